This design comes from an exercise in tuning for small area on the open sky130 flow, not from production work. RTL that was checked went through simulation tests only; none was proved equivalent to the original. Order is by start time. A run may have started before the one above it ended, and the first run may already hold edits. Not every run is shown, and edits may drop behaviour that the tests do not exercise. No functional check of the RTL was part of run 3. No activity file was given, so power comes from the tool's default toggle rates.

## design/flow/run.sh

```bash
#!/bin/bash
# synth_recipe.tcl (not shown) runs the flow's synth.tcl, then flattens the netlist and writes it again
# the make line also repeats each setting of config.mk as NAME=value (left out here)
make -C /OpenROAD-flow-scripts/flow DESIGN_CONFIG=/design/flow/config.mk WORK_HOME=/design/flow/orfs CLKGATE_MAP_FILE= SYNTH_SCRIPT=/design/flow/synth_recipe.tcl finish
```

## design/flow/config.mk

```make
export PLATFORM = sky130hd
export DESIGN_NAME = vdl2_frame_stage
export DESIGN_NICKNAME = vdl2_frame_stage
export VERILOG_FILES = /design/flow/design.v
export SDC_FILE = /design/flow/constraint.sdc
export NUM_CORES = 4
export LEC_CHECK = 0
export CAP_MARGIN = 20
export CORE_MARGIN = 2
export CORE_UTILIZATION = 40
export SLEW_MARGIN = 20
```

## design/flow/constraint.sdc

```tcl
create_clock -name core_clock -period 8.0 [get_ports {clk}]
set_input_delay 1.6000 -clock core_clock [delete_from_list [all_inputs] [get_ports {clk}]]
set_output_delay 1.6000 -clock core_clock [all_outputs]
set_load 0.01 [all_outputs]
```

## design/flow/design.v

```verilog
module vdl2_destuff (
    input  wire        clk,
    input  wire        rst,
    input  wire        bit_valid,
    input  wire        bit_in,
    input  wire        bit_first,
    input  wire        bit_last,
    output reg         oct_valid,    
    output reg  [7:0]  oct_data,
    output reg         emit_valid,   
    output reg  [13:0] emit_idx,     
    output reg         abort_valid,  
    output reg         abort_code    
);
    reg        active;      
    reg  [2:0] ones;        
    reg        pz;          
    reg  [6:0] part;        
    reg  [2:0] cnt;         
    reg        seg_oct;     
    reg [13:0] idx;         
    wire        s_act   = bit_first | active;
    wire [2:0]  s_ones  = bit_first ? 3'd0 : ones;
    wire        s_pz    = bit_first ? 1'b0 : pz;
    wire [6:0]  s_part  = bit_first ? 7'd0 : part;
    wire [2:0]  s_cnt   = bit_first ? 3'd0 : cnt;
    wire        s_seg   = bit_first ? 1'b0 : seg_oct;
    wire [13:0] s_idx   = bit_first ? 14'd0 : idx;
    function [7:0] pend_bits;
        input       p;
        input [2:0] n;
        reg   [6:0] run;
        begin
            run = (7'd1 << n) - 7'd1;
            pend_bits = p ? {run, 1'b0} : {1'b0, run};
        end
    endfunction
    reg        stuff_err;   
    reg        flag_end;    
    reg  [2:0] n_ones;
    reg        n_pz;
    reg  [7:0] com_bits;    
    reg  [3:0] com_len;
    reg [14:0] acc;
    reg  [4:0] acc_len;
    reg        octet_done;
    reg        seg_end;     
    reg        n_seg;
    always @* begin
        stuff_err = 1'b0;
        flag_end  = 1'b0;
        n_ones    = s_ones;
        n_pz      = s_pz;
        com_bits  = 8'd0;
        com_len   = 4'd0;
        if (bit_in) begin
            if (s_ones == 3'd6)
                stuff_err = 1'b1;
            else
                n_ones = s_ones + 3'd1;
        end else begin
            if (s_ones == 3'd5) begin
                com_bits = pend_bits(s_pz, s_ones);
                com_len  = {1'b0, s_ones} + {3'd0, s_pz};
                n_pz     = 1'b0;
                n_ones   = 3'd0;
            end else if (s_ones == 3'd6) begin
                flag_end = 1'b1;
                n_pz     = 1'b0;
                n_ones   = 3'd0;
            end else begin
                com_bits = pend_bits(s_pz, s_ones);
                com_len  = {1'b0, s_ones} + {3'd0, s_pz};
                n_pz     = 1'b1;
                n_ones   = 3'd0;
            end
        end
        if (bit_last && !stuff_err && !flag_end) begin
            com_bits = com_bits | (pend_bits(n_pz, n_ones) << com_len);
            com_len  = com_len + {1'b0, n_ones} + {3'd0, n_pz};
        end
        acc        = {8'd0, s_part} | ({7'd0, com_bits} << s_cnt);
        acc_len    = {2'd0, s_cnt} + {1'b0, com_len};
        octet_done = acc_len >= 5'd8;
        n_seg      = s_seg | octet_done;
        seg_end    = !stuff_err && (flag_end || bit_last);
    end
    always @(posedge clk) begin
        if (rst) begin
            active      <= 1'b0;
            ones        <= 3'd0;
            pz          <= 1'b0;
            part        <= 7'd0;
            cnt         <= 3'd0;
            seg_oct     <= 1'b0;
            idx         <= 14'd0;
            oct_valid   <= 1'b0;
            oct_data    <= 8'd0;
            emit_valid  <= 1'b0;
            emit_idx    <= 14'd0;
            abort_valid <= 1'b0;
            abort_code  <= 1'b0;
        end else begin
            oct_valid   <= 1'b0;
            emit_valid  <= 1'b0;
            abort_valid <= 1'b0;
            if (bit_valid && s_act) begin
                ones <= n_ones;
                pz   <= n_pz;
                idx  <= s_idx;
                if (octet_done) begin
                    oct_valid <= 1'b1;
                    oct_data  <= acc[7:0];
                    part      <= acc[14:8];
                    cnt       <= acc_len[2:0];
                end else begin
                    part      <= acc[6:0];
                    cnt       <= acc_len[2:0];
                end
                seg_oct <= n_seg;
                active  <= !bit_last;
                if (stuff_err) begin
                    abort_valid <= 1'b1;
                    abort_code  <= 1'b0;
                    active      <= 1'b0;
                end else if (seg_end) begin
                    seg_oct <= 1'b0;
                    part    <= 7'd0;
                    cnt     <= 3'd0;
                    if (acc_len[2:0] != 3'd0) begin
                        abort_valid <= 1'b1;
                        abort_code  <= 1'b1;
                        active      <= 1'b0;
                    end else if (n_seg) begin
                        emit_valid <= 1'b1;
                        emit_idx   <= s_idx;
                        idx        <= s_idx + 14'd1;
                    end
                end
            end
        end
    end
endmodule
module vdl2_avlc (
    input  wire        clk,
    input  wire        rst,
    input  wire        oct_valid,
    input  wire [7:0]  oct_data,
    input  wire        end_valid,    
    input  wire        clear,        
    output wire [1:0]  status,       
    output wire [13:0] len,
    output wire [23:0] dst_id,
    output wire [2:0]  dst_type,
    output wire        dst_status,
    output wire [23:0] src_id,
    output wire [2:0]  src_type,
    output wire        src_status,
    output wire [1:0]  ctl_kind,     
    output wire [2:0]  ctl_ns,
    output wire [2:0]  ctl_nr,
    output wire        ctl_pf,
    output wire [1:0]  ctl_sfunc,
    output wire [7:0]  ctl_ufunc,
    output wire [1:0]  route,        
    output wire [1:0]  proto         
);
    localparam [15:0] CRC_INIT = 16'hFFFF;
    localparam [15:0] CRC_GOOD = 16'hF0B8;
    reg [15:0] crc;
    reg [13:0] cnt;
    reg [7:0]  hdr [0:11];
    integer    i;
    function [15:0] crc16_octet;
        input [15:0] c;
        input [7:0]  b;
        integer      k;
        reg   [15:0] x;
        begin
            x = c ^ {8'd0, b};
            for (k = 0; k < 8; k = k + 1)
                x = x[0] ? ((x >> 1) ^ 16'h8408) : (x >> 1);
            crc16_octet = x;
        end
    endfunction
    always @(posedge clk) begin
        if (rst || end_valid || clear) begin
            crc <= CRC_INIT;
            cnt <= 14'd0;
            for (i = 0; i < 12; i = i + 1)
                hdr[i] <= 8'd0;
        end else if (oct_valid) begin
            crc <= crc16_octet(crc, oct_data);
            cnt <= cnt + 14'd1;
            for (i = 0; i < 12; i = i + 1)
                if (cnt == i)
                    hdr[i] <= oct_data;
        end
    end
    function [27:0] addr_decode;
        input [7:0] a0, a1, a2, a3;
        reg   [27:0] v;
        integer      k;
        begin
            v = {a3[7:1], a2[7:1], a1[7:1], a0[7:1]};
            for (k = 0; k < 28; k = k + 1)
                addr_decode[k] = v[27 - k];
        end
    endfunction
    wire [27:0] dst = addr_decode(hdr[0], hdr[1], hdr[2], hdr[3]);
    wire [27:0] src = addr_decode(hdr[4], hdr[5], hdr[6], hdr[7]);
    wire [7:0]  ctl = hdr[8];
    assign status     = (cnt < 14'd11)   ? 2'd1 :
                        (crc != CRC_GOOD) ? 2'd2 : 2'd0;
    assign len        = cnt;
    assign dst_id     = dst[23:0];
    assign dst_type   = dst[26:24];
    assign dst_status = dst[27];
    assign src_id     = src[23:0];
    assign src_type   = src[26:24];
    assign src_status = src[27];
    assign ctl_kind  = !ctl[0] ? 2'd0 : !ctl[1] ? 2'd1 : 2'd2;
    assign ctl_ns    = ctl[3:1];
    assign ctl_nr    = ctl[7:5];
    assign ctl_pf    = ctl[4];
    assign ctl_sfunc = ctl[3:2];
    assign ctl_ufunc = ctl & 8'hEC;
    wire acars_sig = (cnt >= 14'd14) && hdr[9] == 8'hFF && hdr[10] == 8'hFF &&
                     hdr[11] == 8'h01;
    assign route = (ctl_kind == 2'd0) ? (acars_sig ? 2'd0 : 2'd1) :
                   (ctl_kind == 2'd2 && ctl_ufunc == 8'hAC) ? 2'd2 : 2'd3;
    assign proto = (route == 2'd0) ? 2'd0 : (route == 2'd1) ? 2'd1 : 2'd2;
endmodule
module vdl2_frame_stage (
    input  wire        clk,
    input  wire        rst,
    input  wire        bit_valid,
    input  wire        bit_in,
    input  wire        bit_first,
    input  wire        bit_last,
    output wire        oct_valid,
    output wire [7:0]  oct_data,
    output reg         frm_valid,
    output reg  [1:0]  frm_status,
    output reg  [13:0] frm_len,
    output reg  [13:0] frm_idx,
    output reg  [23:0] dst_id,
    output reg  [2:0]  dst_type,
    output reg         dst_status,
    output reg  [23:0] src_id,
    output reg  [2:0]  src_type,
    output reg         src_status,
    output reg  [1:0]  ctl_kind,
    output reg  [2:0]  ctl_ns,
    output reg  [2:0]  ctl_nr,
    output reg         ctl_pf,
    output reg  [1:0]  ctl_sfunc,
    output reg  [7:0]  ctl_ufunc,
    output reg  [1:0]  route,
    output reg  [1:0]  proto,
    output reg         abort_valid,
    output reg         abort_code
);
    wire        ds_emit, ds_abort, ds_abort_code;
    wire [13:0] ds_idx;
    vdl2_destuff u_destuff (
        .clk(clk), .rst(rst),
        .bit_valid(bit_valid), .bit_in(bit_in),
        .bit_first(bit_first), .bit_last(bit_last),
        .oct_valid(oct_valid), .oct_data(oct_data),
        .emit_valid(ds_emit), .emit_idx(ds_idx),
        .abort_valid(ds_abort), .abort_code(ds_abort_code)
    );
    reg        end_d, abort_d, abort_code_d;
    reg [13:0] idx_d;
    always @(posedge clk) begin
        if (rst) begin
            end_d        <= 1'b0;
            abort_d      <= 1'b0;
            abort_code_d <= 1'b0;
            idx_d        <= 14'd0;
        end else begin
            end_d        <= ds_emit;
            abort_d      <= ds_abort;
            abort_code_d <= ds_abort_code;
            idx_d        <= ds_idx;
        end
    end
    wire [1:0]  p_status, p_kind, p_sfunc, p_route, p_proto;
    wire [13:0] p_len;
    wire [23:0] p_dst_id, p_src_id;
    wire [2:0]  p_dst_type, p_src_type, p_ns, p_nr;
    wire        p_dst_status, p_src_status, p_pf;
    wire [7:0]  p_ufunc;
    vdl2_avlc u_avlc (
        .clk(clk), .rst(rst),
        .oct_valid(oct_valid), .oct_data(oct_data),
        .end_valid(end_d), .clear(abort_d),
        .status(p_status), .len(p_len),
        .dst_id(p_dst_id), .dst_type(p_dst_type), .dst_status(p_dst_status),
        .src_id(p_src_id), .src_type(p_src_type), .src_status(p_src_status),
        .ctl_kind(p_kind), .ctl_ns(p_ns), .ctl_nr(p_nr), .ctl_pf(p_pf),
        .ctl_sfunc(p_sfunc), .ctl_ufunc(p_ufunc),
        .route(p_route), .proto(p_proto)
    );
    always @(posedge clk) begin
        if (rst) begin
            frm_valid   <= 1'b0;
            frm_status  <= 2'd0;
            frm_len     <= 14'd0;
            frm_idx     <= 14'd0;
            dst_id      <= 24'd0;
            dst_type    <= 3'd0;
            dst_status  <= 1'b0;
            src_id      <= 24'd0;
            src_type    <= 3'd0;
            src_status  <= 1'b0;
            ctl_kind    <= 2'd0;
            ctl_ns      <= 3'd0;
            ctl_nr      <= 3'd0;
            ctl_pf      <= 1'b0;
            ctl_sfunc   <= 2'd0;
            ctl_ufunc   <= 8'd0;
            route       <= 2'd0;
            proto       <= 2'd0;
            abort_valid <= 1'b0;
            abort_code  <= 1'b0;
        end else begin
            frm_valid   <= end_d;
            abort_valid <= abort_d;
            if (abort_d)
                abort_code <= abort_code_d;
            if (end_d) begin
                frm_status <= p_status;
                frm_len    <= p_len;
                frm_idx    <= idx_d;
                dst_id     <= p_dst_id;
                dst_type   <= p_dst_type;
                dst_status <= p_dst_status;
                src_id     <= p_src_id;
                src_type   <= p_src_type;
                src_status <= p_src_status;
                ctl_kind   <= p_kind;
                ctl_ns     <= p_ns;
                ctl_nr     <= p_nr;
                ctl_pf     <= p_pf;
                ctl_sfunc  <= p_sfunc;
                ctl_ufunc  <= p_ufunc;
                route      <= p_route;
                proto      <= p_proto;
            end
        end
    end
endmodule
```

==> results.py, run 1 <==
metrics = {
    "outcome": {
        "status": "complete, no violations",
    },
    "detailed_routing": {
        "drc_errors": 0,
        "via_per_inst": 5.20,
        "first_iter_violations": 831,
        "drt_wl_total_mm": 33.5,
        "via_count": 10578,
        "drt-wirelength-per-cell_um": 16.4,
        "dr.pass1.iters": 5,
        "ant_nets": 0,
    },
    "sta": {
        "fin_hold_ws_ps": 433,
        "post-route-period-util_pct": 82.4,
        "report.final.setup_viol": 0,
        "max_freq_ghz": 0.152,
        "hold_violations": 0,
        "fin_ws_ps": 1410,
        "relSlewSlack_pct": 34.0,
        "skew_ps": 24.5,
        "fin_tns_setup_ps": 0,
        "rsz0062_at_grt": "no",
        "drv_slew": 0,
        "max_slew.worst_pin.slew_ps": 989,
        "finalCriticalPeriod_ps": 6590,
    },
    "synthesis": {
        "synthFlopType": "dfxtp_1",
        "synth_xor_area_share_pct": 3.64,
        "synth-simple-area-share_pct": 21.9,
        "synth-compound-area-share_pct": 12.7,
        "async_flop_share_pct": 0,
        "ys_ff_latch": 293,
        "synth_edf_count": 0,
        "synth-warning-count": 4,
        "synthDominantCellAreaShare_pct": 45.1,
        "muxShareOfSynthArea_pct": 10.2,
        "post_synth.cell_area_avg_um2": 8.65,
        "yosys.area_share.adder_pct": 2.04,
        "yosysTopAreaCell": "dfxtp_1",
        "synth_area_mm2": 0.0130,
        "synthTopCellsByArea": "dfxtp_1 (45%), mux2i_1 (9.9%), nor2_1 (6.1%)",
        "synth_comb_area_leader": "simple AND/OR/NAND/NOR gates",
        "synthDistinctLibCells": 90,
        "syn-instance-count": 1504,
        "ys_seq_area_share_pct": 45.1,
    },
    "hold_path": {
        "hold_path_end": "end_d",
        "hp-start": "u_destuff.emit_valid",
        "hold_class": "reg -> reg",
        "holdPathStages": 1,
    },
    "critical_path": {
        "critical_path_class": "in -> reg",
        "r2r_end": "u_destuff.idx[8]",
        "r2r_start": "u_destuff.ones[1]",
        "required_ps": 8430,
        "setup.worst_path.start_class": "input pin",
        "cp_max_fo": 17,
        "rrSetupSlack_ps": 2350,
        "r2r_cells": 20,
        "worstPathArrival_ps": 7020,
        "cp-end-kind": "register",
    },
    "finish": {
        "final_cells": 2035,
        "num-nets-final": 1598,
        "diodes": 0,
        "register_area_mm2": 0.00587,
        "multi_input_area_mm2": 0.00658,
        "fillers": 3106,
        "drive_above_1_share_pct": 6.47,
        "area_growth_pct": 19.4,
        "design_area_mm2": 0.0155,
    },
    "global_routing": {
        "grt_antenna_before_repair": 0,
        "grt_use_met1_pct": 28.2,
        "grt_max_degree": 107,
        "grt_pass1_vias": 9979,
        "overflow": 0,
        "met3_usage_pct": 3.10,
        "grt_usage_pct": 19.4,
        "grt_pass1_wl_mm": 53.8,
        "grt-busiest-layer": "met2",
        "grt_use_met2_pct": 30.1,
    },
    "place": {
        "gp_congestion": 0.882,
        "place_area_mm2": 0.0145,
        "dpl.cell_count": 1980,
        "place_ws_ps": 839,
        "port_buffers": 123,
        "dp_hpwl_mm": 22.3,
    },
    "power_and_ir_drop": {
        "leakage_nw": 5.49,
        "power_density_mw_per_mm2": 192,
        "ir_worst_vdd_uv": 200,
    },
    "cts": {
        "cts_hold_buf": 0,
        "clockRootBuffer": "clkbuf_16",
        "clk_latency_ps": 560,
        "numClockSinks": 293,
        "numCtsBuffers": 30,
        "cts-resized-gates": 0,
        "post_cts_buffers": 0,
        "clk_pin_slew_ps": 60,
        "cts_buffer_depth": 3,
        "tritoncts": "done",
        "htreeDepth": 1,
    },
    "die": {
        "die-area_mm2": 0.0340,
        "die_w_um": 184,
        "die_height_um": 184,
        "pin_count": 127,
        "start_util_pct": 40.3,
        "rows": 66,
        "coreArea_mm2": 0.0323,
    },
    "run": {
        "drv_cap": 0,
    },
}
[flip-flops by register name, indices dropped and copies added (netlist names), 7 cells and up]
register,count
dst_id,24
frm_idx,14
frm_len,14
idx_d,14
src_id,24
u_avlc.cnt,14
u_avlc.crc,16
u_avlc.hdr,88
u_destuff.emit_idx,14
u_destuff.idx,14
u_destuff.oct_data,8
u_destuff.part,7
[report_power, final]
group / switching (mW) / internal (mW)
registers: 0.00358 / 1.46
clock network: 0.570 / 0.826
logic: 0.0794 / 0.0330
[Yosys cell counts (8+ instances only)]
cell type	count
nor2_1	213
buf_1	10
nand2b_1	11
buf_2	8
clkbuf_1	81
o211ai_1	10
ha_1	18
inv_1	21
nand3_1	90
nor3_1	25
a21oi_1	111
xor2_1	14
o21ai_0	35
nor2b_1	31
xnor2_1	40
nand4_1	18
nand2_1	174
a211oi_1	9
dfxtp_1	293
buf_4	13
mux2i_1	128
[layout make-up]
class | instances | share of cell area [%]
well taps | 442 | 3.56
clock buffers | 46 | 5.74
multi-input cells | 1077 | 42.4
inverters | 22 | 0.532
flip-flops and latches | 293 | 37.8
repair buffers | 148 | 9.36
clock inverters | 7 | 0.637
[cell usage in the layout (no fill, tap or decap), types with 4 or more instances in the layout]
master / instances
or3_1: 4
nor2_1: 213
nor3_1: 24
nor4_1: 4
mux2i_1: 128
o21ai_0: 34
nand3_1: 90
a21o_1: 5
a311oi_1: 4
dfxtp_1: 292
a211oi_1: 9
clkbuf_16: 30
clkdlybuf4s50_1: 122
a21oi_1: 111
o21a_1: 6
and2_1: 4
ha_1: 18
nand2_1: 174
nand4_1: 18
o21ai_1: 8
buf_4: 23
nand2b_1: 11
a32oi_1: 4
clkbuf_1: 8
a31oi_1: 4
and3b_1: 4
xnor2_1: 40
a22oi_1: 7
o211ai_1: 10
inv_1: 21
and3_1: 4
nand3b_1: 5
o2111ai_1: 4
nor2b_1: 31
clkbuf_8: 8
xor2_1: 14
[worst max-delay path: stages]
cell	delay, ps
clkdlybuf4s50_1	470
nand2b_1	260
inv_1	170
ha_1	460
and4bb_2	420
nor2_1	210
nand2_1	140
nand2_1	60
ha_1	240
fa_1	480
nand2_1	50
o21ai_0	130
inv_1	100
fa_1	450
xnor2_1	170
nor3b_1	340
nand2_1	190
a211oi_4	590
nand4_1	200
xnor2_1	210
nor2_1	60
[layer usage]
layer / part of all wire (%) / routed length [um]
met5: 0 / 0
met3: 4.8 / 1590
met2: 43 / 14400
met1: 50 / 16700
met4: 2.1 / 708
[per-stage QoR]
step | total power [mW] | utilization (%)
2_1_floorplan | 1.58 | -
3_3_place_gp | 1.61 | 44.9
3_5_place_dp | 1.61 | 44.9
4_1_cts | 3.00 | 47.9
5_1_grt | 3.08 | 48.1
6_report | 2.97 | 48.1
[worst max-delay path by stage]
stage | startpoint | to | cells after the start
floorplan | bit_first | u_destuff.idx[3] | 26
global placement | bit_first | u_destuff.idx[10] | 21
detailed placement | bit_first | u_destuff.idx[13] | 21
CTS | bit_first | u_destuff.idx[12] | 21
global route | bit_first | u_destuff.idx[8] | 21
finish | bit_first | u_destuff.idx[8] | 21
[kinds of logic after synthesis]
| family | after synthesis |
|---|---|
| multiplexers | 131 |
| AND/OR/NAND/NOR | 616 |
| AO/OA/AOI/OAI | 253 |
| buffers and inverters | 136 |
| adder cells (fa/ha/maj) | 20 |
| other | 1 |
| flip-flops | 293 |
| XOR/XNOR | 54 |
==> run 2, diff against run 1 <==
==> design/flow/design.v (replaced) <==
module vdl2_destuff (
    input  wire        clk,
    input  wire        rst,
    input  wire        bit_valid,
    input  wire        bit_in,
    input  wire        bit_first,
    input  wire        bit_last,
    output wire        app,          
    output wire        seg_start,    
    output wire [16:0] pos,          
    output reg  [16:0] cnt,          
    output reg         fresh,        
    output reg         pz,           
    output reg         oct_valid,
    output reg  [7:0]  oct_data,
    output reg         emit_valid,   
    output reg  [13:0] emit_idx,     
    output reg         abort_valid,
    output wire        abort_code    
);
    reg        active;    
    reg  [2:0] ones;      
    wire       v     = bit_valid & (bit_first | active);
    wire [2:0] o     = bit_first ? 3'd0 : ones;
    wire       pzs   = seg_start ? 1'b0 : pz;
    wire stuff_err = bit_in & (o == 3'd6);
    wire stuffed   = ~bit_in & (o == 3'd5);
    wire flag_end  = ~bit_in & (o == 3'd6);
    assign seg_start = bit_first | fresh;
    assign pos       = seg_start ? 17'd0 : cnt;
    assign app       = v & ~stuff_err & ~stuffed & ~flag_end;
    wire [16:0] cnt_n  = pos + 17'd1;
    wire flag_ok    = (cnt[2:0] == {2'b11, pz});
    wire flag_frame = flag_ok & (cnt[16:3] != 14'd0);
    wire tail_ok    = app ? (cnt_n[2:0] == 3'd0) : (cnt[2:0] == 3'd0);
    wire tail_end   = bit_last & ~flag_end & ~stuff_err;
    assign abort_code = ~&ones;
    always @(posedge clk) begin
        if (v) begin
            ones  <= bit_in ? o + 3'd1 : 3'd0;
            fresh <= flag_end;
            if (~bit_in & (o < 3'd5))
                pz <= 1'b1;
            else if (stuffed)
                pz <= 1'b0;
            else
                pz <= pzs;
        end
        if (app) begin
            cnt      <= cnt_n;
            oct_data <= {bit_in, oct_data[7:1]};
        end
        if (v & bit_first)
            emit_idx <= 14'd0;
        else if (emit_valid)
            emit_idx <= emit_idx + 14'd1;
    end
    always @(posedge clk) begin
        if (rst) begin
            active      <= 1'b0;
            oct_valid   <= 1'b0;
            emit_valid  <= 1'b0;
            abort_valid <= 1'b0;
        end else begin
            oct_valid   <= app & (cnt_n[2:0] == 3'd0);
            emit_valid  <= v & ((flag_end & flag_frame) | (tail_end & tail_ok));
            abort_valid <= v & (stuff_err | (flag_end & ~flag_ok) |
                                (tail_end & ~tail_ok));
            if (v)
                active <= ~bit_last & ~stuff_err & ~(flag_end & ~flag_ok);
        end
    end
endmodule
module vdl2_avlc (
    input  wire        clk,
    input  wire        app,          
    input  wire        bit_in,
    input  wire        seg_start,    
    input  wire [16:0] pos,          
    input  wire [16:0] cnt,          
    input  wire        flag,         
    input  wire        pz,           
    output wire [1:0]  status,       
    output wire [13:0] len,
    output wire [23:0] dst_id,
    output wire [2:0]  dst_type,
    output wire        dst_status,
    output wire [23:0] src_id,
    output wire [2:0]  src_type,
    output wire        src_status,
    output wire [1:0]  ctl_kind,     
    output wire [2:0]  ctl_ns,
    output wire [2:0]  ctl_nr,
    output wire        ctl_pf,
    output wire [1:0]  ctl_sfunc,
    output wire [7:0]  ctl_ufunc,
    output wire [1:0]  route,        
    output wire [1:0]  proto         
);
    localparam [15:0] CRC_GOOD  = 16'hF0B8;
    localparam [15:0] CRC_GOOD6 = 16'hD92F;   
    localparam [15:0] CRC_GOOD7 = 16'h4F85;   
    reg [15:0] crc;
    reg [63:0] hdr;    
    reg        sig;    
    wire [15:0] c = seg_start ? 16'hFFFF : crc;
    wire [15:0] x = {c[15:1], c[0] ^ bit_in};
    wire hdr_bit = ((pos[16:6] == 11'd0) & (pos[2:0] != 3'd0)) |
                   (pos[16:3] == 14'd8);
    wire sig_bit = (pos[16:3] == 14'd9) | (pos[16:3] == 14'd10) |
                   (pos[16:3] == 14'd11);
    wire sig_exp = (pos[16:3] != 14'd11) | (pos[2:0] == 3'd0);
    always @(posedge clk) begin
        if (app) begin
            crc <= x[0] ? ((x >> 1) ^ 16'h8408) : (x >> 1);
            if (hdr_bit)
                hdr <= {hdr[62:0], bit_in};
            if (sig_bit)
                sig <= ((pos[16:3] == 14'd9) & (pos[2:0] == 3'd0) | sig) &
                       (bit_in == sig_exp);
        end
    end
    wire [15:0] good = !flag ? CRC_GOOD : pz ? CRC_GOOD7 : CRC_GOOD6;
    assign len    = cnt[16:3];
    assign status = (len < 14'd11) ? 2'd1 : (crc != good) ? 2'd2 : 2'd0;
    assign dst_status = hdr[63];
    assign dst_type   = hdr[62:60];
    assign dst_id     = hdr[59:36];
    assign src_status = hdr[35];
    assign src_type   = hdr[34:32];
    assign src_id     = hdr[31:8];
    wire [7:0] ctl;
    genvar k;
    generate
        for (k = 0; k < 8; k = k + 1) begin : g_ctl
            assign ctl[k] = hdr[7 - k];
        end
    endgenerate
    assign ctl_kind  = !ctl[0] ? 2'd0 : !ctl[1] ? 2'd1 : 2'd2;
    assign ctl_ns    = ctl[3:1];
    assign ctl_nr    = ctl[7:5];
    assign ctl_pf    = ctl[4];
    assign ctl_sfunc = ctl[3:2];
    assign ctl_ufunc = ctl & 8'hEC;
    wire acars_sig = (len >= 14'd14) & sig;
    assign route = (ctl_kind == 2'd0) ? (acars_sig ? 2'd0 : 2'd1) :
                   (ctl_kind == 2'd2 && ctl_ufunc == 8'hAC) ? 2'd2 : 2'd3;
    assign proto = (route == 2'd0) ? 2'd0 : (route == 2'd1) ? 2'd1 : 2'd2;
endmodule
module vdl2_frame_stage (
    input  wire        clk,
    input  wire        rst,
    input  wire        bit_valid,
    input  wire        bit_in,
    input  wire        bit_first,
    input  wire        bit_last,
    output wire        oct_valid,
    output wire [7:0]  oct_data,
    output wire        frm_valid,
    output wire [1:0]  frm_status,
    output wire [13:0] frm_len,
    output wire [13:0] frm_idx,
    output wire [23:0] dst_id,
    output wire [2:0]  dst_type,
    output wire        dst_status,
    output wire [23:0] src_id,
    output wire [2:0]  src_type,
    output wire        src_status,
    output wire [1:0]  ctl_kind,
    output wire [2:0]  ctl_ns,
    output wire [2:0]  ctl_nr,
    output wire        ctl_pf,
    output wire [1:0]  ctl_sfunc,
    output wire [7:0]  ctl_ufunc,
    output wire [1:0]  route,
    output wire [1:0]  proto,
    output wire        abort_valid,
    output wire        abort_code
);
    wire        app, seg_start, fresh, pz;
    wire [16:0] pos, cnt;
    vdl2_destuff u_destuff (
        .clk(clk), .rst(rst),
        .bit_valid(bit_valid), .bit_in(bit_in),
        .bit_first(bit_first), .bit_last(bit_last),
        .app(app), .seg_start(seg_start), .pos(pos), .cnt(cnt),
        .fresh(fresh), .pz(pz),
        .oct_valid(oct_valid), .oct_data(oct_data),
        .emit_valid(frm_valid), .emit_idx(frm_idx),
        .abort_valid(abort_valid), .abort_code(abort_code)
    );
    vdl2_avlc u_avlc (
        .clk(clk),
        .app(app), .bit_in(bit_in), .seg_start(seg_start),
        .pos(pos), .cnt(cnt), .flag(fresh), .pz(pz),
        .status(frm_status), .len(frm_len),
        .dst_id(dst_id), .dst_type(dst_type), .dst_status(dst_status),
        .src_id(src_id), .src_type(src_type), .src_status(src_status),
        .ctl_kind(ctl_kind), .ctl_ns(ctl_ns), .ctl_nr(ctl_nr), .ctl_pf(ctl_pf),
        .ctl_sfunc(ctl_sfunc), .ctl_ufunc(ctl_ufunc),
        .route(route), .proto(proto)
    );
endmodule
==> run 2 against run 1 <==
Against the previous run:
- still clean on timing, DRC and antenna
- global-route usage shrank 4.5 points
- area after synthesis down 59%
- register-to-register slack better by 2600 ps
- cell area down 54%
- power fell by 48%
- setup slack gained 2100 ps
- synthesized cell count decreased by 74%
- utilization increased by 5.9 points
- via count shrank 69%
- non-clock buffer count fell by 22
- clock power fell by 52%
- clock skew is 19 ps lower
- highest routed layer unchanged
==> results.py, run 2 <==
metrics = {
    "outcome": {
        "status": "complete, no violations",
    },
    "sta": {
        "max_freq_ghz": 0.225,
        "max_slew.worst_pin.slew_ps": 703,
        "hold_violations": 0,
        "drv_slew": 0,
        "fin_ws_ps": 3550,
        "rsz0062_at_grt": "no",
        "skew_ps": 5.32,
        "post-route-period-util_pct": 55.6,
        "relSlewSlack_pct": 53.0,
        "finalCriticalPeriod_ps": 4450,
        "report.final.setup_viol": 0,
        "fin_tns_setup_ps": 0,
    },
    "cts": {
        "tritoncts": "done",
        "clk_latency_ps": 400,
        "cts_hold_buf": 0,
        "clk_pin_slew_ps": 60,
        "cts_buffer_depth": 2,
        "cts-resized-gates": 0,
        "clockRootBuffer": "clkbuf_16",
        "numCtsBuffers": 17,
        "post_cts_buffers": 0,
        "numClockSinks": 129,
        "htreeDepth": 4,
    },
    "synthesis": {
        "ys_seq_area_share_pct": 68.8,
        "synth_edf_count": 111,
        "yosys-top-cells-count": "edfxtp_1 (111), nor2_1 (45), buf_4 (30)",
        "synth_xor_area_share_pct": 5.36,
        "async_flop_share_pct": 0,
        "synth-simple-area-share_pct": 15.0,
        "synth_comb_area_leader": "simple AND/OR/NAND/NOR gates",
        "post_synth.cell_area_avg_um2": 13.7,
        "ys_ff_latch": 129,
        "yosys.area_share.adder_pct": 1.12,
        "synthDominantCellAreaShare_pct": 62.1,
        "synth_most_common_cell": "edfxtp_1",
        "synthDistinctLibCells": 54,
        "syn-instance-count": 393,
        "synthTopCellsByArea": "edfxtp_1 (62%), dfxtp_1 (6.7%), buf_4 (4.2%)",
        "synthFlopType": "edfxtp_1",
        "yosysTopAreaCell": "edfxtp_1",
        "synth_area_mm2": 0.00537,
        "synth-compound-area-share_pct": 3.33,
        "synth-warning-count": 2,
        "muxShareOfSynthArea_pct": 0.373,
    },
    "detailed_routing": {
        "first_iter_violations": 204,
        "via_count": 3321,
        "via_per_inst": 4.87,
        "drt-wirelength-per-cell_um": 15.3,
        "dr.pass1.iters": 4,
        "ant_nets": 0,
        "drc_errors": 0,
        "drt_wl_total_mm": 10.4,
    },
    "run": {
        "drv_cap": 0,
    },
    "critical_path": {
        "required_ps": 8070,
        "setup.worst_path.start_class": "input pin",
        "worstPathArrival_ps": 4510,
        "crit_top_cell": "nand2_1",
        "cp_slowest_cell": "clkdlybuf4s50_1",
        "cp-end-kind": "register",
        "cpPeakStageDelay_ps": 770,
        "cp_cell_sequence": "clkdlybuf4s50_1, nor2_1, nand2_1, ha_1, o21ai_0, nand2_1, a21oi_4, buf_4",
        "critical_path_class": "in -> reg",
        "cp_max_fo": 31,
    },
    "die": {
        "start_util_pct": 40.7,
        "die-area_mm2": 0.0144,
        "pin_count": 127,
        "die_w_um": 120,
        "coreArea_mm2": 0.0132,
        "die_height_um": 120,
        "rows": 42,
    },
    "finish": {
        "top_regs": "u_avlc.hdr: 64 flops, u_destuff.cnt: 17 flops, u_avlc.crc: 16 flops",
        "drive_above_1_share_pct": 9.49,
        "final_common_cell": "clkdlybuf4s50_1",
        "area_growth_pct": 32.7,
        "num-nets-final": 505,
        "diodes": 0,
        "largest_reg_flops": 64,
        "final_cell_mix": "clkdlybuf4s50_1 (123), edfxtp_1 (111), nor2_1 (45)",
        "top_register": "u_avlc.hdr",
    },
    "power_and_ir_drop": {
        "intPower_mw": 1.20,
        "comb_power_share_pct": 6.2,
        "leakage_nw": 2.40,
        "p_switching_uw": 348,
        "pwr-share-seq_pct": 50.4,
        "ir_worst_vdd_uv": 134,
        "power_density_mw_per_mm2": 217,
        "switching_share_pct": 22.5,
        "clock_power_share_pct": 43.4,
    },
    "global_routing": {
        "grt_pass1_vias": 3151,
        "grt_max_degree": 46,
        "grt_usage_pct": 14.9,
        "grt_pass1_wl_mm": 16.5,
        "grt_antenna_before_repair": 0,
        "overflow": 0,
    },
    "place": {
        "dp_hpwl_mm": 7.05,
        "place_ws_ps": 2600,
        "port_buffers": 123,
        "gp_congestion": 0.802,
    },
    "hold_path": {
        "hold_class": "reg -> reg",
    },
}
## run 2: per-layer routing
| metal | vias to the layer above | wire length (um) | global-route usage (%) |
|---|---|---|---|
| met5 | - | 0 | 0 |
| met4 | 0 | 111 | 5.29 |
| met3 | 6 | 580 | 4.99 |
| met2 | 98 | 4810 | 22.3 |
| met1 | 1629 | 4910 | 20.4 |
| li1 | 1588 | - | - |
## run 2: area by class of cell
cell class                      count  area, um2
Clock buffer                       18        429
Clock inverter                     12       90.1
Fill cell                        1087       6070
Inverter                            8       30.0
Multi-Input combinational cell    213       1390
Sequential cell                   129       3690
Tap cell                          176        220
Timing Repair Buffer              126       1270
## run 2: worst max-delay path: cells and delay by family
| family | cells | cell delay, ps |
|---|---|---|
| AND/OR/NAND/NOR | 3 | 930 |
| AO/OA/AOI/OAI | 2 | 510 |
| adder cells (fa/ha/maj) | 1 | 240 |
| buffers and inverters | 2 | 1220 |
## run 2: final timing paths
path / startpoint / endpoint / cells after the start / slack [ps]
worst max-delay path: bit_first / u_avlc.hdr[33] / 8 / 3550
worst min-delay path: u_avlc.hdr[8] / u_avlc.hdr[9] / 0 / 440
worst min register to register: u_avlc.hdr[8] / u_avlc.hdr[9] / 0 / 440
worst max register to register: u_destuff.fresh / u_avlc.hdr[33] / 7 / 4950
## run 2: power groups by stage
stage / Combinational, mW / Clock (mW) / Sequential [mW]
floorplan: 0.0512 / 0 / 0.793
global placement: 0.0934 / 0 / 0.792
detailed placement: 0.0945 / 0 / 0.792
CTS: 0.0948 / 0.689 / 0.779
global route: 0.103 / 0.718 / 0.782
finish: 0.0951 / 0.670 / 0.779
## run 2: through the flow
stage	util, %	area (um2)	total power [mW]	cells	hold slack [ps]
2_1_floorplan	-	5380	0.844	395	467
3_3_place_gp	49.9	6580	0.886	651	432
3_5_place_dp	49.9	6580	0.887	651	431
4_1_cts	53.8	7100	1.56	681	446
5_1_grt	54.0	7120	1.60	682	457
6_report	54.0	7120	1.54	682	445
## run 2: cell families (layout without fill, tap and decap cells)
| group | count (synthesis) | in the layout |
|---|---|---|
| simple gates | 142 | 142 |
| fa+ha+maj | 5 | 5 |
| buf+inv | 53 | 164 |
| other cells | 1 | 3 |
| xor+xnor | 32 | 32 |
| compound gates | 29 | 29 |
| mux | 2 | 2 |
| flops | 129 | 129 |
==> run 3, diff against run 2 <==
--- a/design/flow/design.v
+++ b/design/flow/design.v
@@ -19,7 +19,6 @@
     output wire        abort_code    
 );
-    reg        active;    
     reg  [2:0] ones;      
-    wire       v     = bit_valid & (bit_first | active);
+    wire       v     = bit_valid & (bit_first | ~&ones);
     wire [2:0] o     = bit_first ? 3'd0 : ones;
     wire       pzs   = seg_start ? 1'b0 : pz;
@@ -28,15 +27,16 @@
     wire flag_end  = ~bit_in & (o == 3'd6);
     assign seg_start = bit_first | fresh;
-    assign pos       = seg_start ? 17'd0 : cnt;
+    assign pos       = cnt;    
     assign app       = v & ~stuff_err & ~stuffed & ~flag_end;
-    wire [16:0] cnt_n  = pos + 17'd1;
+    wire [16:0] cnt_n  = seg_start ? 17'd1 : cnt + 17'd1;
     wire flag_ok    = (cnt[2:0] == {2'b11, pz});
     wire flag_frame = flag_ok & (cnt[16:3] != 14'd0);
     wire tail_ok    = app ? (cnt_n[2:0] == 3'd0) : (cnt[2:0] == 3'd0);
     wire tail_end   = bit_last & ~flag_end & ~stuff_err;
-    assign abort_code = ~&ones;
+    assign abort_code = ~&ones | fresh;
     always @(posedge clk) begin
         if (v) begin
-            ones  <= bit_in ? o + 3'd1 : 3'd0;
+            ones  <= bit_in ? o + 3'd1 :
+                     (flag_end & ~flag_ok) ? 3'd7 : 3'd0;
             fresh <= flag_end;
             if (~bit_in & (o < 3'd5))
@@ -58,15 +58,12 @@
     always @(posedge clk) begin
         if (rst) begin
-            active      <= 1'b0;
             oct_valid   <= 1'b0;
             emit_valid  <= 1'b0;
             abort_valid <= 1'b0;
         end else begin
-            oct_valid   <= app & (cnt_n[2:0] == 3'd0);
+            oct_valid   <= app & ~seg_start & (cnt[2:0] == 3'd7);
             emit_valid  <= v & ((flag_end & flag_frame) | (tail_end & tail_ok));
             abort_valid <= v & (stuff_err | (flag_end & ~flag_ok) |
                                 (tail_end & ~tail_ok));
-            if (v)
-                active <= ~bit_last & ~stuff_err & ~(flag_end & ~flag_ok);
         end
     end
@@ -106,8 +103,8 @@
     wire [15:0] c = seg_start ? 16'hFFFF : crc;
     wire [15:0] x = {c[15:1], c[0] ^ bit_in};
-    wire hdr_bit = ((pos[16:6] == 11'd0) & (pos[2:0] != 3'd0)) |
-                   (pos[16:3] == 14'd8);
-    wire sig_bit = (pos[16:3] == 14'd9) | (pos[16:3] == 14'd10) |
-                   (pos[16:3] == 14'd11);
+    wire hdr_bit = ~seg_start & (((pos[16:6] == 11'd0) & (pos[2:0] != 3'd0)) |
+                                 (pos[16:3] == 14'd8));
+    wire sig_bit = ~seg_start & ((pos[16:3] == 14'd9) | (pos[16:3] == 14'd10) |
+                                 (pos[16:3] == 14'd11));
     wire sig_exp = (pos[16:3] != 14'd11) | (pos[2:0] == 3'd0);
     always @(posedge clk) begin
--- a/design/flow/config.mk
+++ b/design/flow/config.mk
@@ -9,3 +9,4 @@
 export CORE_MARGIN = 2
 export CORE_UTILIZATION = 40
+export CTS_BUF_LIST = sky130_fd_sc_hd__clkbuf_4
 export SLEW_MARGIN = 20
==> run 3 against run 2 <==
Against the previous run:
- first-iteration DRC count increased by 20%
- area after synthesis increased by 0.89%
- synthesized cell count increased by 3.8%
- die area increased by 0.85%
- clock skew increased by 10 ps
- clock power decreased by 39%
- combinational power decreased by 7.3%
- setup slack improved by 150 ps
- critical path type is now reg -> out
- critical endpoint is now frm_status[1]
- largest power group unchanged
==> results.py, run 3 <==
metrics = {
    "critical_path": {
        "cp-end-kind": "output pin",
        "worstPathArrival_ps": 2690,
        "required_ps": 6400,
        "setup.worst_path.start_class": "register",
        "cp_max_fo": 21,
        "r2r_cells": 4,
        "critical_path_class": "reg -> out",
        "r2r_start": "u_destuff.fresh",
        "rrSetupSlack_ps": 5020,
        "r2r_end": "u_avlc.hdr[33]",
    },
    "synthesis": {
        "async_flop_share_pct": 0,
        "ys_seq_area_share_pct": 67.8,
        "synth_most_common_cell": "edfxtp_1",
        "synth_xor_area_share_pct": 3.56,
        "synthFlopType": "edfxtp_1",
        "muxShareOfSynthArea_pct": 0.762,
        "synthDominantCellAreaShare_pct": 61.6,
        "yosys.area_share.adder_pct": 0.924,
        "post_synth.cell_area_avg_um2": 13.3,
        "synth-compound-area-share_pct": 4.64,
        "synthTopCellsByArea": "edfxtp_1 (62%), dfxtp_1 (6.3%), buf_4 (4.2%)",
        "synthDistinctLibCells": 53,
        "synth_area_mm2": 0.00542,
        "yosysTopAreaCell": "edfxtp_1",
        "synth_comb_area_leader": "simple AND/OR/NAND/NOR gates",
        "ys_ff_latch": 128,
        "yosys-top-cells-count": "edfxtp_1 (111), nor2_1 (34), buf_4 (30)",
        "syn-instance-count": 408,
        "synth-warning-count": 2,
        "synth-simple-area-share_pct": 16.2,
        "synth_edf_count": 111,
    },
    "detailed_routing": {
        "via_count": 3438,
        "dr.pass1.iters": 4,
        "drt-wirelength-per-cell_um": 15.6,
        "drt_wl_total_mm": 10.9,
        "first_iter_violations": 245,
        "ant_nets": 0,
        "via_per_inst": 4.94,
        "drc_errors": 0,
    },
    "global_routing": {
        "grt-busiest-layer": "met1",
        "grt_pass1_wl_mm": 17.4,
        "grt_pass1_vias": 3229,
        "met3_usage_pct": 5.24,
        "grt_usage_pct": 15.7,
        "overflow": 0,
        "grt_max_degree": 65,
        "grt_use_met1_pct": 22.5,
        "grt_use_met2_pct": 22.4,
        "grt_antenna_before_repair": 0,
    },
    "hold_path": {
        "hold_class": "reg -> reg",
        "hold_path_end": "u_avlc.hdr[56]",
        "hp-start": "u_avlc.hdr[55]",
        "holdPathStages": 0,
    },
    "place": {
        "gp_congestion": 0.825,
        "place_area_mm2": 0.00661,
        "port_buffers": 123,
        "place_ws_ps": 3180,
        "dp_hpwl_mm": 7.39,
    },
    "finish": {
        "multi_input_area_mm2": 0.00144,
        "register_area_mm2": 0.00367,
        "largest_reg_flops": 64,
        "top_regs": "u_avlc.hdr: 64 flops, u_destuff.cnt: 17 flops, u_avlc.crc: 16 flops",
        "final_cell_mix": "clkdlybuf4s50_1 (123), edfxtp_1 (111), nor2_1 (34)",
        "fillers": 1166,
        "post-route-util_pct": 51.9,
        "final_common_cell": "clkdlybuf4s50_1",
        "drive_above_1_share_pct": 8.08,
        "num-nets-final": 517,
        "top_register": "u_avlc.hdr",
        "area_growth_pct": 26.9,
        "diodes": 0,
        "design_area_mm2": 0.00687,
    },
    "power_and_ir_drop": {
        "clock_power_share_pct": 32.2,
        "switching_share_pct": 25.2,
        "p_switching_uw": 319,
        "intPower_uw": 946,
        "power_density_mw_per_mm2": 184,
        "comb_power_share_pct": 7.0,
        "leakage_nw": 2.20,
        "ir_worst_vdd_uv": 82.1,
        "pwr-share-seq_pct": 60.9,
    },
    "sta": {
        "fin_ws_ps": 3710,
        "rsz0062_at_grt": "no",
        "max_slew.worst_pin.slew_ps": 970,
        "fin_hold_ws_ps": 461,
        "finalCriticalPeriod_ps": 4290,
        "skew_ps": 15.7,
        "relSlewSlack_pct": 35.1,
        "hold_violations": 0,
        "drv_slew": 0,
        "report.final.setup_viol": 0,
        "post-route-period-util_pct": 53.7,
        "fin_tns_setup_ps": 0,
        "max_freq_ghz": 0.233,
    },
    "cts": {
        "numClockSinks": 128,
        "htreeDepth": 4,
        "cts_buffer_depth": 2,
        "numCtsBuffers": 17,
        "clk_pin_slew_ps": 120,
        "cts_hold_buf": 0,
        "cts-resized-gates": 0,
        "clockRootBuffer": "clkbuf_4",
        "tritoncts": "done",
        "post_cts_buffers": 0,
        "clk_latency_ps": 540,
    },
    "die": {
        "pin_count": 127,
        "die_w_um": 120,
        "coreArea_mm2": 0.0132,
        "die-area_mm2": 0.0145,
        "rows": 42,
        "die_height_um": 120,
        "start_util_pct": 40.9,
    },
    "outcome": {
        "status": "complete, no violations",
    },
    "run": {
        "drv_cap": 0,
    },
}
run 3: cell types whose count changed in the layout (fill, tap and decap cells not counted), sizes merged, moves of 3 or more:
cell | before | now
and3 | 5 | 1
nand2 | 20 | 24
o21ai | 6 | 9
nor2 | 45 | 34
xor2 | 20 | 5
nor4 | 3 | 9
a21oi | 10 | 16
and4 | 6 | 1
xnor2 | 12 | 17
nor2b | 3 | 6
or3 | 16 | 24
o211ai | 0 | 3
nand4 | 5 | 9
run 3: power groups by stage:
stage | registers (mW) | logic, mW | clock network, mW
after floorplan | 0.777 | 0.0608 | 0
after global placement | 0.784 | 0.0880 | 0
after detailed placement | 0.785 | 0.0893 | 0
after CTS | 0.770 | 0.0900 | 0.423
after global routing | 0.774 | 0.0968 | 0.445
final | 0.770 | 0.0882 | 0.407
run 3: worst max path at each step:
stage	cells after the start	slack [ps]	from	end
detailed placement	5	3180	bit_first	u_avlc.hdr[4]
floorplan	4	1550	bit_valid	u_avlc.hdr[0]
global placement	5	3240	bit_first	u_avlc.hdr[26]
global route	5	3550	u_destuff.fresh	frm_status[1]
CTS	5	3670	u_destuff.cnt[11]	proto[0]
finish	5	3710	u_destuff.fresh	frm_status[1]
run 3: per-layer routing:
metal	share of wire, %	wire (um)	vias to the layer above
met3	6.6	712	12
met4	1.4	148	0
met2	45	4890	115
li1	-	-	1676
met5	0	0	-
met1	47	5110	1635
run 3: logic make-up after synthesis:
| kind of cell | Yosys count |
|---|---|
| AO/OA/AOI/OAI | 41 |
| XOR/XNOR | 22 |
| adder cells (fa/ha/maj) | 4 |
| buffers and inverters | 55 |
| flip-flops | 128 |
| multiplexers | 4 |
| other | 1 |
| AND/OR/NAND/NOR | 153 |
run 3: stage by stage:
step	total power, mW	instances
2_1_floorplan	0.837	410
3_3_place_gp	0.872	664
3_5_place_dp	0.874	664
4_1_cts	1.28	696
5_1_grt	1.32	696
6_report	1.26	696
run 3: final cells by class:
cell class	instances	share of cell area, %
timing repair buffer	125	18.1
clock buffer	19	2.08
clock inverter	13	1.68
multi-input combinational	227	21.0
tap	176	3.21
sequential	128	53.5
inverter	8	0.437
run 3: critical path, cell delays in order (launching register included):
cell and delay [ps]:
edfxtp_1 750, nor4bb_1 300, a21oi_1 80, nor4bb_1 350
a31oi_1 170, clkdlybuf4s50_1 510
==> run 4, diff against run 3 <==
--- a/design/flow/design.v
+++ b/design/flow/design.v
@@ -30,4 +30,27 @@
     assign app       = v & ~stuff_err & ~stuffed & ~flag_end;
     wire [16:0] cnt_n  = seg_start ? 17'd1 : cnt + 17'd1;
+    wire [16:0] cnt_carry;
+    wire [13:0] idx_carry;
+    assign cnt_carry[0] = 1'b1;
+    assign idx_carry[0] = 1'b1;
+    genvar k;
+    generate
+        for (k = 1; k < 17; k = k + 1) begin : g_cc
+            assign cnt_carry[k] = cnt_carry[k-1] & cnt[k-1];
+        end
+        for (k = 1; k < 14; k = k + 1) begin : g_ic
+            assign idx_carry[k] = idx_carry[k-1] & emit_idx[k-1];
+        end
+        for (k = 0; k < 17; k = k + 1) begin : g_cnt
+            always @(posedge clk)
+                if (app & (seg_start | cnt_carry[k]))
+                    cnt[k] <= (k == 0) ? (seg_start | ~cnt[k]) : (~seg_start & ~cnt[k]);
+        end
+        for (k = 0; k < 14; k = k + 1) begin : g_idx
+            always @(posedge clk)
+                if ((v & bit_first) | (emit_valid & idx_carry[k]))
+                    emit_idx[k] <= ~(v & bit_first) & ~emit_idx[k];
+        end
+    endgenerate
     wire flag_ok    = (cnt[2:0] == {2'b11, pz});
     wire flag_frame = flag_ok & (cnt[16:3] != 14'd0);
@@ -48,11 +71,6 @@
         end
         if (app) begin
-            cnt      <= cnt_n;
             oct_data <= {bit_in, oct_data[7:1]};
         end
-        if (v & bit_first)
-            emit_idx <= 14'd0;
-        else if (emit_valid)
-            emit_idx <= emit_idx + 14'd1;
     end
     always @(posedge clk) begin
--- a/design/flow/config.mk
+++ b/design/flow/config.mk
@@ -8,5 +8,5 @@
 export CAP_MARGIN = 20
 export CORE_MARGIN = 2
-export CORE_UTILIZATION = 40
-export CTS_BUF_LIST = sky130_fd_sc_hd__clkbuf_4
+export CORE_UTILIZATION = 60
+export CTS_BUF_LIST = sky130_fd_sc_hd__clkbuf_4 sky130_fd_sc_hd__clkbuf_8
 export SLEW_MARGIN = 20
==> run 4 against run 3 <==
Against the previous run:
- still clean on timing, DRC and antenna
- power up 15%
- non-clock buffer count down 1
- critical path depth up 5
- utilization up 27 points
==> results.py, run 4 <==
metrics = {
    "global_routing": {
        "grt_antenna_before_repair": 0,
        "grt_max_degree": 65,
        "grt_usage_pct": 22.2,
        "met3_usage_pct": 6.59,
        "grt-busiest-layer": "met2",
        "grt_pass1_wl_mm": 16.3,
        "grt_use_met2_pct": 34.4,
        "grt_pass1_vias": 3112,
        "grt_use_met1_pct": 30.2,
        "overflow": 0,
    },
    "critical_path": {
        "cp-end-kind": "register",
        "r2r_end": "u_destuff.cnt[15]",
        "rrSetupSlack_ps": 5090,
        "critical_path_class": "in -> reg",
        "required_ps": 8110,
        "worstPathArrival_ps": 4730,
        "r2r_start": "u_destuff.ones[0]",
        "cp_slowest_cell": "clkdlybuf4s50_1",
        "setup.worst_path.start_class": "input pin",
        "crit_family": "buffers and inverters",
        "cp_max_fo": 28,
        "cp_cell_sequence": "clkdlybuf4s50_1, nand2b_4, inv_1, ha_1, nor2b_1, o21ai_0, nand2b_1, inv_2, nand2_1, a211oi_1",
        "cp-startpoint": "bit_first",
        "cpPeakStageDelay_ps": 840,
        "r2r_cells": 9,
        "cp_num_buf_inv": 3,
    },
    "cts": {
        "cts_buffer_depth": 2,
        "numCtsBuffers": 17,
        "htreeDepth": 4,
        "tritoncts": "done",
        "cts-resized-gates": 0,
        "clockRootBuffer": "clkbuf_8",
        "clk_pin_slew_ps": 70,
        "post_cts_buffers": 0,
        "clk_latency_ps": 410,
        "numClockSinks": 128,
        "cts_hold_buf": 0,
    },
    "detailed_routing": {
        "ant_nets": 0,
        "drt_wl_total_mm": 10.3,
        "drc_errors": 0,
        "dr.pass1.iters": 6,
        "via_count": 3313,
        "first_iter_violations": 159,
        "drt-wirelength-per-cell_um": 17.1,
        "via_per_inst": 5.50,
    },
    "place": {
        "gp_congestion": 0.864,
        "dp_hpwl_mm": 7.15,
        "dpl.cell_count": 570,
        "port_buffers": 123,
    },
    "finish": {
        "top_register": "u_avlc.hdr",
        "drive_above_1_share_pct": 9.11,
        "num-nets-final": 493,
        "diodes": 0,
        "area_growth_pct": 29.5,
        "top_regs": "u_avlc.hdr: 64 flops, u_destuff.cnt: 17 flops, u_avlc.crc: 16 flops",
        "largest_reg_flops": 64,
        "final_common_cell": "edfxtp_1",
        "fillers": 548,
        "final_cell_mix": "edfxtp_1 (125), clkdlybuf4s50_1 (123), nor2_1 (51)",
        "final_cells": 602,
    },
    "sta": {
        "max_freq_ghz": 0.216,
        "hold_violations": 0,
        "skew_ps": 9.79,
        "finalCriticalPeriod_ps": 4630,
        "max_slew.worst_pin.slew_ps": 960,
        "drv_slew": 0,
        "relSlewSlack_pct": 36.0,
        "rsz0062_at_grt": "no",
        "post-route-period-util_pct": 57.8,
        "report.final.setup_viol": 0,
        "fin_tns_setup_ps": 0,
    },
    "synthesis": {
        "synth-compound-area-share_pct": 4.77,
        "synthFlopType": "edfxtp_1",
        "synth-warning-count": 2,
        "ys_seq_area_share_pct": 72.3,
        "synth_edf_count": 125,
        "yosysTopAreaCell": "edfxtp_1",
        "synth_comb_area_leader": "simple AND/OR/NAND/NOR gates",
        "ys_ff_latch": 128,
        "syn-instance-count": 380,
        "synthTopCellsByArea": "edfxtp_1 (71%), buf_4 (4.3%), nor2_1 (3.6%)",
        "async_flop_share_pct": 0,
        "synthDominantCellAreaShare_pct": 71.2,
        "synth_xor_area_share_pct": 0.831,
        "synth_area_mm2": 0.00527,
        "post_synth.cell_area_avg_um2": 13.9,
        "synth-simple-area-share_pct": 13.5,
        "yosys.area_share.adder_pct": 1.42,
        "yosys-top-cells-count": "edfxtp_1 (125), nor2_1 (51), buf_4 (30)",
        "synth_most_common_cell": "edfxtp_1",
        "muxShareOfSynthArea_pct": 0.593,
        "synthDistinctLibCells": 49,
    },
    "die": {
        "die_height_um": 97.7,
        "coreArea_mm2": 0.00864,
        "pin_count": 127,
        "die-area_mm2": 0.00955,
        "rows": 34,
        "die_w_um": 97.7,
        "start_util_pct": 61.1,
    },
    "hold_path": {
        "holdPathStages": 0,
        "hold_class": "reg -> reg",
        "hold_path_end": "u_avlc.hdr[25]",
        "hp-start": "u_avlc.hdr[24]",
    },
    "outcome": {
        "status": "complete, no violations",
    },
    "power_and_ir_drop": {
        "leakage_nw": 2.39,
        "power_density_mw_per_mm2": 213,
        "ir_worst_vdd_uv": 147,
    },
    "run": {
        "drv_cap": 0,
    },
}
## run 4: cell types whose count changed after synthesis, moves of 6 or more
cell,previous run,this run
nor2_1,34,51
dfxtp_1,17,3
edfxtp_1,111,125
xnor2_1,17,5
a21oi_1,16,8
or3_1,24,16
inv_1,8,14
nand3_1,12,6
nand4_1,9,3
## run 4: worst max path at each step
stage                                    to  cells after the start
after floorplan               u_avlc.hdr[0]                      9
after global placement    u_destuff.cnt[15]                     10
after detailed placement  u_destuff.cnt[15]                     10
after CTS                 u_destuff.cnt[15]                     10
after global routing      u_destuff.cnt[13]                     10
final                     u_destuff.cnt[15]                     10
## run 4: final cells by class
type | count | area [um2] | area share [%]
sequential | 128 | 3810 | 55.8
timing repair buffer | 124 | 1240 | 18.1
multi-input combinational | 195 | 1140 | 16.7
clock buffer | 20 | 256 | 3.76
clock inverter | 12 | 190 | 2.78
tap | 108 | 135 | 1.98
inverter | 15 | 56.3 | 0.824
## run 4: routing by layer
| layer | vias up | share of wire (%) |
|---|---|---|
| li1 | 1544 | - |
| met1 | 1618 | 43 |
| met2 | 144 | 49 |
| met3 | 7 | 7.3 |
| met4 | 0 | 1.0 |
| met5 | - | 0 |
## run 4: logic make-up after synthesis
family | after synthesis
muxes | 3
and+or+nand+nor | 138
xor gates and xnor gates | 5
buffers and inverters | 59
DFF | 128
AOI/OAI and AO/OA | 40
other | 1
adders and majority gates | 6
## run 4: stage by stage
step | utilization, % | total power [mW] | hold WS, ps | worst slack, ps | area (um2)
finish | 79.1 | 1.46 | 445 | 3370 | 6830
global route | 79.1 | 1.50 | 452 | 3110 | 6830
CTS | 79.1 | 1.47 | 446 | 3390 | 6830
detailed placement | 73.9 | 0.855 | 434 | 2910 | 6380
global placement | 73.9 | 0.851 | 431 | 3050 | 6380
floorplan | - | 0.826 | 468 | 1110 | 5290
## run 4: report_power, final
group	leakage, nW	switching, mW	internal [mW]	total, mW
sequential	1.16	0.0159	0.750	0.766
clock	0.228	0.236	0.379	0.615
combinational	1.01	0.0411	0.0334	0.0745
==> run 5, diff against run 4 <==
==> design/flow/flow/run.sh (new file) <==
#!/bin/bash
# Standard layout with two changes to how it is made: the port buffers are
# the smallest buffer cell instead of a delay buffer, and the clock tree
# uses small buffers without dummy loads.
set -euo pipefail
export BUFFER_PORTS_ARGS="-buffer_cell sky130_fd_sc_hd__buf_1"
export CTS_ARGS="-sink_clustering_enable -repair_clock_nets -buf_list sky130_fd_sc_hd__clkbuf_4 -root_buf sky130_fd_sc_hd__clkbuf_8 -dont_use_dummy_load"
bash standard.sh > standard.log 2>&1
==> design/flow/standard.sh (new file) <==
#!/bin/bash
# synth_recipe.tcl (not shown) runs the flow's synth.tcl, then flattens the netlist and writes it again
# the make line also repeats each setting of config.mk as NAME=value (left out here)
make -C /OpenROAD-flow-scripts/flow DESIGN_CONFIG=/design/flow/config.mk WORK_HOME=/design/flow/orfs CLKGATE_MAP_FILE= SYNTH_SCRIPT=/design/flow/synth_recipe.tcl "${@:-finish}"
--- a/design/flow/config.mk
+++ b/design/flow/config.mk
@@ -9,4 +9,3 @@
 export CORE_MARGIN = 2
 export CORE_UTILIZATION = 60
-export CTS_BUF_LIST = sky130_fd_sc_hd__clkbuf_4 sky130_fd_sc_hd__clkbuf_8
 export SLEW_MARGIN = 20
removed: design/flow/run.sh
==> run 5 against run 4 <==
Against the previous run:
- still clean on timing, DRC and antenna
- clock skew increased by 39 ps
- setup slack improved by 270 ps
- register-to-register slack improved by 50 ps
- routed wire length decreased by 5.4%
- area after synthesis unchanged
- critical path type unchanged
==> results.py, run 5 <==
metrics = {
    "power_and_ir_drop": {
        "leakage_nw": 1.91,
        "comb_power_share_pct": 5.4,
        "ir_worst_vdd_uv": 108,
        "clock_power_share_pct": 25.8,
        "pwr-share-seq_pct": 68.8,
        "power_density_mw_per_mm2": 193,
        "intPower_uw": 873,
        "switching_share_pct": 21.5,
        "power.total_mw": 1.11,
        "p_switching_uw": 239,
    },
    "run": {
        "drv_cap": 0,
    },
    "finish": {
        "top_regs": "u_avlc.hdr: 64 flops, u_destuff.cnt: 17 flops, u_avlc.crc: 16 flops",
        "multi_input_area_mm2": 0.00114,
        "post-route-util_pct": 66.6,
        "diodes": 0,
        "final_common_cell": "edfxtp_1",
        "num-nets-final": 493,
        "fillers": 660,
        "drive_above_1_share_pct": 6.47,
        "register_area_mm2": 0.00381,
        "final_cells": 587,
        "area_growth_pct": 9.02,
        "final_cell_mix": "edfxtp_1 (125), buf_1 (123), nor2_1 (51)",
        "largest_reg_flops": 64,
        "top_register": "u_avlc.hdr",
    },
    "global_routing": {
        "grt_pass1_vias": 2935,
        "grt_max_degree": 65,
        "grt_usage_pct": 20.6,
        "grt_antenna_before_repair": 0,
        "overflow": 0,
        "grt_pass1_wl_mm": 15.0,
    },
    "synthesis": {
        "yosysTopAreaCell": "edfxtp_1",
        "muxShareOfSynthArea_pct": 0.593,
        "synth-simple-area-share_pct": 13.5,
        "syn-instance-count": 380,
        "synth_most_common_cell": "edfxtp_1",
        "synthDominantCellAreaShare_pct": 71.2,
        "synth_xor_area_share_pct": 0.831,
        "synth-warning-count": 2,
        "synthTopCellsByArea": "edfxtp_1 (71%), buf_4 (4.3%), nor2_1 (3.6%)",
        "ys_ff_latch": 128,
        "synth_comb_area_leader": "simple AND/OR/NAND/NOR gates",
        "yosys.area_share.adder_pct": 1.42,
        "async_flop_share_pct": 0,
        "synth_edf_count": 125,
        "synthDistinctLibCells": 49,
        "synth-compound-area-share_pct": 4.77,
        "ys_seq_area_share_pct": 72.3,
        "yosys-top-cells-count": "edfxtp_1 (125), nor2_1 (51), buf_4 (30)",
        "post_synth.cell_area_avg_um2": 13.9,
        "synth_area_mm2": 0.00527,
        "synthFlopType": "edfxtp_1",
    },
    "detailed_routing": {
        "via_per_inst": 5.49,
        "first_iter_violations": 134,
        "drt_wl_total_mm": 9.75,
        "drt-wirelength-per-cell_um": 16.6,
        "via_count": 3225,
        "ant_nets": 0,
        "drc_errors": 0,
        "dr.pass1.iters": 6,
    },
    "critical_path": {
        "worstPathArrival_ps": 4460,
        "cp_cell_sequence": "buf_1, nand2b_4, inv_1, ha_1, nor2b_1, o21ai_0, nand2b_1, inv_2, nand2_1, a211oi_1",
        "crit_family": "buffers and inverters",
        "cp_num_buf_inv": 3,
        "required_ps": 8100,
        "r2r_cells": 9,
        "worstSetupPathDepth": 10,
        "cp_max_fo": 28,
        "critical_path_class": "in -> reg",
        "cpPeakStageDelay_ps": 590,
        "cp-end-kind": "register",
        "setup.worst_path.start_class": "input pin",
        "cp_slowest_cell": "inv_2",
    },
    "cts": {
        "post_cts_buffers": 0,
        "tritoncts": "done",
        "clk_pin_slew_ps": 110,
        "numClockSinks": 128,
        "htreeDepth": 4,
        "cts_hold_buf": 0,
        "cts-resized-gates": 0,
        "clk_latency_ps": 400,
        "numCtsBuffers": 17,
        "cts_buffer_depth": 2,
        "clockRootBuffer": "clkbuf_8",
    },
    "hold_path": {
        "holdPathStages": 0,
        "hold_class": "reg -> reg",
    },
    "sta": {
        "skew_ps": 49.2,
        "hold_violations": 0,
        "rsz0062_at_grt": "no",
        "drv_slew": 0,
        "post-route-period-util_pct": 54.5,
        "relSlewSlack_pct": 37.6,
        "report.final.setup_viol": 0,
        "fin_tns_setup_ps": 0,
        "max_freq_ghz": 0.229,
        "finalCriticalPeriod_ps": 4360,
        "max_slew.worst_pin.slew_ps": 936,
        "fin_ws_ps": 3640,
    },
    "die": {
        "start_util_pct": 61.1,
        "rows": 34,
        "coreArea_mm2": 0.00864,
        "pin_count": 127,
        "die_height_um": 97.7,
        "die-area_mm2": 0.00955,
        "die_w_um": 97.7,
    },
    "place": {
        "dp_hpwl_mm": 6.99,
        "port_buffers": 123,
        "dpl.cell_count": 570,
        "gp_congestion": 0.903,
        "place_ws_ps": 3200,
    },
    "outcome": {
        "status": "complete, no violations",
    },
}
==> run 5: routing by layer <==
| metal | vias to the layer above | GRT usage [%] | part of all wire, % |
|---|---|---|---|
| li1 | 1533 | - | - |
| met1 | 1554 | 29.8 | 46 |
| met2 | 129 | 30.9 | 47 |
| met3 | 9 | 5.30 | 6.2 |
| met4 | 0 | 7.37 | 1.2 |
| met5 | - | 0 | 0 |
==> run 5: cell type report <==
type / instances / area share [%]
Sequential cell: 128 / 66.3
Multi-Input combinational cell: 195 / 19.8
Timing Repair Buffer: 124 / 8.16
Tap cell: 108 / 2.35
Clock buffer: 17 / 2.33
Inverter: 15 / 0.980
==> run 5: path summary, 6_finish.rpt <==
check,startpoint,to,slack [ps]
setup / recovery,bit_first,u_destuff.cnt[15],3640
hold / removal,u_destuff.oct_data[4],u_destuff.oct_data[3],440
setup reg to reg,u_destuff.ones[0],u_destuff.cnt[15],5140
hold reg to reg,u_destuff.oct_data[4],u_destuff.oct_data[3],440
==> run 5: logic make-up (layout without fill, tap and decap cells) <==
logic type	count (synthesis)	count (layout)
buf+inv	59	156
other cells	1	3
fa+ha+maj	6	6
mux	3	3
simple gates	138	138
compound gates	40	40
flops	128	128
xor+xnor	5	5
==> run 5: per-stage QoR <==
step | cell area (um2) | hold slack, ps
finish | 5750 | 437
global route | 5750 | 453
detailed placement | 5610 | 429
global placement | 5610 | 430
CTS | 5750 | 439
floorplan | 5290 | 468
==> run 5: power groups by stage <==
stage                     Combinational, mW  Clock, mW  Sequential, mW
after floorplan                      0.0487          0           0.777
after global placement               0.0588          0           0.780
after detailed placement             0.0609          0           0.780
after CTS                            0.0610      0.297           0.765
after global routing                 0.0680      0.324           0.767
final                                0.0602      0.287           0.765
==> run 6, diff against run 5 <==
--- a/design/flow/config.mk
+++ b/design/flow/config.mk
@@ -6,6 +6,6 @@
 export NUM_CORES = 4
 export LEC_CHECK = 0
-export CAP_MARGIN = 20
+export CAP_MARGIN = 0
 export CORE_MARGIN = 2
-export CORE_UTILIZATION = 60
-export SLEW_MARGIN = 20
+export CORE_UTILIZATION = 70
+export SLEW_MARGIN = 0
==> run 6 against run 5 <==
Against the previous run:
- first-iteration DRC count grew 90%
- largest power group unchanged
- critical endpoint unchanged
- global-route usage is 3.0 points higher
- setup slack better by 21 ps
==> results.py, run 6 <==
metrics = {
    "detailed_routing": {
        "via_per_inst": 5.74,
        "dr.pass1.iters": 5,
        "drt-wirelength-per-cell_um": 16.5,
        "via_count": 3318,
        "ant_nets": 0,
        "drt_wl_total_mm": 9.54,
        "drc_errors": 0,
        "first_iter_violations": 254,
    },
    "cts": {
        "numCtsBuffers": 17,
        "htreeDepth": 4,
        "clk_pin_slew_ps": 90,
        "numClockSinks": 128,
        "clk_latency_ps": 400,
        "tritoncts": "done",
        "post_cts_buffers": 0,
        "cts_buffer_depth": 2,
        "cts-resized-gates": 0,
        "clockRootBuffer": "clkbuf_8",
        "cts_hold_buf": 0,
    },
    "global_routing": {
        "grt_pass1_vias": 2919,
        "grt_pass1_wl_mm": 14.8,
        "grt_max_degree": 65,
        "grt_antenna_before_repair": 0,
        "overflow": 0,
        "grt_usage_pct": 23.6,
    },
    "sta": {
        "finalCriticalPeriod_ps": 4340,
        "relSlewSlack_pct": 36.9,
        "post-route-period-util_pct": 54.2,
        "rsz0062_at_grt": "no",
        "fin_hold_ws_ps": 422,
        "fin_tns_setup_ps": 0,
        "max_slew.worst_pin.slew_ps": 947,
        "report.final.setup_viol": 0,
        "skew_ps": 42.8,
        "hold_violations": 0,
        "drv_slew": 0,
        "max_freq_ghz": 0.231,
    },
    "synthesis": {
        "synthDistinctLibCells": 49,
        "ys_ff_latch": 128,
        "synthFlopType": "edfxtp_1",
        "ys_seq_area_share_pct": 72.3,
        "yosys-top-cells-count": "edfxtp_1 (125), nor2_1 (51), buf_4 (30)",
        "synth-warning-count": 2,
        "synth_most_common_cell": "edfxtp_1",
        "syn-instance-count": 380,
        "synthTopCellsByArea": "edfxtp_1 (71%), buf_4 (4.3%), nor2_1 (3.6%)",
        "synthDominantCellAreaShare_pct": 71.2,
        "async_flop_share_pct": 0,
        "yosysTopAreaCell": "edfxtp_1",
        "synth_area_mm2": 0.00527,
        "synth_edf_count": 125,
        "post_synth.cell_area_avg_um2": 13.9,
    },
    "run": {
        "drv_cap": 0,
    },
    "power_and_ir_drop": {
        "leakage_nw": 1.91,
        "ir_worst_vdd_uv": 104,
        "power_density_mw_per_mm2": 194,
    },
    "critical_path": {
        "cp_max_fo": 28,
        "cp-end-kind": "register",
        "cp_cell_sequence": "buf_1, nand2b_4, inv_1, ha_1, nor2b_1, o21ai_0, nand2b_1, inv_2, nand2_1, a211oi_1",
        "worstPathArrival_ps": 4420,
        "crit_family": "buffers and inverters",
        "required_ps": 8080,
        "cp_slowest_cell": "inv_2",
        "r2r_start": "u_destuff.ones[0]",
        "cp-startpoint": "bit_first",
        "setup.worst_path.start_class": "input pin",
        "critical_path_class": "in -> reg",
        "cp_num_buf_inv": 3,
        "cpPeakStageDelay_ps": 570,
    },
    "finish": {
        "largest_reg_flops": 64,
        "num-nets-final": 493,
        "drive_above_1_share_pct": 6.47,
        "final_cell_mix": "edfxtp_1 (125), buf_1 (123), nor2_1 (51)",
        "diodes": 0,
        "top_register": "u_avlc.hdr",
        "post-route-util_pct": 78.7,
        "top_regs": "u_avlc.hdr: 64 flops, u_destuff.cnt: 17 flops, u_avlc.crc: 16 flops",
        "final_common_cell": "edfxtp_1",
        "area_growth_pct": 8.80,
    },
    "hold_path": {
        "hold_class": "reg -> reg",
        "hp-start": "u_destuff.oct_data[1]",
    },
    "place": {
        "port_buffers": 123,
        "gp_congestion": 0.827,
        "dp_hpwl_mm": 6.72,
    },
    "die": {
        "coreArea_mm2": 0.00729,
        "start_util_pct": 72.3,
        "die_height_um": 90.8,
        "pin_count": 127,
        "rows": 31,
        "die_w_um": 90.8,
        "die-area_mm2": 0.00824,
    },
    "outcome": {
        "status": "complete, no violations",
    },
}
run 6: cell counts in the layout (fill, tap and decap cells not counted):
Identical to the previous run, type by type.
run 6: stage by stage:
| stage | instance area, um2 | setup WS, ps | cells | power [mW] |
|---|---|---|---|---|
| detailed placement | 5600 | 3260 | 561 | 0.841 |
| finish | 5740 | 3660 | 578 | 1.11 |
| floorplan | 5290 | 1110 | 382 | 0.826 |
| global route | 5740 | 3410 | 578 | 1.15 |
| CTS | 5740 | 3680 | 578 | 1.12 |
| global placement | 5600 | 3420 | 561 | 0.837 |
run 6: cells by family (layout without fill, tap and decap cells):
logic type,count (synthesis),count (layout),share of synthesized area (%)
other,1,3,0.0711
and+or+nand+nor,138,138,13.5
AOI/OAI and AO/OA,40,40,4.77
xor gates and xnor gates,5,5,0.831
buffers and inverters,59,156,6.48
DFF,128,128,72.3
adders and majority gates,6,6,1.42
muxes,3,3,0.593
run 6: routing by layer:
| layer | part of all wire, % | GRT usage, % |
|---|---|---|
| met1 | 43 | 33.4 |
| met3 | 7.6 | 5.51 |
| met5 | 0 | 0 |
| met2 | 48 | 36.6 |
| met4 | 1.4 | 8.59 |
run 6: final cells by class:
| cell class | count | area [um2] |
|---|---|---|
| multi-input combinational | 195 | 1140 |
| clock buffer | 17 | 134 |
| tap | 99 | 124 |
| inverter | 15 | 56.3 |
| sequential | 128 | 3810 |
| fill | 480 | 1560 |
| timing repair buffer | 124 | 469 |
run 6: path summary, 6_finish.rpt:
check,slack [ps],depth (start not counted),end
worst max-delay path,3660,10,u_destuff.cnt[15]
worst min-delay path,420,0,u_destuff.oct_data[0]
worst max register to register,5110,9,u_destuff.cnt[15]
worst min register to register,420,0,u_destuff.oct_data[0]
run 6: power breakdown:
| part | total (mW) | switching (mW) | internal, mW |
|---|---|---|---|
| registers | 0.766 | 0.0164 | 0.749 |
| logic | 0.0605 | 0.0407 | 0.0199 |
| clock network | 0.286 | 0.182 | 0.104 |
| total | 1.11 | 0.239 | 0.873 |
==> run 7, diff against run 6 <==
==> design/flow/flow/run.sh (replaced) <==
#!/bin/bash
# Standard layout with two changes to how it is made: the port buffers are
# the smallest buffer cell instead of a delay buffer, and the clock tree
# uses small buffers without dummy loads.
set -euo pipefail
export BUFFER_PORTS_ARGS="-buffer_cell sky130_fd_sc_hd__buf_1"
export CTS_ARGS="-sink_clustering_enable -repair_clock_nets -buf_list sky130_fd_sc_hd__clkbuf_16 -root_buf sky130_fd_sc_hd__clkbuf_16 -sink_clustering_size 40 -sink_clustering_max_diameter 120 -dont_use_dummy_load"
bash standard.sh > standard.log 2>&1
--- a/design/flow/config.mk
+++ b/design/flow/config.mk
@@ -6,6 +6,6 @@
 export NUM_CORES = 4
 export LEC_CHECK = 0
-export CAP_MARGIN = 0
+export CAP_MARGIN = 20
 export CORE_MARGIN = 2
 export CORE_UTILIZATION = 70
-export SLEW_MARGIN = 0
+export SLEW_MARGIN = 20
==> run 7 against run 6 <==
Against the previous run:
- still clean on timing, DRC and antenna
- global-route usage is 2.6 points higher
- cell count stayed put
- combinational power is 1% higher
- non-clock buffer count stayed put
- worst hold slack better by 17 ps
- sequential share of layout area is 3.2 points lower
- clock power is 110% higher
- synthesized cell count stayed put
- largest power group unchanged
==> results.py, run 7 <==
metrics = {
    "outcome": {
        "status": "complete, no violations",
    },
    "hold_path": {
        "hp-start": "u_destuff.oct_data[1]",
        "hold_class": "reg -> reg",
        "hold_path_end": "u_destuff.oct_data[0]",
        "holdPathStages": 0,
    },
    "finish": {
        "final_cell_mix": "edfxtp_1 (125), buf_1 (123), nor2_1 (51)",
        "multi_input_area_mm2": 0.00114,
        "area_growth_pct": 14.3,
        "fillers": 418,
        "design_area_mm2": 0.00603,
        "top_regs": "u_avlc.hdr: 64 flops, u_destuff.cnt: 17 flops, u_avlc.crc: 16 flops",
        "num-nets-final": 493,
        "diodes": 0,
        "largest_reg_flops": 64,
        "final_common_cell": "edfxtp_1",
        "top_register": "u_avlc.hdr",
        "register_area_mm2": 0.00381,
        "drive_above_1_share_pct": 6.47,
        "final_cells": 578,
    },
    "global_routing": {
        "overflow": 0,
        "grt_pass1_vias": 3109,
        "grt_pass1_wl_mm": 16.4,
        "grt_antenna_before_repair": 0,
        "grt_usage_pct": 26.2,
        "grt_max_degree": 65,
    },
    "place": {
        "place_ws_ps": 3260,
        "dpl.cell_count": 561,
        "place_area_mm2": 0.00560,
        "dp_hpwl_mm": 6.72,
        "gp_congestion": 0.827,
        "port_buffers": 123,
    },
    "synthesis": {
        "ys_ff_latch": 128,
        "synthTopCellsByArea": "edfxtp_1 (71%), buf_4 (4.3%), nor2_1 (3.6%)",
        "yosys-top-cells-count": "edfxtp_1 (125), nor2_1 (51), buf_4 (30)",
        "synth_area_mm2": 0.00527,
        "synthFlopType": "edfxtp_1",
        "post_synth.cell_area_avg_um2": 13.9,
        "async_flop_share_pct": 0,
        "ys_seq_area_share_pct": 72.3,
        "synthDistinctLibCells": 49,
        "synth_most_common_cell": "edfxtp_1",
        "synth-warning-count": 2,
        "yosysTopAreaCell": "edfxtp_1",
        "synthDominantCellAreaShare_pct": 71.2,
        "syn-instance-count": 380,
        "synth_edf_count": 125,
    },
    "die": {
        "coreArea_mm2": 0.00729,
        "die_height_um": 90.8,
        "die_w_um": 90.8,
        "rows": 31,
        "start_util_pct": 72.3,
        "die-area_mm2": 0.00824,
        "pin_count": 127,
    },
    "critical_path": {
        "critical_path_class": "in -> reg",
        "rrSetupSlack_ps": 5070,
        "cp-end-kind": "register",
        "worstPathArrival_ps": 4470,
        "r2r_end": "u_destuff.cnt[15]",
        "setup.worst_path.start_class": "input pin",
        "r2r_cells": 9,
        "cp_max_fo": 28,
        "r2r_start": "u_destuff.ones[0]",
        "required_ps": 8070,
    },
    "detailed_routing": {
        "drt-wirelength-per-cell_um": 17.8,
        "via_count": 3406,
        "drc_errors": 0,
        "ant_nets": 0,
        "first_iter_violations": 238,
        "dr.pass1.iters": 5,
        "drt_wl_total_mm": 10.3,
        "via_per_inst": 5.89,
    },
    "sta": {
        "max_slew.worst_pin.slew_ps": 941,
        "fin_ws_ps": 3610,
        "drv_slew": 0,
        "fin_tns_setup_ps": 0,
        "hold_violations": 0,
        "post-route-period-util_pct": 54.9,
        "max_freq_ghz": 0.228,
        "report.final.setup_viol": 0,
        "rsz0062_at_grt": "no",
        "relSlewSlack_pct": 37.3,
        "skew_ps": 18.2,
        "finalCriticalPeriod_ps": 4390,
    },
    "cts": {
        "htreeDepth": 4,
        "post_cts_buffers": 0,
        "numClockSinks": 128,
        "clk_latency_ps": 400,
        "tritoncts": "done",
        "clk_pin_slew_ps": 50,
        "cts_buffer_depth": 2,
        "numCtsBuffers": 17,
        "cts-resized-gates": 0,
        "clockRootBuffer": "clkbuf_16",
        "cts_hold_buf": 0,
    },
    "run": {
        "drv_cap": 0,
    },
    "power_and_ir_drop": {
        "ir_worst_vdd_uv": 180,
        "leakage_nw": 2.04,
        "power.total_mw": 1.42,
        "power_density_mw_per_mm2": 235,
    },
}
-- run 7: routing by layer --
layer	part of all wire, %	vias to the layer above	track usage, %
li1	-	1539	-
met1	41	1666	35.9
met2	50	181	42.8
met3	7.7	20	6.43
met4	1.6	0	7.45
met5	0	-	0
-- run 7: kinds of logic after synthesis --
logic type,Yosys count,synth area share (%)
AND/OR/NAND/NOR,138,13.5
flip-flops,128,72.3
buffers and inverters,59,6.48
AO/OA/AOI/OAI,40,4.77
adder cells (fa/ha/maj),6,1.42
XOR/XNOR,5,0.831
multiplexers,3,0.593
other,1,0.0711
-- run 7: worst max-delay path, stage by stage --
cell and delay, ps:
buf_1 520, nand2b_4 280, inv_1 70, ha_1 180, nor2b_1 140, o21ai_0 170, nand2b_1 320, inv_2 580
nand2_1 290, a211oi_1 320
-- run 7: through the flow --
step,utilization (%),hold slack (ps)
6_report,82.7,439
5_1_grt,82.7,455
4_1_cts,82.7,443
3_5_place_dp,76.8,430
3_3_place_gp,76.8,431
2_1_floorplan,-,468
-- run 7: report_power, final --
| group | leakage, nW | switching [mW] | internal (mW) | total, mW |
|---|---|---|---|---|
| sequential | 1.16 | 0.0168 | 0.752 | 0.769 |
| clock | 0.209 | 0.223 | 0.366 | 0.588 |
| combinational | 0.673 | 0.0415 | 0.0199 | 0.0614 |
-- run 7: worst max-delay path by stage --
stage / cells past startpoint / end / from / slack [ps]
2_1_floorplan: 9 / u_avlc.hdr[0] / bit_first / 1110
3_3_place_gp: 9 / u_avlc.hdr[63] / bit_first / 3420
3_5_place_dp: 10 / u_destuff.cnt[13] / bit_first / 3260
4_1_cts: 10 / u_destuff.cnt[13] / bit_first / 3660
5_1_grt: 10 / u_destuff.cnt[13] / bit_first / 3390
6_report: 10 / u_destuff.cnt[15] / bit_first / 3610
-- run 7: cell type report --
| class | instances | share of cell area (%) |
|---|---|---|
| clock buffers | 17 | 7.06 |
| inverters | 15 | 0.934 |
| multi-input cells | 195 | 18.9 |
| flip-flops and latches | 128 | 63.3 |
| well taps | 99 | 2.05 |
| repair buffers | 124 | 7.78 |
==> run 8, diff against run 7 <==
==> design/flow/flow/run.sh (replaced) <==
#!/bin/bash
# Standard layout with two changes to how it is made: the port buffers are
# the smallest buffer cell instead of a delay buffer, and the clock tree
# uses small buffers without dummy loads.
set -euo pipefail
export BUFFER_PORTS_ARGS="-buffer_cell sky130_fd_sc_hd__buf_1"
export CTS_ARGS="-sink_clustering_enable -repair_clock_nets -buf_list sky130_fd_sc_hd__clkbuf_8 -root_buf sky130_fd_sc_hd__clkbuf_8 -dont_use_dummy_load"
bash standard.sh > standard.log 2>&1
==> run 8 against run 7 <==
Against the previous run:
- sequential share of layout area up 2.1 points
- maximum frequency up 1.7%
- global-route usage down 2.4 points
- cell count unchanged
- highest routed layer unchanged
- count of clock-buffer cells in the layout unchanged
==> results.py, run 8 <==
metrics = {
    "place": {
        "dp_hpwl_mm": 6.72,
        "place_ws_ps": 3260,
        "port_buffers": 123,
        "gp_congestion": 0.827,
    },
    "finish": {
        "diodes": 0,
        "final_cell_mix": "edfxtp_1 (125), buf_1 (123), nor2_1 (51)",
        "largest_reg_flops": 64,
        "top_regs": "u_avlc.hdr: 64 flops, u_destuff.cnt: 17 flops, u_avlc.crc: 16 flops",
        "top_register": "u_avlc.hdr",
        "area_growth_pct": 10.7,
        "final_common_cell": "edfxtp_1",
        "post-route-util_pct": 80.0,
        "num-nets-final": 493,
        "drive_above_1_share_pct": 6.47,
    },
    "power_and_ir_drop": {
        "ir_worst_vdd_uv": 122,
        "power_density_mw_per_mm2": 207,
        "leakage_nw": 1.96,
    },
    "critical_path": {
        "rrSetupSlack_ps": 5120,
        "cp_slowest_cell": "inv_2",
        "r2r_cells": 9,
        "cpPeakStageDelay_ps": 560,
        "cp_max_fo": 28,
        "critical_path_class": "in -> reg",
        "required_ps": 8090,
        "cp-end-kind": "register",
        "cp-startpoint": "bit_first",
        "setup.worst_path.start_class": "input pin",
        "r2r_end": "u_destuff.cnt[15]",
        "r2r_start": "u_destuff.ones[0]",
        "worstPathArrival_ps": 4410,
        "cp_cell_sequence": "buf_1, nand2b_4, inv_1, ha_1, nor2b_1, o21ai_0, nand2b_1, inv_2, nand2_1, a211oi_1",
    },
    "die": {
        "start_util_pct": 72.3,
        "pin_count": 127,
        "die_w_um": 90.8,
        "die_height_um": 90.8,
        "rows": 31,
        "coreArea_mm2": 0.00729,
        "die-area_mm2": 0.00824,
    },
    "synthesis": {
        "async_flop_share_pct": 0,
        "ys_ff_latch": 128,
        "synth_edf_count": 125,
        "synthFlopType": "edfxtp_1",
        "synth_most_common_cell": "edfxtp_1",
        "synthTopCellsByArea": "edfxtp_1 (71%), buf_4 (4.3%), nor2_1 (3.6%)",
        "synthDistinctLibCells": 49,
        "ys_seq_area_share_pct": 72.3,
        "yosysTopAreaCell": "edfxtp_1",
        "syn-instance-count": 380,
        "post_synth.cell_area_avg_um2": 13.9,
        "synth_area_mm2": 0.00527,
        "synthDominantCellAreaShare_pct": 71.2,
        "yosys-top-cells-count": "edfxtp_1 (125), nor2_1 (51), buf_4 (30)",
        "synth-warning-count": 2,
    },
    "run": {
        "drv_cap": 0,
    },
    "cts": {
        "numClockSinks": 128,
        "cts_hold_buf": 0,
        "clk_pin_slew_ps": 60,
        "htreeDepth": 4,
        "cts_buffer_depth": 2,
        "clockRootBuffer": "clkbuf_8",
        "numCtsBuffers": 17,
        "tritoncts": "done",
        "clk_latency_ps": 410,
        "post_cts_buffers": 0,
        "cts-resized-gates": 0,
    },
    "global_routing": {
        "overflow": 0,
        "grt_use_met1_pct": 33.3,
        "grt_antenna_before_repair": 0,
        "grt-busiest-layer": "met2",
        "grt_use_met2_pct": 37.1,
        "grt_pass1_wl_mm": 14.9,
        "met3_usage_pct": 6.01,
        "grt_usage_pct": 23.8,
        "grt_pass1_vias": 2944,
        "grt_max_degree": 65,
    },
    "hold_path": {
        "holdPathStages": 0,
        "hp-start": "u_destuff.oct_data[1]",
        "hold_path_end": "u_destuff.oct_data[0]",
        "hold_class": "reg -> reg",
    },
    "sta": {
        "relSlewSlack_pct": 37.7,
        "finalCriticalPeriod_ps": 4320,
        "post-route-period-util_pct": 54.0,
        "fin_hold_ws_ps": 429,
        "max_slew.worst_pin.slew_ps": 935,
        "hold_violations": 0,
        "max_freq_ghz": 0.232,
        "skew_ps": 27.8,
        "fin_ws_ps": 3680,
        "drv_slew": 0,
        "report.final.setup_viol": 0,
        "rsz0062_at_grt": "no",
        "fin_tns_setup_ps": 0,
    },
    "detailed_routing": {
        "via_count": 3316,
        "drt-wirelength-per-cell_um": 16.7,
        "first_iter_violations": 257,
        "drt_wl_total_mm": 9.64,
        "via_per_inst": 5.74,
        "drc_errors": 0,
        "dr.pass1.iters": 5,
        "ant_nets": 0,
    },
    "outcome": {
        "status": "complete, no violations",
    },
}
-- run 8: cells by family (layout without fill, tap and decap cells) --
group                    count (synthesis)  after routing  share of synthesized area, %
AND/OR/NAND/NOR                        138            138                          13.5
flip-flops                             128            128                          72.3
buffers and inverters                   59            156                          6.48
AO/OA/AOI/OAI                           40             40                          4.77
adder cells (fa/ha/maj)                  6              6                          1.42
XOR/XNOR                                 5              5                         0.831
multiplexers                             3              3                         0.593
other                                    1              3                        0.0711
-- run 8: layer usage --
| metal | routed length [um] | vias up |
|---|---|---|
| li1 | - | 1529 |
| met1 | 4130 | 1586 |
| met2 | 4600 | 187 |
| met3 | 766 | 14 |
| met4 | 143 | 0 |
| met5 | 0 | - |
-- run 8: area by class of cell --
class	instances	area, um2
Clock buffer	17	234
Fill cell	455	1460
Inverter	15	56.3
Multi-Input combinational cell	195	1140
Sequential cell	128	3810
Tap cell	99	124
Timing Repair Buffer	124	469
-- run 8: per-stage QoR --
stage / cells / total power [mW] / cell area (um2)
after floorplan: 382 / 0.826 / 5290
after global placement: 561 / 0.837 / 5600
after detailed placement: 561 / 0.841 / 5600
after CTS: 578 / 1.22 / 5840
after global routing: 578 / 1.25 / 5840
final: 578 / 1.21 / 5840
-- run 8: how the worst max path moves through the flow --
stage                   endpoint  slack [ps]  cells past startpoint
2_1_floorplan      u_avlc.hdr[0]        1110                      9
3_3_place_gp      u_avlc.hdr[63]        3420                      9
3_5_place_dp   u_destuff.cnt[13]        3260                     10
4_1_cts        u_destuff.cnt[13]        3700                     10
5_1_grt        u_destuff.cnt[13]        3420                     10
6_report       u_destuff.cnt[15]        3680                     10
-- run 8: worst max-delay path: cells and delay by family --
| family | cells | cell delay, ps |
|---|---|---|
| buffers and inverters | 3 | 1140 |
| adders and majority gates | 1 | 180 |
| and+or+nand+nor | 4 | 1020 |
| AOI/OAI and AO/OA | 2 | 460 |
-- run 8: power breakdown --
| group | internal (mW) | switching [mW] |
|---|---|---|
| sequential | 0.751 | 0.0166 |
| clock | 0.186 | 0.194 |
| combinational | 0.0199 | 0.0406 |
==> run 9, diff against run 8 <==
--- a/design/flow/design.v
+++ b/design/flow/design.v
@@ -29,31 +29,29 @@
     assign pos       = cnt;    
     assign app       = v & ~stuff_err & ~stuffed & ~flag_end;
-    wire [16:0] cnt_n  = seg_start ? 17'd1 : cnt + 17'd1;
-    wire [16:0] cnt_carry;
-    wire [13:0] idx_carry;
-    assign cnt_carry[0] = 1'b1;
-    assign idx_carry[0] = 1'b1;
+    wire        cnt_load = app & seg_start;
+    wire        idx_clr  = v & bit_first;
+    wire [17:0] cnt_t;
+    wire [14:0] idx_t;
+    assign cnt_t[0] = app & ~seg_start;
+    assign idx_t[0] = emit_valid;
     genvar k;
     generate
-        for (k = 1; k < 17; k = k + 1) begin : g_cc
-            assign cnt_carry[k] = cnt_carry[k-1] & cnt[k-1];
-        end
-        for (k = 1; k < 14; k = k + 1) begin : g_ic
-            assign idx_carry[k] = idx_carry[k-1] & emit_idx[k-1];
-        end
         for (k = 0; k < 17; k = k + 1) begin : g_cnt
+            assign cnt_t[k+1] = cnt_t[k] & cnt[k];
             always @(posedge clk)
-                if (app & (seg_start | cnt_carry[k]))
-                    cnt[k] <= (k == 0) ? (seg_start | ~cnt[k]) : (~seg_start & ~cnt[k]);
+                if (k == 0)
+                    cnt[k] <= cnt_load | (cnt[k] ^ cnt_t[k]);
+                else
+                    cnt[k] <= ~cnt_load & (cnt[k] ^ cnt_t[k]);
         end
         for (k = 0; k < 14; k = k + 1) begin : g_idx
+            assign idx_t[k+1] = idx_t[k] & emit_idx[k];
             always @(posedge clk)
-                if ((v & bit_first) | (emit_valid & idx_carry[k]))
-                    emit_idx[k] <= ~(v & bit_first) & ~emit_idx[k];
+                emit_idx[k] <= ~idx_clr & (emit_idx[k] ^ idx_t[k]);
         end
     endgenerate
     wire flag_ok    = (cnt[2:0] == {2'b11, pz});
     wire flag_frame = flag_ok & (cnt[16:3] != 14'd0);
-    wire tail_ok    = app ? (cnt_n[2:0] == 3'd0) : (cnt[2:0] == 3'd0);
+    wire tail_ok    = app ? (~seg_start & (cnt[2:0] == 3'd7)) : (cnt[2:0] == 3'd0);
     wire tail_end   = bit_last & ~flag_end & ~stuff_err;
     assign abort_code = ~&ones | fresh;
@@ -75,14 +73,8 @@
     end
     always @(posedge clk) begin
-        if (rst) begin
-            oct_valid   <= 1'b0;
-            emit_valid  <= 1'b0;
-            abort_valid <= 1'b0;
-        end else begin
-            oct_valid   <= app & ~seg_start & (cnt[2:0] == 3'd7);
-            emit_valid  <= v & ((flag_end & flag_frame) | (tail_end & tail_ok));
-            abort_valid <= v & (stuff_err | (flag_end & ~flag_ok) |
-                                (tail_end & ~tail_ok));
-        end
+        oct_valid   <= app & ~seg_start & (cnt[2:0] == 3'd7);
+        emit_valid  <= v & ((flag_end & flag_frame) | (tail_end & tail_ok));
+        abort_valid <= v & (stuff_err | (flag_end & ~flag_ok) |
+                            (tail_end & ~tail_ok));
     end
 endmodule
==> design/flow/flow/run.sh (replaced) <==
#!/bin/bash
# Standard layout with two changes to how it is made: the port buffers are
# the smallest buffer cell instead of a delay buffer, and the clock tree
# uses small buffers without dummy loads.
set -euo pipefail
export BUFFER_PORTS_ARGS="-buffer_cell sky130_fd_sc_hd__buf_1"
export CTS_ARGS="-sink_clustering_enable -repair_clock_nets -buf_list sky130_fd_sc_hd__clkbuf_4 -root_buf sky130_fd_sc_hd__clkbuf_8 -dont_use_dummy_load"
bash standard.sh > standard.log 2>&1
==> run 9 against run 8 <==
Against the previous run:
- cell count shrank 5.9%
- first-iteration DRC count shrank 28%
- utilization rose by 0.25 points
- global-route usage down 2.9 points
- largest cell class unchanged
- die area is 4.5% lower
- highest routed layer unchanged
- synthesized cell count is 9.2% lower
- maximum frequency down 22%
==> results.py, run 9 <==
metrics = {
    "cts": {
        "cts_buffer_depth": 2,
        "cts_hold_buf": 0,
        "numCtsBuffers": 17,
        "numClockSinks": 128,
        "htreeDepth": 4,
        "tritoncts": "done",
        "clk_latency_ps": 400,
        "post_cts_buffers": 0,
        "clk_pin_slew_ps": 70,
        "cts-resized-gates": 0,
        "clockRootBuffer": "clkbuf_8",
    },
    "synthesis": {
        "synth-warning-count": 2,
        "synth_xor_area_share_pct": 1.22,
        "yosysTopAreaCell": "edfxtp_1",
        "synthTopCellsByArea": "edfxtp_1 (56%), dfxtp_1 (14%), ha_1 (7.2%)",
        "syn-instance-count": 345,
        "yosys.area_share.adder_pct": 7.22,
        "synth-compound-area-share_pct": 3.69,
        "synth_comb_area_leader": "simple AND/OR/NAND/NOR gates",
        "muxShareOfSynthArea_pct": 0,
        "synth-simple-area-share_pct": 12.3,
        "post_synth.cell_area_avg_um2": 14.6,
        "synthDominantCellAreaShare_pct": 56.2,
        "ys_seq_area_share_pct": 69.7,
        "ys_ff_latch": 128,
        "synth_area_mm2": 0.00502,
        "synth_edf_count": 94,
        "async_flop_share_pct": 0,
        "synth_most_common_cell": "edfxtp_1",
        "yosys-top-cells-count": "edfxtp_1 (94), dfxtp_1 (34), and2_1 (30), buf_4 (30), ha_1 (29)",
        "synthFlopType": "edfxtp_1",
        "synthDistinctLibCells": 42,
    },
    "global_routing": {
        "grt_antenna_before_repair": 0,
        "grt_pass1_vias": 2539,
        "grt_max_degree": 65,
        "grt_pass1_wl_mm": 12.0,
        "overflow": 0,
        "grt_usage_pct": 20.9,
    },
    "die": {
        "die_w_um": 88.7,
        "coreArea_mm2": 0.00687,
        "die-area_mm2": 0.00787,
        "rows": 30,
        "die_height_um": 88.7,
        "start_util_pct": 73.2,
        "pin_count": 127,
    },
    "finish": {
        "top_regs": "u_avlc.hdr: 64 flops, u_destuff.cnt: 17 flops, u_avlc.crc: 16 flops",
        "final_common_cell": "buf_1",
        "multi_input_area_mm2": 0.00125,
        "drive_above_1_share_pct": 6.03,
        "register_area_mm2": 0.00350,
        "fillers": 438,
        "num-nets-final": 485,
        "area_growth_pct": 9.76,
        "diodes": 0,
        "final_cells": 544,
        "top_register": "u_avlc.hdr",
        "largest_reg_flops": 64,
        "final_cell_mix": "buf_1 (122), edfxtp_1 (94), dfxtp_1 (34)",
    },
    "sta": {
        "report.final.setup_viol": 0,
        "max_freq_ghz": 0.180,
        "post-route-period-util_pct": 69.4,
        "max_slew.worst_pin.slew_ps": 777,
        "finalCriticalPeriod_ps": 5550,
        "hold_violations": 0,
        "rsz0062_at_grt": "no",
        "skew_ps": 42.1,
        "relSlewSlack_pct": 48.2,
        "drv_slew": 0,
        "fin_tns_setup_ps": 0,
    },
    "outcome": {
        "status": "complete, no violations",
    },
    "detailed_routing": {
        "via_count": 2962,
        "drc_errors": 0,
        "dr.pass1.iters": 5,
        "drt_wl_total_mm": 8.11,
        "first_iter_violations": 186,
        "drt-wirelength-per-cell_um": 14.9,
        "ant_nets": 0,
        "via_per_inst": 5.44,
    },
    "critical_path": {
        "cpPeakStageDelay_ps": 530,
        "crit_top_cell": "ha_1",
        "critical_path_class": "in -> reg",
        "cp_slowest_cell": "buf_1",
        "cp_max_fo": 20,
        "worstPathArrival_ps": 5830,
        "required_ps": 8270,
        "cp-end-kind": "register",
        "setup.worst_path.start_class": "input pin",
        "cp_cell_sequence": "buf_1, nor2_1, nand3_1, inv_1, ha_1, ha_1, ha_1, ha_1, ha_1, ha_1, ha_1, ha_1, ha_1, ha_1, ha_1, ha_1, ha_1, ha_1, ha_1, ha_1, and2_1",
    },
    "place": {
        "dp_hpwl_mm": 5.70,
        "dpl.cell_count": 527,
        "gp_congestion": 0.844,
        "port_buffers": 122,
    },
    "power_and_ir_drop": {
        "power_density_mw_per_mm2": 200,
        "leakage_nw": 2.06,
        "ir_worst_vdd_uv": 160,
    },
    "run": {
        "drv_cap": 0,
    },
    "hold_path": {
        "hold_class": "reg -> reg",
    },
}
## run 9: cell count changes after synthesis, moves of 6 or more
cell / change
nand2_1: -10
and2_1: +28
ha_1: +23
inv_1: -6
dfxtp_1: +31
edfxtp_1: -31
nor2_1: -42
## run 9: report_power, final
part / total (mW) / switching (mW) / internal [mW] / leakage [nW]
logic: 0.0641 / 0.0444 / 0.0197 / 0.848
registers: 0.757 / 0.0168 / 0.740 / 1.13
clock network: 0.282 / 0.178 / 0.104 / 0.0808
## run 9: cell type report
class,instances,share of cell area [%]
timing repair buffer,124,8.58
sequential,128,63.5
clock buffer,17,2.43
multi-input combinational,171,22.8
tap,96,2.18
inverter,8,0.544
## run 9: worst paths after layout
path	depth (start not counted)	to	slack, ps	startpoint
max	21	u_destuff.cnt[15]	2450	bit_first
min	0	u_destuff.oct_data[5]	430	u_destuff.oct_data[6]
max reg2reg	20	u_destuff.cnt[15]	3610	u_destuff.fresh
min reg2reg	0	u_destuff.oct_data[5]	430	u_destuff.oct_data[6]
## run 9: layer usage
| metal | global-route usage [%] | wire length (um) |
|---|---|---|
| met4 | 7.71 | 109 |
| met5 | 0 | 0 |
| met3 | 8.30 | 514 |
| met2 | 32.5 | 4050 |
| met1 | 26.7 | 3440 |
## run 9: cell families (layout without fill, tap and decap cells)
kind of cell | Yosys count | count (layout)
AOI/OAI and AO/OA | 30 | 30
buffers and inverters | 48 | 149
DFF | 128 | 128
xor gates and xnor gates | 7 | 7
adders and majority gates | 29 | 29
and+or+nand+nor | 102 | 102
other | 1 | 3
## run 9: through the flow
step	power, mW	cell area (um2)	hold slack [ps]	utilization (%)	setup slack (ps)
2_1_floorplan	0.816	5040	467	-	1360
3_3_place_gp	0.833	5380	429	78.3	2110
3_5_place_dp	0.838	5380	430	78.3	1990
6_report	1.10	5520	430	80.3	2450
4_1_cts	1.11	5520	435	80.3	2410
5_1_grt	1.15	5520	437	80.3	2170
## run 9: worst max-delay path, delay by kind of cell
family                   cells  cell delay, ps
adder cells (fa/ha/maj)     16            3010
buffers and inverters        2             610
AND/OR/NAND/NOR              3             620
==> run 10, diff against run 9 <==
==> design/flow/flow/run.sh (replaced) <==
#!/bin/bash
# Standard layout with three changes to how it is made:
#  - after the standard synthesis, the combinational logic between the
#    (unchanged) registers is mapped again by ABC for area (flow/area.abc);
#  - the port buffers are the smallest buffer cell instead of a delay buffer;
#  - the clock tree uses small buffers and no dummy loads.
# Each tool's output goes to a log in this folder.
set -euo pipefail
HERE=$(pwd)
RES=$HERE/orfs/results/$FLOW_PLATFORM/vdl2_frame_stage/base
LIB=$FLOW_HOME/platforms/$FLOW_PLATFORM/lib/sky130_fd_sc_hd__tt_025C_1v80.lib
YOSYS=$FLOW_HOME/../tools/install/yosys/bin/yosys
export BUFFER_PORTS_ARGS="-buffer_cell sky130_fd_sc_hd__buf_1"
export CTS_ARGS="-sink_clustering_enable -repair_clock_nets -buf_list sky130_fd_sc_hd__clkbuf_4 -root_buf sky130_fd_sc_hd__clkbuf_8 -dont_use_dummy_load"

# 1. standard synthesis only
bash standard.sh "$RES/1_2_yosys.v" > standard_synth.log 2>&1

# cells the platform marks don't-use (config.mk: probe and lpflow cells)
DONT_USE=$(grep -oE 'cell *\( *"?sky130_fd_sc_hd__(lpflow_[a-z0-9_]+|probec?_p_8)' "$LIB" \
  | sed -E 's/.*(sky130_fd_sc_hd__)/\1/' | sort -u | sed 's/^/-dont_use /' | tr '\n' ' ')

# 2. remap the logic, keeping every register cell and its name
cp "$RES/1_2_yosys.v" "$HERE/1_2_yosys.standard.v"
cat > "$HERE/resyn.ys" <<EOY
read_liberty -ignore_miss_func $LIB
read_verilog -sv $HERE/1_2_yosys.standard.v
hierarchy -top $FLOW_TOP
setattr -mod -set keep_hierarchy 1 sky130_fd_sc_hd__edfxtp_1 sky130_fd_sc_hd__dfxtp_1
flatten
read_liberty -lib -overwrite -ignore_miss_func $LIB
hierarchy -top $FLOW_TOP
rename -hide w:*.*
opt_clean
opt -fast
abc -script $HERE/flow/area.abc -liberty $LIB $DONT_USE
setundef -zero
splitnets
opt_clean -purge
hilomap -singleton -hicell sky130_fd_sc_hd__conb_1 HI -locell sky130_fd_sc_hd__conb_1 LO
insbuf -buf sky130_fd_sc_hd__buf_1 A X
opt_clean -purge
check -assert
stat -liberty $LIB
write_verilog -noattr -noexpr -nohex -nodec $HERE/1_2_yosys.resyn.v
EOY
"$YOSYS" -s "$HERE/resyn.ys" > resyn.log 2>&1
cp "$HERE/1_2_yosys.resyn.v" "$RES/1_2_yosys.v"
touch "$RES/1_2_yosys.v"

# 3. the rest of the standard layout from the remapped netlist
bash standard.sh > standard.log 2>&1
==> design/flow/flow/area.abc (new file) <==
&get -n
&st
&dch -f
&nf -R 1000
&put
==> run 10 against run 9 <==
Against the previous run:
- routed wire length grew 13%
- sequential power down 0.5%
- clock power is essentially flat
- first-iteration DRC count grew 19%
- flip-flop and latch count unchanged
- critical path depth fell by 7
- global-route usage rose by 5.8 points
- via count grew 6.1%
==> results.py, run 10 <==
metrics = {
    "sta": {
        "relSlewSlack_pct": 35.7,
        "finalCriticalPeriod_ps": 4710,
        "fin_ws_ps": 3290,
        "rsz0062_at_grt": "no",
        "skew_ps": 32.1,
        "fin_tns_setup_ps": 0,
        "post-route-period-util_pct": 58.9,
        "drv_slew": 0,
        "hold_violations": 0,
        "report.final.setup_viol": 0,
        "max_freq_ghz": 0.212,
        "max_slew.worst_pin.slew_ps": 961,
    },
    "cts": {
        "cts_hold_buf": 0,
        "post_cts_buffers": 0,
        "cts_buffer_depth": 2,
        "numCtsBuffers": 17,
        "cts-resized-gates": 0,
        "numClockSinks": 128,
        "clk_latency_ps": 400,
        "clk_pin_slew_ps": 90,
        "htreeDepth": 4,
        "clockRootBuffer": "clkbuf_8",
        "tritoncts": "done",
    },
    "finish": {
        "area_growth_pct": 13.6,
        "top_register": "u_avlc.hdr",
        "drive_above_1_share_pct": 4.52,
        "num-nets-final": 473,
        "final_cell_mix": "buf_1 (122), edfxtp_1 (94), dfxtp_1 (34)",
        "final_common_cell": "buf_1",
        "post-route-util_pct": 82.8,
        "largest_reg_flops": 64,
        "top_regs": "u_avlc.hdr: 64 flops, u_destuff.cnt: 17 flops, u_avlc.crc: 16 flops",
        "diodes": 0,
    },
    "place": {
        "dp_hpwl_mm": 6.65,
        "place_ws_ps": 2930,
        "gp_congestion": 0.839,
        "port_buffers": 122,
    },
    "die": {
        "die_height_um": 85.6,
        "pin_count": 127,
        "rows": 29,
        "die_w_um": 85.6,
        "coreArea_mm2": 0.00639,
        "start_util_pct": 72.9,
        "die-area_mm2": 0.00732,
    },
    "critical_path": {
        "cp-end-kind": "register",
        "critical_path_class": "in -> reg",
        "required_ps": 8310,
        "cp_max_fo": 16,
        "worstPathArrival_ps": 5020,
        "setup.worst_path.start_class": "input pin",
    },
    "power_and_ir_drop": {
        "leakage_nw": 1.68,
        "power_density_mw_per_mm2": 207,
        "ir_worst_vdd_uv": 205,
    },
    "synthesis": {
        "syn-instance-count": 346,
        "synth_area_mm2": 0.00466,
        "synth-warning-count": 2,
        "post_synth.cell_area_avg_um2": 13.5,
    },
    "global_routing": {
        "grt_max_degree": 65,
        "grt_pass1_vias": 2837,
        "overflow": 0,
        "grt_antenna_before_repair": 0,
        "grt_usage_pct": 26.7,
        "grt_pass1_wl_mm": 14.5,
    },
    "detailed_routing": {
        "via_count": 3143,
        "drt_wl_total_mm": 9.16,
        "first_iter_violations": 221,
        "dr.pass1.iters": 5,
        "via_per_inst": 5.80,
        "drt-wirelength-per-cell_um": 16.9,
        "ant_nets": 0,
        "drc_errors": 0,
    },
    "run": {
        "drv_cap": 0,
    },
    "hold_path": {
        "hold_class": "reg -> reg",
    },
    "outcome": {
        "status": "complete, no violations",
    },
}
-- run 10: cell types whose count changed in the layout (fill, tap and decap cells not counted), moves of 10 or more --
cell / before / now
nor3_1: 2 / 26
and3_1: 3 / 13
ha_1: 29 / 0
nor2_1: 9 / 33
a21oi_1: 11 / 23
and2_1: 30 / 0
-- run 10: report_power, final --
part | total [mW] | switching, mW | internal (mW)
combinational | 0.0590 | 0.0415 | 0.0174
sequential | 0.753 | 0.0167 | 0.736
clock | 0.284 | 0.179 | 0.104
total | 1.10 | 0.238 | 0.858
-- run 10: worst max-delay path: stages --
cell and delay [ps]:
buf_1 460, clkinv_1 410, and4_1 320, and3_1 240, nand2_1 130, clkinv_1 170, and3_1 250, and3_1 230
and3_1 210, and2_0 220, and3_1 230, and2_0 230, and3_1 210, nor3_1 120
-- run 10: worst paths after layout --
check	start	endpoint	slack, ps	cells after the start
setup / recovery	bit_first	u_destuff.cnt[16]	3290	14
hold / removal	u_avlc.hdr[9]	u_avlc.hdr[10]	430	0
setup reg to reg	u_destuff.fresh	u_destuff.cnt[16]	4380	13
hold reg to reg	u_avlc.hdr[9]	u_avlc.hdr[10]	430	0
-- run 10: final cells by class --
| cell class | instances | area [um2] |
|---|---|---|
| Timing Repair Buffer | 125 | 480 |
| Fill cell | 371 | 1100 |
| Clock buffer | 17 | 134 |
| Sequential cell | 128 | 3500 |
| Tap cell | 77 | 96.3 |
| Inverter | 7 | 26.3 |
| Multi-Input combinational cell | 188 | 1050 |
-- run 10: through the flow --
stage	hold WS [ps]	area (um2)	power, mW	instances
final	426	5290	1.10	542
after global routing	440	5290	1.14	542
after CTS	427	5290	1.10	542
after detailed placement	433	5150	0.827	525
after global placement	427	5150	0.824	525
after floorplan	485	4660	0.801	348
-- run 10: per-layer routing --
layer / track usage, % / up-vias / share of wire, %
met3: 7.70 / 10 / 7.4
met2: 44.8 / 134 / 51
met1: 33.9 / 1501 / 40
met5: 0 / - / 0
li1: - / 1498 / -
met4: 8.80 / 0 / 1.4
==> run 11, diff against run 10 <==
--- a/design/flow/config.mk
+++ b/design/flow/config.mk
@@ -8,4 +8,4 @@
 export CAP_MARGIN = 20
 export CORE_MARGIN = 2
-export CORE_UTILIZATION = 70
+export CORE_UTILIZATION = 85
 export SLEW_MARGIN = 20
==> run 11 against run 10 <==
Against the previous run:
- the flow now stops in detailed placement (3_5_place_dp)
- area after synthesis did not move
- synthesized cell count did not move
==> results.py, run 11 <==
metrics = {
    "synthesis": {
        "syn-instance-count": 346,
        "synth-warning-count": 2,
        "post_synth.cell_area_avg_um2": 13.5,
        "synth_area_mm2": 0.00466,
    },
    "die": {
        "pin_count": 127,
        "die_w_um": 78.0,
        "die_height_um": 78.0,
        "rows": 26,
        "start_util_pct": 89.5,
    },
    "outcome": {
        "stop_error": "[ERROR DPL-0033] detailed placement checks failed during check placement.",
        "stop_stage": "detailed placement (3_5_place_dp)",
        "status": "aborted with a tool error",
    },
    "place": {
        "gp_congestion": 0.907,
        "port_buffers": 122,
        "dp_hpwl_mm": 11.4,
    },
}
## run 11: how the worst min path moves through the flow
stage | cells after the start | start | slack [ps] | endpoint
global placement | 0 | u_destuff.oct_data[2] | 430 | u_destuff.oct_data[1]
floorplan | 2 | u_destuff.cnt[2] | 490 | u_destuff.cnt[2]
## run 11: per-stage QoR
stage	power [mW]	instance area, um2	instances
floorplan	0.801	4660	348
global placement	0.822	5140	517
## run 11: power by group through the flow
stage	logic [mW]	registers, mW	clock network [mW]
floorplan	0.0301	0.771	0
global placement	0.0565	0.765	0
==> run 12, diff against run 11 <==
--- a/design/flow/config.mk
+++ b/design/flow/config.mk
@@ -8,4 +8,4 @@
 export CAP_MARGIN = 20
 export CORE_MARGIN = 2
-export CORE_UTILIZATION = 85
+export CORE_UTILIZATION = 78
 export SLEW_MARGIN = 20
==> run 12 against run 11 <==
Against the previous run:
- the run now finishes clean
- synthesized cell count unchanged
- area after synthesis unchanged
==> results.py, run 12 <==
metrics = {
    "outcome": {
        "status": "complete, no violations",
    },
    "die": {
        "die_height_um": 81.3,
        "pin_count": 127,
        "coreArea_mm2": 0.00585,
        "rows": 28,
        "die_w_um": 81.3,
        "die-area_mm2": 0.00660,
        "start_util_pct": 79.6,
    },
    "finish": {
        "register_area_mm2": 0.00350,
        "diodes": 0,
        "multi_input_area_mm2": 0.00105,
        "final_common_cell": "buf_1",
        "top_register": "u_avlc.hdr",
        "area_growth_pct": 13.5,
        "drive_above_1_share_pct": 4.52,
        "fillers": 212,
        "num-nets-final": 473,
        "final_cell_mix": "buf_1 (122), edfxtp_1 (94), dfxtp_1 (34)",
        "final_cells": 540,
        "largest_reg_flops": 64,
        "top_regs": "u_avlc.hdr: 64 flops, u_destuff.cnt: 17 flops, u_avlc.crc: 16 flops",
        "design_area_mm2": 0.00529,
    },
    "global_routing": {
        "overflow": 0,
        "grt_max_degree": 65,
        "grt_pass1_vias": 3173,
        "grt_antenna_before_repair": 0,
        "grt_usage_pct": 36.4,
        "grt_pass1_wl_mm": 17.0,
    },
    "place": {
        "place_ws_ps": 2880,
        "gp_congestion": 0.848,
        "port_buffers": 122,
        "place_area_mm2": 0.00515,
        "dpl.cell_count": 523,
        "dp_hpwl_mm": 7.60,
    },
    "synthesis": {
        "synth_area_mm2": 0.00466,
        "syn-instance-count": 346,
        "synth-warning-count": 2,
        "post_synth.cell_area_avg_um2": 13.5,
    },
    "critical_path": {
        "crit_top_cell": "and3_1",
        "setup.worst_path.start_class": "input pin",
        "critical_path_class": "in -> reg",
        "r2r_cells": 13,
        "cp_cell_sequence": "buf_1, clkinv_1, and4_1, and3_1, nand2_1, clkinv_1, and3_1, and3_1, and3_1, and2_0, and3_1, and2_0, and3_1, nor3_1",
        "r2r_end": "u_destuff.cnt[16]",
        "cp_max_fo": 16,
        "cp_slowest_cell": "buf_1",
        "rrSetupSlack_ps": 4140,
        "cpPeakStageDelay_ps": 470,
        "worstPathArrival_ps": 5240,
        "r2r_start": "u_destuff.fresh",
        "required_ps": 8330,
        "cp-end-kind": "register",
    },
    "hold_path": {
        "hp-start": "u_avlc.hdr[43]",
        "hold_path_end": "u_avlc.hdr[44]",
        "hold_class": "reg -> reg",
        "holdPathStages": 0,
    },
    "detailed_routing": {
        "drt-wirelength-per-cell_um": 21.1,
        "drc_errors": 0,
        "via_count": 3547,
        "via_per_inst": 6.57,
        "ant_nets": 0,
        "first_iter_violations": 424,
        "drt_wl_total_mm": 11.4,
        "dr.pass1.iters": 6,
    },
    "sta": {
        "fin_ws_ps": 3090,
        "report.final.setup_viol": 0,
        "drv_slew": 0,
        "relSlewSlack_pct": 33.5,
        "finalCriticalPeriod_ps": 4910,
        "max_slew.worst_pin.slew_ps": 994,
        "fin_tns_setup_ps": 0,
        "post-route-period-util_pct": 61.3,
        "skew_ps": 34.1,
        "hold_violations": 0,
        "max_freq_ghz": 0.204,
        "rsz0062_at_grt": "no",
    },
    "cts": {
        "clk_latency_ps": 410,
        "cts_buffer_depth": 2,
        "clockRootBuffer": "clkbuf_8",
        "numCtsBuffers": 17,
        "htreeDepth": 4,
        "clk_pin_slew_ps": 100,
        "numClockSinks": 128,
        "cts_hold_buf": 0,
        "post_cts_buffers": 0,
        "cts-resized-gates": 0,
        "tritoncts": "done",
    },
    "power_and_ir_drop": {
        "ir_worst_vdd_uv": 156,
        "power_density_mw_per_mm2": 210,
        "leakage_nw": 1.68,
    },
    "run": {
        "drv_cap": 0,
    },
}
==> run 12: layout make-up <==
type	instances	share of cell area [%]
Inverter	7	0.497
Sequential cell	128	66.3
Multi-Input combinational cell	188	19.8
Tap cell	75	1.78
Timing Repair Buffer	125	9.09
Clock buffer	17	2.53
==> run 12: worst max-delay path by stage <==
stage / startpoint / to / slack (ps) / depth (start not counted)
finish: bit_first / u_destuff.cnt[16] / 3090 / 14
global route: bit_first / u_destuff.cnt[16] / 2820 / 14
CTS: bit_first / u_destuff.cnt[16] / 3240 / 14
detailed placement: bit_first / u_destuff.cnt[16] / 2880 / 14
global placement: bit_first / u_destuff.cnt[16] / 3110 / 14
floorplan: bit_in / u_avlc.hdr[0] / 2630 / 5
==> run 12: worst max-delay path: cells and delay by family <==
family | cells | cell delay, ps
buffers and inverters | 3 | 1120
and+or+nand+nor | 11 | 2500
==> run 12: where the power goes <==
| part | switching [mW] | internal (mW) | leakage (nW) |
|---|---|---|---|
| Sequential | 0.0190 | 0.736 | 1.08 |
| Combinational | 0.0450 | 0.0174 | 0.519 |
| Clock | 0.189 | 0.104 | 0.0808 |
==> run 12: per-stage QoR <==
stage | hold WS (ps) | power (mW) | util [%]
floorplan | 485 | 0.801 | -
global placement | 428 | 0.823 | 88.1
detailed placement | 433 | 0.830 | 88.1
CTS | 423 | 1.11 | 90.4
global route | 440 | 1.14 | 90.4
finish | 425 | 1.11 | 90.4
==> run 12: per-layer routing <==
layer,global-route usage [%],wire length [um],vias up
li1,-,-,1486
met1,45.8,3910,1626
met2,56.1,5380,360
met3,12.8,1480,75
met4,18.6,635,0
met5,2.50,0,-
==> run 13, diff against run 12 <==
--- a/design/flow/flow/run.sh
+++ b/design/flow/flow/run.sh
@@ -12,5 +12,5 @@
 YOSYS=$FLOW_HOME/../tools/install/yosys/bin/yosys
 export BUFFER_PORTS_ARGS="-buffer_cell sky130_fd_sc_hd__buf_1"
-export CTS_ARGS="-sink_clustering_enable -repair_clock_nets -buf_list sky130_fd_sc_hd__clkbuf_4 -root_buf sky130_fd_sc_hd__clkbuf_8 -dont_use_dummy_load"
+export CTS_ARGS="-sink_clustering_enable -repair_clock_nets -buf_list {sky130_fd_sc_hd__clkbuf_2 sky130_fd_sc_hd__clkbuf_4} -root_buf sky130_fd_sc_hd__clkbuf_8 -dont_use_dummy_load"
 
 # 1. standard synthesis only
==> run 13 against run 12 <==
Against the previous run:
- critical path depth is the same
- combinational power is essentially flat
- sequential share of layout area is the same
- still clean
- flip-flop and latch count is the same
- setup slack is the same
- routed wire length is the same
- clock skew is the same
- clock power is essentially flat
- cell area is the same
- die area is the same
- power is the same
- critical endpoint unchanged
==> results.py, run 13 <==
metrics = {
    "outcome": {
        "status": "complete, no violations",
    },
    "synthesis": {
        "synth_area_mm2": 0.00466,
        "syn-instance-count": 346,
        "post_synth.cell_area_avg_um2": 13.5,
        "synth-warning-count": 2,
    },
    "sta": {
        "fin_hold_ws_ps": 425,
        "max_freq_ghz": 0.204,
        "rsz0062_at_grt": "no",
        "skew_ps": 34.1,
        "post-route-period-util_pct": 61.3,
        "report.final.setup_viol": 0,
        "max_slew.worst_pin.slew_ps": 994,
        "fin_tns_setup_ps": 0,
        "drv_slew": 0,
        "relSlewSlack_pct": 33.5,
        "finalCriticalPeriod_ps": 4910,
        "hold_violations": 0,
    },
    "critical_path": {
        "required_ps": 8330,
        "setup.worst_path.start_class": "input pin",
        "worstPathArrival_ps": 5240,
        "cp_num_buf_inv": 3,
        "cp_cell_sequence": "buf_1, clkinv_1, and4_1, and3_1, nand2_1, clkinv_1, and3_1, and3_1, and3_1, and2_0, and3_1, and2_0, and3_1, nor3_1",
        "crit_top_cell": "and3_1",
        "critical_path_class": "in -> reg",
        "cp_max_fo": 16,
        "cp_slowest_cell": "buf_1",
        "rrSetupSlack_ps": 4140,
        "cp-end-kind": "register",
        "cpPeakStageDelay_ps": 470,
        "crit_family": "simple AND/OR/NAND/NOR gates",
    },
    "detailed_routing": {
        "dr.pass1.iters": 6,
        "drt_wl_total_mm": 11.4,
        "drt-wirelength-per-cell_um": 21.1,
        "first_iter_violations": 424,
        "drc_errors": 0,
        "via_count": 3547,
        "via_per_inst": 6.57,
        "ant_nets": 0,
    },
    "cts": {
        "clockRootBuffer": "clkbuf_8",
        "htreeDepth": 4,
        "clk_pin_slew_ps": 100,
        "post_cts_buffers": 0,
        "numCtsBuffers": 17,
        "cts_buffer_depth": 2,
        "cts_hold_buf": 0,
        "numClockSinks": 128,
        "cts-resized-gates": 0,
        "tritoncts": "done",
        "clk_latency_ps": 410,
    },
    "run": {
        "drv_cap": 0,
    },
    "die": {
        "die-area_mm2": 0.00660,
        "die_height_um": 81.3,
        "rows": 28,
        "start_util_pct": 79.6,
        "die_w_um": 81.3,
        "coreArea_mm2": 0.00585,
        "pin_count": 127,
    },
    "finish": {
        "fillers": 212,
        "diodes": 0,
        "area_growth_pct": 13.5,
        "drive_above_1_share_pct": 4.52,
        "top_regs": "u_avlc.hdr: 64 flops, u_destuff.cnt: 17 flops, u_avlc.crc: 16 flops",
        "top_register": "u_avlc.hdr",
        "final_cell_mix": "buf_1 (122), edfxtp_1 (94), dfxtp_1 (34)",
        "design_area_mm2": 0.00529,
        "final_cells": 540,
        "num-nets-final": 473,
        "final_common_cell": "buf_1",
        "largest_reg_flops": 64,
    },
    "global_routing": {
        "overflow": 0,
        "grt_max_degree": 65,
        "grt_usage_pct": 36.4,
        "grt_pass1_wl_mm": 17.0,
        "grt_pass1_vias": 3173,
        "grt_antenna_before_repair": 0,
    },
    "power_and_ir_drop": {
        "ir_worst_vdd_uv": 156,
        "power.total_mw": 1.11,
        "power_density_mw_per_mm2": 210,
        "leakage_nw": 1.68,
    },
    "hold_path": {
        "hold_class": "reg -> reg",
    },
    "place": {
        "gp_congestion": 0.848,
        "port_buffers": 122,
        "place_area_mm2": 0.00515,
        "dp_hpwl_mm": 7.60,
        "dpl.cell_count": 523,
    },
}
-- run 13: per-layer routing --
metal  global-route usage, %  share of wire (%)
met1                    45.8                 34
met2                    56.1                 47
met3                    12.8                 13
met4                    18.6                5.6
met5                    2.50                  0
-- run 13: final cells by class --
cell class / instances / area (um2) / area share, %
flip-flops and latches: 128 / 3500 / 66.3
multi-input cells: 188 / 1050 / 19.8
repair buffers: 125 / 480 / 9.09
well taps: 75 / 93.8 / 1.78
clock buffers: 17 / 134 / 2.53
inverters: 7 / 26.3 / 0.497
-- run 13: power by group --
group / switching [mW] / leakage [nW] / internal (mW)
logic: 0.0450 / 0.519 / 0.0174
clock network: 0.189 / 0.0808 / 0.104
registers: 0.0190 / 1.08 / 0.736
total: 0.253 / 1.68 / 0.858
-- run 13: path summary, 6_finish.rpt --
check,from,to,depth (start not counted)
worst max-delay path,bit_first,u_destuff.cnt[16],14
worst min-delay path,u_avlc.hdr[43],u_avlc.hdr[44],0
worst max register to register,u_destuff.fresh,u_destuff.cnt[16],13
worst min register to register,u_avlc.hdr[43],u_avlc.hdr[44],0
-- run 13: metrics by stage --
step	utilization (%)	worst slack, ps
after global placement	88.1	3110
after floorplan	-	2630
after global routing	90.4	2820
after CTS	90.4	3240
final	90.4	3090
after detailed placement	88.1	2880

-- afterwards: timing with drivers on the ports --
The flow's constraints put no driver on any port. The routed layouts listed below were extracted and timed again, unchanged, in two steps.
Step 1 assumes that a clkbuf_16 drives the clock port and a buf_2 every other input.
Step 2 times the ports against the registers' clock, not the clock port: input delays grow and output delays shrink by t, the midpoint of the rising clock arrivals with the driver on.
a / b / c = ideal / step 1 / step 2; a / b = the first two.
run	t, ns	setup WS [ns]	slew at the worst register clock pin (ns)	worst data-port slew with drivers (ns)
run 1	0.595	1.411 / 1.431 / 0.835	0.07 / 0.07	0.04
run 2	0.443	3.552 / 3.571 / 3.128	0.06 / 0.06	0.04
run 3	0.567	3.707 / 3.674 / 3.222	0.12 / 0.12	0.03
run 4	0.441	3.374 / 3.379 / 2.938	0.07 / 0.07	0.04
run 5	0.407	3.641 / 3.648 / 3.241	0.12 / 0.12	0.04
run 6	0.406	3.663 / 3.666 / 3.260	0.11 / 0.11	0.03
run 7	0.424	3.609 / 3.614 / 3.190	0.06 / 0.06	0.03
run 8	0.430	3.681 / 3.685 / 3.255	0.07 / 0.07	0.03
run 9	0.405	2.446 / 2.448 / 2.042	0.11 / 0.11	0.04
run 10	0.416	3.288 / 3.296 / 2.880	0.10 / 0.10	0.03
run 12	0.420	3.095 / 3.097 / 2.677	0.10 / 0.10	0.03
run 13	0.420	3.095 / 3.097 / 2.677	0.10 / 0.10	0.03
After both steps setup and hold are still met in every run listed. The setup slack of run 1, which loses most, moves by +0.020 ns with the drivers and by -0.576 ns with both steps.
